What follows belongs to an exercise in optimizing a design on an open flow for small area; a production flow would make more cautious choices.
Where RTL was checked, it was by simulation tests only, not by an equivalence proof against the original.
The runs stand in the order in which they began. Some may have run side by side, so a run need not build on the results above it, and the first need not be the original design.
The series may have gaps, and a smaller design here may also do less where the tests do not look.
Only the layout flow was run in runs 2 to 9, 11 and 12; the RTL was not checked for function there.
Power and IR drop assume default switching activity.

**flow/run.sh**
```bash
#!/bin/bash
# synth_recipe.tcl (not shown) runs the flow's synth.tcl, then flattens the netlist and writes it again
# the make line also repeats each setting of config.mk as NAME=value (left out here)
make -C /OpenROAD-flow-scripts/flow DESIGN_CONFIG=/design/flow/config.mk WORK_HOME=/design/flow/orfs CLKGATE_MAP_FILE= SYNTH_SCRIPT=/design/flow/synth_recipe.tcl finish
```
**flow/config.mk**
```make
export PLATFORM = sky130hd
export DESIGN_NAME = vm_core
export DESIGN_NICKNAME = vm_core
export VERILOG_FILES = /design/flow/design.v
export SDC_FILE = /design/flow/constraint.sdc
export NUM_CORES = 4
export LEC_CHECK = 0
export CAP_MARGIN = 20
export CORE_MARGIN = 2
export CORE_UTILIZATION = 30
export SLEW_MARGIN = 20
```
**flow/constraint.sdc**
```tcl
create_clock -name core_clock -period 10.0 [get_ports {clk}]
set_input_delay 2.0000 -clock core_clock [delete_from_list [all_inputs] [get_ports {clk}]]
set_output_delay 2.0000 -clock core_clock [all_outputs]
set_load 0.01 [all_outputs]
```
**flow/design.v**
```verilog
module vm_core (
    input  wire         clk,
    input  wire         rst,
    input  wire [159:0] image,
    output wire [1:0]   run_state,
    output wire [1:0]   fault_kind,
    output wire [15:0]  fault_addr,
    output wire [7:0]   fault_opcode,
    output wire [2:0]   fault_op,
    output wire [15:0]  ip,
    output wire [15:0]  r1,
    output wire [15:0]  r2,
    output wire [159:0] mem
);
    localparam [3:0] ST_CLR   = 4'd0;    
    localparam [3:0] ST_FETCH = 4'd1;    
    localparam [3:0] ST_D1    = 4'd2;    
    localparam [3:0] ST_D2    = 4'd3;    
    localparam [3:0] ST_SEEK  = 4'd4;    
    localparam [3:0] ST_CMP   = 4'd5;    
    localparam [3:0] ST_EXEC  = 4'd6;    
    localparam [3:0] ST_ALIGN = 4'd7;    
    localparam [3:0] ST_DONE  = 4'd8;
    reg [159:0] m;         
    reg [4:0]   rot;
    reg [15:0]  x0, x1, x2;
    reg [3:0]   st;
    reg [3:0]   cnt;
    reg [7:0]   fb;        
    reg [2:0]   opc;
    reg [1:0]   sa;        
    reg         eq;
    reg         c, c2;
    reg [2:0]   fop;
    reg [1:0]   code;
    wire [7:0] h0 = m[7:0];
    assign ip  = x0;
    assign r1  = x1;
    assign r2  = x2;
    assign mem = m;
    wire isLD   = (opc == 3'd1);
    wire isST   = (opc == 3'd2);
    wire isADD  = (opc == 3'd3);
    wire isSUB  = (opc == 3'd4);
    wire isJMP  = (opc == 3'd5);
    wire isJE   = (opc == 3'd6);
    wire isADDI = (opc == 3'd7);
    wire [4:0] p       = x0[4:0];
    wire       ip_neg  = x0[15];
    wire       ip_past = !x0[15] && (x0[14:5] != 10'd0 || x0[4:0] >= 5'd20);
    wire       at_ip   = (rot == p);
    wire       rot0    = (rot == 5'd0);
    wire h0_legal = (h0[7:3] == 5'd0) && (h0[2:0] != 3'd0);
    wire h0_halt  = (h0 == 8'hFF);
    wire opnd_oob = (h0[2:0] == 3'd5 || h0[2:0] == 3'd6) ? (p == 5'd19) :
                    (h0[2:0] == 3'd7) ? (p >= 5'd17) : (p >= 5'd18);
    wire h0_gt2  = (h0 > 8'd2);
    wire h0_gt18 = (h0 > 8'd18);
    wire h0_gt19 = (h0 > 8'd19);
    wire a  = (sa == 2'd0) ? x0[0] : (sa == 2'd1) ? x1[0] : x2[0];
    wire bq = (h0[1:0] == 2'd0) ? x0[0] : (h0[1:0] == 2'd1) ? x1[0] : x2[0];
    wire w0 = m[0];
    wire jumping = isJMP | (isJE & eq);
    wire opA = (isLD | isJMP | isJE) ? 1'b0 : a;
    wire opB = isADD ? bq : isSUB ? ~bq : (isJMP | isJE) ? (w0 & ~cnt[3]) : w0;
    wire res = opA ^ opB ^ c;
    wire c_n = (opA & opB) | (opA & c) | (opB & c);
    wire       dst_r1 = isADD | isSUB | ((isLD | isADDI) & (sa == 2'd1));
    wire       dst_r2 = (isLD | isADDI) & (sa == 2'd2);
    wire       dst_ip = ((isLD | isADDI) & (sa == 2'd0)) | jumping;
    wire lb0 = !jumping && !isJE && !isADDI;           
    wire lb1 = !jumping && !isADDI;                     
    wire lb2 = isADDI;                                  
    wire kb  = (cnt == 4'd0) ? lb0 : (cnt == 4'd1) ? lb1 : (cnt == 4'd2) ? lb2 : 1'b0;
    wire ips = dst_ip ? res : x0[0];
    wire ipo = jumping ? res : (ips ^ kb ^ c2);
    wire c2_n = (ips & kb) | (ips & c2) | (kb & c2);
    wire clr  = (st == ST_CLR);
    wire exec = (st == ST_EXEC);
    wire shreg = clr | exec | (st == ST_CMP);
    wire in0 = clr ? 1'b0 : exec ? ipo : x0[0];
    wire in1 = clr ? 1'b0 : (exec & dst_r1) ? res : x1[0];
    wire in2 = clr ? 1'b0 : (exec & dst_r2) ? res : x2[0];
    wire eq_n = eq & (x1[0] == x2[0]);
    reg        rotate;     
    reg        wsh;        
    reg [3:0]  st_n;
    reg        fb_ld;
    reg        end_now;    
    reg [1:0]  code_n;
    reg [2:0]  fop_n;
    always @* begin
        rotate  = 1'b0;
        wsh     = 1'b0;
        st_n    = st;
        fb_ld   = 1'b0;
        end_now = 1'b0;
        code_n  = 2'd3;
        fop_n   = 3'd0;
        case (st)
            ST_CLR: if (cnt == 4'd15) st_n = ST_FETCH;
            ST_FETCH: begin
                if (ip_past) begin
                    end_now = 1'b1; code_n = 2'd2;
                end else if (ip_neg) begin
                    end_now = 1'b1; fop_n = 3'd1;
                end else if (!at_ip) begin
                    rotate = 1'b1;
                end else begin
                    fb_ld = 1'b1;
                    if (h0_halt) begin
                        end_now = 1'b1; code_n = 2'd1;
                    end else if (!h0_legal) begin
                        end_now = 1'b1; fop_n = 3'd0;
                    end else if (opnd_oob) begin
                        end_now = 1'b1; fop_n = 3'd2;
                    end else begin
                        rotate = 1'b1; st_n = ST_D1;
                    end
                end
            end
            ST_D1: begin
                if (isJMP) begin
                    if (h0_gt19) begin
                        end_now = 1'b1; fop_n = 3'd5; fb_ld = 1'b1;
                    end else st_n = ST_EXEC;
                end else if (isJE) begin
                    st_n = ST_CMP;
                end else if (h0_gt2) begin
                    end_now = 1'b1; fop_n = 3'd0;
                end else begin
                    rotate = 1'b1; st_n = ST_D2;
                end
            end
            ST_D2: begin
                if (isLD | isST) begin
                    fb_ld = 1'b1;
                    if (h0_gt18) begin
                        end_now = 1'b1; fop_n = isLD ? 3'd3 : 3'd4;
                    end else st_n = ST_SEEK;
                end else if ((isADD | isSUB) & h0_gt2) begin
                    end_now = 1'b1; fop_n = 3'd0;
                end else st_n = ST_EXEC;
            end
            ST_SEEK: begin
                if (rot == fb[4:0]) st_n = ST_EXEC;
                else rotate = 1'b1;
            end
            ST_CMP: begin
                if (cnt == 4'd15) begin
                    if (eq_n & h0_gt19) begin
                        end_now = 1'b1; fop_n = 3'd5; fb_ld = 1'b1;
                    end else st_n = ST_EXEC;
                end
            end
            ST_EXEC: begin
                wsh = !(isADD | isSUB);
                if (cnt == 4'd15) st_n = ST_FETCH;
            end
            ST_ALIGN: begin
                if (rot0) st_n = ST_DONE;
                else rotate = 1'b1;
            end
            default: ;
        endcase
        if (end_now) st_n = rot0 ? ST_DONE : ST_ALIGN;
    end
    wire [4:0] rot_inc = (rot == 5'd19) ? 5'd0 : rot + 5'd1;
    wire [159:0] m_rot = {m[7:0], m[159:8]};
    wire [15:0]  w_sh  = {(isST ? a : m[0]), m[15:1]};
    always @(posedge clk) begin
        if (rst) begin
            m   <= image;
            rot <= 5'd0;
            st  <= ST_CLR;
            cnt <= 4'd0;
        end else begin
            if (rotate) begin
                m   <= m_rot;
                rot <= rot_inc;
            end else if (wsh) begin
                m[15:0] <= w_sh;
            end
            st  <= st_n;
            cnt <= (st_n != st) ? 4'd0 : cnt + 4'd1;
        end
    end
    always @(posedge clk) begin
        if (shreg) begin
            x0 <= {in0, x0[15:1]};
            x1 <= {in1, x1[15:1]};
            x2 <= {in2, x2[15:1]};
        end
        if (fb_ld) fb <= h0;
        if (st == ST_FETCH) opc <= h0[2:0];
        if (st == ST_D1) sa <= h0[1:0];
        if (st == ST_D1) eq <= 1'b1;
        else if (st == ST_CMP) eq <= eq_n;
        if (st != ST_EXEC) begin
            c  <= (st_n == ST_EXEC) & isSUB;
            c2 <= 1'b0;
        end else begin
            c  <= c_n;
            c2 <= c2_n;
        end
        if (end_now) begin
            code <= code_n;
            fop  <= fop_n;
        end
    end
    wire done    = (st == ST_DONE);
    wire faulted = (code == 2'd3);
    wire f_ip    = (fop == 3'd1) | (fop == 3'd0 & faulted);
    wire f_fb    = (fop == 3'd2) | (fop == 3'd0 & faulted);
    assign run_state    = done ? code : 2'd0;
    assign fault_op     = fop;
    assign fault_kind   = !faulted ? 2'd0 : (fop == 3'd0) ? 2'd1 : 2'd2;
    assign fault_addr   = f_ip ? x0 : (fop == 3'd2) ? 16'd20 :
                          (fop[2] | (fop == 3'd3)) ? {8'd0, fb} : 16'd0;
    assign fault_opcode = f_fb ? fb : (fop[2] | (fop == 3'd3)) ? {5'd0, opc} : 8'd0;
endmodule
```
==> results of run 1 <==
==> power groups by stage <==
stage	combinational, W	clock (W)	sequential (W)
after floorplan	0.000516	0	0.00179
after global placement	0.00136	0	0.00176
after detailed placement	0.00137	0	0.00177
after CTS	0.00138	0.000990	0.00175
after global routing	0.00145	0.00103	0.00179
final	0.00136	0.000963	0.00175
==> Yosys cell counts, types with 3 or more instances <==
cell      instances  area share, %
mux2i_1          21            1.9
dfxtp_1          16            2.9
nor2_1           31            1.0
a211oi_1          4           0.27
nand2_1          46            1.6
edfxtp_1        226             61
o22ai_1           5           0.28
nand2b_1          3           0.17
clkbuf_1         39            1.3
nand4_1           4           0.22
nor4_1            5           0.28
xor2_1            4           0.31
and2_1           11           0.62
nor3_1           11           0.49
a211o_1           5           0.39
o21ai_0          22           0.99
o21bai_1          3           0.20
or3_1             3           0.17
and4b_1           5           0.45
mux2_2          144             15
o21ai_1          15           0.67
and3_1           10           0.56
nand3b_1          3           0.20
a22o_1            6           0.47
ha_1              6           0.67
a21oi_1          24            1.1
xnor2_1          13            1.0
nand3_1          20           0.90
o211ai_1          4           0.27
inv_1            21           0.71
==> cell type report <==
type / instances / share of cell area, %
Antenna cell: 6 / 0.0909
Clock buffer: 32 / 4.33
Clock inverter: 20 / 0.879
Inverter: 21 / 0.477
Multi-Input combinational cell: 477 / 23.0
Sequential cell: 242 / 43.0
Tap cell: 468 / 3.55
Timing Repair Buffer: 408 / 24.6
==> flip-flops by register name, indices dropped and copies added, names as in the netlist <==
name / flops
c: 1
c2: 1
cnt: 4
code: 2
eq: 1
fb: 8
fop: 3
m: 160
opc: 3
rot: 5
sa: 2
st: 4
x0: 16
x1: 16
x2: 16
==> cell families (layout without fill, tap and decap cells) <==
logic type      Yosys count  in the layout  share of synthesized area [%]
flops                   242            242                           63.8
simple gates            172            172                           8.28
mux                     165            165                           16.4
compound gates          113            113                           6.66
buf+inv                  64            481                           2.25
xor+xnor                 17             17                           1.34
fa+ha+maj                10             10                           1.21
other cells               0              6                              0
==> worst register-to-register path, cell delays in order, from the launching register on <==
cell	delay, ps
edfxtp_1	480
or3_4	450
or4_4	500
or3_1	350
a211oi_2	360
nor3_4	80
buf_4	260
nand2_4	400
buf_4	680
buf_4	760
==> how the worst max path moves through the flow <==
| stage | slack [ps] | endpoint | start |
|---|---|---|---|
| floorplan | 4040 | m[100] | rst |
| global placement | 5200 | m[128] | rst |
| detailed placement | 5160 | m[128] | rst |
| CTS | 5190 | m[108] | m[5] |
| global route | 5000 | m[113] | m[5] |
| finish | 5240 | m[113] | m[5] |
==> metal layers <==
| layer | global-route usage [%] | vias to the layer above | wire [um] |
|---|---|---|---|
| met2 | 34.9 | 306 | 19800 |
| met3 | 8.15 | 48 | 3870 |
| met1 | 20.8 | 4031 | 13800 |
| li1 | - | 3803 | - |
| met5 | 0 | - | 38 |
| met4 | 3.06 | 6 | 615 |
==> through the flow <==
stage / setup WS (ps) / util [%] / std cells / hold slack (ps) / total power [W]
after global routing: 5000 / 45.1 / 1668 / 466 / 0.00427
after CTS: 5190 / 45.1 / 1668 / 450 / 0.00412
after floorplan: 4040 / - / 783 / 477 / 0.00231
after detailed placement: 5160 / 42.7 / 1616 / 437 / 0.00314
after global placement: 5200 / 42.7 / 1616 / 432 / 0.00313
final: 5240 / 45.1 / 1674 / 445 / 0.00407
==> impl_metrics.yaml, run 1 <==
routing:
  num_vias: 8194
  drc: 0
  wl_um: 38200
  ant_nets: 0
  drt-wirelength-per-cell_um: 22.8
  first_pass_iters: 4
  dr.first_iter.drc_count: 507
  vias_per_cell: 4.89
logic_synthesis:
  synth_nets: 953
  synth_edf_count: 226
  synth_area_per_cell_um2: 14.2
  async_flop_share_pct: 0
  ys_warn_count: 1
  synth.yosys.seq_area_share_pct: 63.8
  synthCells: 783
  ys_seq_elements: 242
  yosys_most_used_dff: "edfxtp_1"
  synth.distinct_cells: 67
  synth_area_um2: 11100
die:
  fp.dieH_um: 197
  ioPinCount: 401
  initial_core_util_pct: 30.4
  die_w_um: 197
  die_area_um2: 38700
  fp-row-count: 70
  core_um2: 36600
worst_setup_path:
  cp.depth: 9
  crit_type: "reg -> reg"
  reg2reg_depth: 9
  reg2reg_slack_ps: 5240
  crit_arrival_ps: 4940
  cp_slowest_stage_delay_ps: 750
  rr_endpoint: "m[113]"
  critical_path.slowest_cell: "buf_4"
  crit_path_start_kind: "flop"
  cp_num_buf_inv: 3
  cp_common_cell: "buf_4"
  r2r-start: "m[5]"
  cpLargestDelayFamily: "simple AND/OR/NAND/NOR gates"
  crit_path_end_kind: "flop"
  crit_required_ps: 10180
  path_max_fanout: 60
  path_cells: "or3_4 > or4_4 > or3_1 > a211oi_2 > nor3_4 > buf_4 > nand2_4 > buf_4 > buf_4"
global_route:
  grt_pass1_vias: 8403
  grt_overflow_total: 0
  antenna_found_initial: 9
  grtUsageTotal_pct: 19.1
  grt_pass1_wl_um: 54800
  grt_max_degree: 90
pwr:
  switchingPower_w: 0.00133
  power.density_nw_per_um2: 246
  clkPwrFrac_pct: 23.7
  p_sw_share_pct: 32.6
  p_leak_nw: 5.87
  seq_power_share_pct: 43.0
  peakVddDrop_mv: 0.115
  internal-power_w: 0.00274
  power_frac_comb_pct: 33.4
sta:
  worst_pin_slew_ps: 1040
  max_freq_ghz: 0.210
  min_period_over_period_pct: 47.6
  finalSetupViolCount: 0
  drv_slew: 0
  rsz0062_at_grt: "no"
  hold_viol: 0
  worst_clock_skew_ps: 14.3
  setup_tns_ps: 0
  slew_headroom_pct: 30.4
  period_minus_slack_ps: 4760
run:
  max-cap-violations: 0
clock_tree:
  ctsHoldBuffers: 0
  cts_buffer_depth: 3
  htree_levels: 1
  post-cts-setup-buffers: 0
  cts_inserted_buffers: 28
  cts_tree: "built"
  cts_resized: 0
  clkTransAtPathRegs_ps: 60
  root_buffer: "clkbuf_16"
  cts_num_sinks: 242
  clk_latency_ps: 550
placed_design:
  globalplace.congestion: 0.867
  portBuffers: 400
  placed_area_um2: 15600
  dp_hpwl_um: 29400
final_layout:
  final_cell_mix: "clkdlybuf4s50_1 (399), edfxtp_1 (226), mux2_2 (144)"
  n_fill_cell: 3369
  ff_latch_area_um2: 7110
  area_growth_pct: 48.3
  num-nets-final: 1348
  multiInputGateArea_um2: 3800
  fin_area_um2: 16500
  layout-drive-gt1-share_pct: 17.0
  layout_commonest_cell: "clkdlybuf4s50_1"
run_status:
  status: "finished clean"
min_path:
  holdPathStages: 0
  hp-start: "x1[15]"
  min_path_type: "reg -> reg"
  hold_path_end: "x1[14]"
==> inputs of run 2 (changes only) <==
--- a/flow/design.v
+++ b/flow/design.v
@@ -168,19 +168,21 @@
     wire [4:0] rot_inc = (rot == 5'd19) ? 5'd0 : rot + 5'd1;
     wire [159:0] m_rot = {m[7:0], m[159:8]};
     wire [15:0]  w_sh  = {(isST ? a : m[0]), m[15:1]};
+    wire sel_rot  = !rst & rotate;
+    wire sel_wsh  = !rst & wsh;
+    wire sel_hold = !rst & !rotate;           
+    wire sel_hw   = !rst & !rotate & !wsh;    
+    wire [159:0] m_n = ({160{rst}} & image) | ({160{sel_rot}} & m_rot) |
+                       ({144'd0, {16{sel_wsh}} & w_sh}) |
+                       ({{144{sel_hold}}, {16{sel_hw}}} & m);
+    always @(posedge clk) m <= m_n;
     always @(posedge clk) begin
         if (rst) begin
-            m   <= image;
             rot <= 5'd0;
             st  <= ST_CLR;
             cnt <= 4'd0;
         end else begin
-            if (rotate) begin
-                m   <= m_rot;
-                rot <= rot_inc;
-            end else if (wsh) begin
-                m[15:0] <= w_sh;
-            end
+            if (rotate) rot <= rot_inc;
             st  <= st_n;
             cnt <= (st_n != st) ? 4'd0 : cnt + 4'd1;
         end
--- a/flow/config.mk
+++ b/flow/config.mk
@@ -5,6 +5,7 @@
 export SDC_FILE = /design/flow/constraint.sdc
 export NUM_CORES = 4
 export LEC_CHECK = 0
+export ABC_AREA = 1
 export CAP_MARGIN = 20
 export CORE_MARGIN = 2
 export CORE_UTILIZATION = 30
==> run 2 against run 1 <==
  * Sequential cell count did not move
  * Clock skew is 12 ps higher
  * Clock power grew 2.6%
  * Setup slack gained 72 ps
  * Combinational power increased by 12%
  * Wire length grew 3.4%
  * Critical path depth down 4
  * Fmax rose by 1.5%
  * Sequential power is 7% lower
==> impl_metrics.yaml, run 2 <==
worst_setup_path:
  path_max_fanout: 16
  crit_required_ps: 8000
  crit_path_start_kind: "flop"
  crit_path_end_kind: "primary output"
  crit_type: "reg -> out"
  crit_arrival_ps: 2690
die:
  fp-row-count: 68
  core_um2: 34400
  die_area_um2: 36300
  initial_core_util_pct: 30.4
  ioPinCount: 401
  die_w_um: 190
  fp.dieH_um: 190
logic_synthesis:
  synth_area_um2: 10400
  synthCells: 1353
  synth_area_per_cell_um2: 7.71
  synthTopCellsByCount: "nand2_1 (600), dfxtp_1 (176), nand3_1 (173)"
  yosys_most_used_dff: "dfxtp_1"
  ys_seq_elements: 242
  synth_edf_count: 66
  post-synth-top-count-cell: "nand2_1"
  yosysTopAreaCell: "dfxtp_1"
  async_flop_share_pct: 0
  synth_area_leaders: "dfxtp_1 (34%), nand2_1 (22%), edfxtp_1 (19%)"
  synth.top_cell.area_share_pct: 33.8
  synth.distinct_cells: 42
  ys_warn_count: 1
  synth_nets: 1523
  synth.yosys.seq_area_share_pct: 52.8
pwr:
  peakVddDrop_mv: 0.146
  power.density_nw_per_um2: 264
  p_leak_nw: 6.53
sta:
  min_period_over_period_pct: 46.9
  rsz0062_at_grt: "no"
  setup_tns_ps: 0
  drv_slew: 0
  finalSetupViolCount: 0
  worst_pin_slew_ps: 1050
  slew_headroom_pct: 30.3
  worst_slack_ps: 5310
  worst_clock_skew_ps: 26.1
  max_freq_ghz: 0.213
  period_minus_slack_ps: 4690
  hold_viol: 0
min_path:
  min_path_type: "reg -> reg"
clock_tree:
  cts_num_sinks: 242
  cts_inserted_buffers: 28
  ctsHoldBuffers: 0
  cts_resized: 0
  htree_levels: 1
  root_buffer: "clkbuf_16"
  clkTransAtPathRegs_ps: 70
  cts_tree: "built"
  post-cts-setup-buffers: 0
  clk_latency_ps: 560
  cts_buffer_depth: 3
placed_design:
  pre_cts_ws_ps: 5360
  portBuffers: 400
  dp_hpwl_um: 29700
  globalplace.congestion: 0.875
final_layout:
  area_growth_pct: 50.2
  num-nets-final: 1902
  largest_reg_flops: 160
  layout-drive-gt1-share_pct: 4.57
  final_cell_mix: "nand2_1 (600), clkdlybuf4s50_1 (399), dfxtp_1 (176)"
  final_core_util_pct: 45.6
  largest-register: "m"
  layout_commonest_cell: "nand2_1"
routing:
  first_pass_iters: 7
  num_vias: 10300
  dr.first_iter.drc_count: 662
  wl_um: 39500
  ant_nets: 0
  drc: 0
  drt-wirelength-per-cell_um: 17.9
  vias_per_cell: 4.66
global_route:
  antenna_found_initial: 6
  grtUsageTotal_pct: 21.3
  grt_overflow_total: 0
  grt_pass1_wl_um: 60100
  grt_max_degree: 100
  grt_pass1_vias: 10100
run:
  max-cap-violations: 0
run_status:
  status: "finished clean"
[run 2: changes by cell type in the layout (fill, tap and decap cells not counted), moves of 10 or more]
| cell | change |
|---|---|
| a21oi_1 | -11 |
| and2_1 | -11 |
| and3_1 | -10 |
| dfxtp_1 | +160 |
| edfxtp_1 | -160 |
| inv_1 | +53 |
| mux2_2 | -144 |
| mux2i_1 | -21 |
| nand2_1 | +555 |
| nand3_1 | +152 |
| nand4_1 | +22 |
| nor2_1 | +37 |
| o21ai_1 | -15 |
| xnor2_1 | -10 |
[run 2: area by class of cell]
type | instances | area [um2]
inverter | 83 | 312
sequential | 242 | 5510
antenna | 4 | 10.0
tap | 455 | 569
fill | 3436 | 18700
multi-input combinational | 969 | 4320
clock inverter | 14 | 114
timing repair buffer | 408 | 4070
clock buffer | 36 | 771
[run 2: final timing paths]
kind | from | endpoint | slack (ps) | cells after the start
hold reg to reg | x1[5] | x1[4] | 450 | 0
hold / removal | x1[5] | x1[4] | 450 | 0
setup / recovery | fop[1] | fault_addr[0] | 5310 | 5
setup reg to reg | m[1] | m[8] | 5850 | 16
[run 2: per-stage QoR]
step	std cells	cell area [um2]	power, W	hold WS (ps)
floorplan	1353	10400	0.00228	445
global placement	2157	14800	0.00317	432
detailed placement	2157	14800	0.00318	433
CTS	2207	15700	0.00419	448
global route	2207	15700	0.00439	458
finish	2211	15700	0.00414	446
[run 2: power breakdown]
group / total, W / internal [W] / leakage (nW) / switching, W
clock network: 0.000988 / 0.000568 / 0.438 / 0.000420
logic: 0.00153 / 0.000717 / 3.96 / 0.000809
registers: 0.00163 / 0.00137 / 2.13 / 0.000263
total: 0.00414 / 0.00265 / 6.53 / 0.00149
[run 2: cells by family (layout without fill, tap and decap cells)]
logic type,after synthesis,count (layout),synth area share (%)
simple gates,890,890,35.7
other cells,0,4,0
flops,242,242,52.8
xor+xnor,7,7,0.588
compound gates,64,64,3.85
fa+ha+maj,8,8,1.10
buf+inv,142,541,5.96
[run 2: layer usage]
metal | GRT usage (%) | vias up | wire length, um
met5 | 0 | - | 28
met4 | 5.78 | 4 | 1120
met3 | 7.07 | 55 | 3400
met2 | 37.7 | 380 | 19200
met1 | 24.5 | 4701 | 15700
li1 | - | 5156 | -
[run 2: critical path, cell delays in order (launching register included)]
cell and delay (ps):
edfxtp_1 480, nor4_1 550, a31oi_1 80, buf_4 230
o22ai_1 200, clkdlybuf4s50_1 600
==> inputs of run 3 (changes only) <==
==> flow/flow/run.sh (new file) <==
#!/bin/bash
export BUFFER_PORTS_ARGS="-buffer_cell sky130_fd_sc_hd__buf_1"
bash standard.sh > standard.log 2>&1
==> flow/standard.sh (new file) <==
#!/bin/bash
# synth_recipe.tcl (not shown) runs the flow's synth.tcl, then flattens the netlist and writes it again
# the make line also repeats each setting of config.mk as NAME=value (left out here)
make -C /OpenROAD-flow-scripts/flow DESIGN_CONFIG=/design/flow/config.mk WORK_HOME=/design/flow/orfs CLKGATE_MAP_FILE= SYNTH_SCRIPT=/design/flow/synth_recipe.tcl "${@:-finish}"
removed: flow/run.sh
==> run 3 against run 2 <==
  * Critical path type unchanged
  * Setup slack gained 250 ps
  * Core utilization shrank 7.2 points
  * Sequential share of layout area grew 6.6 points
  * Clock skew grew 1.3 ps
  * Final cell count shrank 0.18%
  * Non-clock buffer count shrank 1
  * Via count grew 1.5%
  * Register-to-register slack gained 150 ps
  * Die area is the same
  * Largest cell class unchanged
  * Synthesized cell count is the same
  * Highest routed layer unchanged
==> impl_metrics.yaml, run 3 <==
die:
  initial_core_util_pct: 30.4
  core_um2: 34400
  fp-row-count: 68
  ioPinCount: 401
  fp.dieH_um: 190
  die_w_um: 190
  die_area_um2: 36300
pwr:
  p_leak_nw: 5.48
  peakVddDrop_mv: 0.209
  power.density_nw_per_um2: 287
  totalPowerFinal_w: 0.00378
clock_tree:
  cts_inserted_buffers: 28
  ctsHoldBuffers: 0
  cts_num_sinks: 242
  htree_levels: 1
  post-cts-setup-buffers: 0
  cts_resized: 0
  cts_buffer_depth: 3
  clk_latency_ps: 570
  root_buffer: "clkbuf_16"
  clkTransAtPathRegs_ps: 60
  cts_tree: "built"
final_layout:
  diodes: 0
  layout_commonest_cell: "nand2_1"
  num-nets-final: 1901
  area_growth_pct: 26.3
  largest_reg_flops: 160
  final_cell_mix: "nand2_1 (600), buf_1 (399), dfxtp_1 (176)"
  n_fill_cell: 3663
  largest-register: "m"
  layout-drive-gt1-share_pct: 4.51
logic_synthesis:
  synthTopCellsByCount: "nand2_1 (600), dfxtp_1 (176), nand3_1 (173)"
  synth.top_cell.area_share_pct: 33.8
  ys_warn_count: 1
  yosys_most_used_dff: "dfxtp_1"
  synth_nets: 1523
  synth_area_leaders: "dfxtp_1 (34%), nand2_1 (22%), edfxtp_1 (19%)"
  ys_seq_elements: 242
  post-synth-top-count-cell: "nand2_1"
  synth.yosys.seq_area_share_pct: 52.8
  synthCells: 1353
  synth_area_um2: 10400
  synth_area_per_cell_um2: 7.71
  synth_edf_count: 66
  synth.distinct_cells: 42
  async_flop_share_pct: 0
  yosysTopAreaCell: "dfxtp_1"
sta:
  slew_headroom_pct: 28.6
  drv_slew: 0
  max_freq_ghz: 0.225
  period_minus_slack_ps: 4440
  finalSetupViolCount: 0
  rsz0062_at_grt: "no"
  setup_tns_ps: 0
  hold_viol: 0
  whs_ps: 447
  worst_pin_slew_ps: 1070
  worst_clock_skew_ps: 27.4
  min_period_over_period_pct: 44.4
worst_setup_path:
  crit_path_end_kind: "primary output"
  crit_required_ps: 8000
  crit_arrival_ps: 2440
  crit_path_start_kind: "flop"
  crit_type: "reg -> out"
  reg2reg_depth: 15
  path_max_fanout: 15
routing:
  wl_um: 36500
  num_vias: 10500
  drt-wirelength-per-cell_um: 16.5
  vias_per_cell: 4.73
  dr.first_iter.drc_count: 758
  ant_nets: 0
  drc: 0
  first_pass_iters: 5
min_path:
  min_path_type: "reg -> reg"
  holdPathStages: 0
global_route:
  grt_overflow_total: 0
  grt_pass1_wl_um: 55000
  grtUsageTotal_pct: 19.3
  grt_max_degree: 115
  antenna_found_initial: 1
  grt_pass1_vias: 9740
placed_design:
  portBuffers: 400
  globalplace.congestion: 0.908
  dp_hpwl_um: 27100
run:
  max-cap-violations: 0
run_status:
  status: "finished clean"
==> run 3: layer usage <==
| layer | global-route usage, % | part of all wire (%) | up-vias |
|---|---|---|---|
| met4 | 6.47 | 3.5 | 2 |
| met1 | 23.0 | 40 | 4823 |
| met2 | 33.4 | 48 | 428 |
| met3 | 5.56 | 8.2 | 66 |
| met5 | 0 | 0.027 | - |
| li1 | - | - | 5131 |
==> run 3: cell families after synthesis <==
| group | count (synthesis) | share of synthesized area [%] |
|---|---|---|
| AND/OR/NAND/NOR | 890 | 35.7 |
| buffers and inverters | 142 | 5.96 |
| XOR/XNOR | 7 | 0.588 |
| adder cells (fa/ha/maj) | 8 | 1.10 |
| AO/OA/AOI/OAI | 64 | 3.85 |
| flip-flops | 242 | 52.8 |
==> run 3: worst max-delay path, stage by stage, from the launching register on <==
cell	delay, ps
edfxtp_1	480
nor4_1	630
a31oi_1	120
buf_4	230
o221ai_1	240
buf_1	200
==> run 3: area by class of cell <==
| class | instances | area (um2) | area share (%) |
|---|---|---|---|
| repair buffers | 407 | 1570 | 11.9 |
| flip-flops and latches | 242 | 5510 | 41.8 |
| inverters | 83 | 312 | 2.36 |
| clock buffers | 39 | 782 | 5.93 |
| clock inverters | 12 | 128 | 0.968 |
| well taps | 455 | 569 | 4.32 |
| multi-input cells | 969 | 4320 | 32.8 |
==> run 3: through the flow <==
stage / instances / instance area (um2) / setup slack, ps / util (%)
3_3_place_gp: 2156 / 12300 / 5640 / 35.7
3_5_place_dp: 2156 / 12300 / 5600 / 35.7
2_1_floorplan: 1353 / 10400 / 6240 / -
5_1_grt: 2207 / 13200 / 5410 / 38.3
4_1_cts: 2207 / 13200 / 5490 / 38.3
6_report: 2207 / 13200 / 5560 / 38.3
==> run 3: worst paths after layout <==
| kind | startpoint | to | slack, ps |
|---|---|---|---|
| worst max-delay path | fop[1] | fault_addr[4] | 5560 |
| worst min-delay path | x1[13] | x1[12] | 450 |
| worst min register to register | x1[13] | x1[12] | 450 |
| worst max register to register | m[1] | m[8] | 6000 |
==> run 3: power by group <==
| part | total (W) | switching [W] | internal (W) |
|---|---|---|---|
| sequential | 0.00163 | 0.000266 | 0.00137 |
| clock | 0.00102 | 0.000425 | 0.000598 |
| combinational | 0.00112 | 0.000784 | 0.000338 |
==> inputs of run 4 (changes only) <==
--- a/flow/config.mk
+++ b/flow/config.mk
@@ -9,4 +9,5 @@
 export CAP_MARGIN = 20
 export CORE_MARGIN = 2
 export CORE_UTILIZATION = 30
+export CTS_BUF_LIST = sky130_fd_sc_hd__clkbuf_4
 export SLEW_MARGIN = 20
==> run 4 against run 3 <==
  * Critical path depth did not move
  * Sequential power barely moved
  * Final cell count rose by 3.7%
  * Final area rose by 0.23%
  * Register-to-register slack improved by 60 ps
  * Sequential cell count did not move
  * Die area did not move
  * Highest routed layer unchanged
  * Synthesized cell count did not move
  * Wire length rose by 1.6%
  * Hold slack barely moved
  * Combinational power barely moved
==> impl_metrics.yaml, run 4 <==
clock_tree:
  clk_latency_ps: 740
  cts_num_sinks: 242
  htree_levels: 3
  root_buffer: "clkbuf_4"
  cts_resized: 0
  cts_buffer_depth: 3
  post-cts-setup-buffers: 0
  cts_inserted_buffers: 72
  ctsHoldBuffers: 0
  clkTransAtPathRegs_ps: 60
  cts_tree: "built"
worst_setup_path:
  crit_path_start_kind: "flop"
  crit_arrival_ps: 2610
  crit_required_ps: 8000
  crit_type: "reg -> out"
  path_max_fanout: 15
  crit_path_end_kind: "primary output"
sta:
  worst_clock_skew_ps: 59.6
  worst_pin_slew_ps: 1050
  min_period_over_period_pct: 46.1
  finalSetupViolCount: 0
  rsz0062_at_grt: "no"
  slew_headroom_pct: 29.4
  hold_viol: 0
  setup_tns_ps: 0
  period_minus_slack_ps: 4610
  drv_slew: 0
  max_freq_ghz: 0.217
routing:
  num_vias: 10700
  vias_per_cell: 4.67
  drt-wirelength-per-cell_um: 16.2
  first_pass_iters: 5
  drc: 0
  ant_nets: 0
  wl_um: 37100
  dr.first_iter.drc_count: 723
logic_synthesis:
  synthTopCellsByCount: "nand2_1 (600), dfxtp_1 (176), nand3_1 (173)"
  synth_nets: 1523
  yosys_most_used_dff: "dfxtp_1"
  ys_warn_count: 1
  synth.yosys.seq_area_share_pct: 52.8
  synth.distinct_cells: 42
  async_flop_share_pct: 0
  synth.top_cell.area_share_pct: 33.8
  yosysTopAreaCell: "dfxtp_1"
  ys_seq_elements: 242
  synth_edf_count: 66
  synthCells: 1353
  synth_area_per_cell_um2: 7.71
  synth_area_leaders: "dfxtp_1 (34%), nand2_1 (22%), edfxtp_1 (19%)"
  post-synth-top-count-cell: "nand2_1"
  synth_area_um2: 10400
run_status:
  status: "finished clean"
die:
  die_area_um2: 36300
  fp-row-count: 68
  fp.dieH_um: 190
  initial_core_util_pct: 30.4
  core_um2: 34400
  ioPinCount: 401
  die_w_um: 190
global_route:
  grt_pass1_vias: 10100
  antenna_found_initial: 2
  grt_max_degree: 115
  grtUsageTotal_pct: 20.0
  grt_pass1_wl_um: 56200
  grt_overflow_total: 0
final_layout:
  largest-register: "m"
  layout_commonest_cell: "nand2_1"
  largest_reg_flops: 160
  area_growth_pct: 26.6
  n_fill_cell: 3698
  final_cell_mix: "nand2_1 (600), buf_1 (399), dfxtp_1 (176)"
  fin_area_um2: 13200
  layout-drive-gt1-share_pct: 8.19
  num-nets-final: 1945
pwr:
  seq_power_share_pct: 43.7
  power.density_nw_per_um2: 282
  internal-power_w: 0.00222
  p_sw_share_pct: 40.5
  power_frac_comb_pct: 30.1
  peakVddDrop_mv: 0.135
  p_leak_nw: 5.58
  switchingPower_w: 0.00151
  clkPwrFrac_pct: 26.2
placed_design:
  globalplace.congestion: 0.908
  placed_area_um2: 12300
  portBuffers: 400
  dp_hpwl_um: 27100
run:
  max-cap-violations: 0
min_path:
  min_path_type: "reg -> reg"
-- run 4: cell counts after synthesis --
No cell type changed its count.
-- run 4: area by class of cell --
class / count / area (um2) / share of cell area [%]
sequential: 242 / 5510 / 41.7
multi-input combinational: 969 / 4320 / 32.7
timing repair buffer: 407 / 1570 / 11.9
clock buffer: 106 / 796 / 6.02
tap: 455 / 569 / 4.31
inverter: 83 / 312 / 2.36
clock inverter: 25 / 141 / 1.07
antenna: 1 / 2.50 / 0.0189
-- run 4: worst paths after layout --
path / start / end / slack (ps) / cells past startpoint
worst min register to register: m[97] / m[89] / 450 / 2
worst min-delay path: m[97] / m[89] / 450 / 2
worst max-delay path: fop[1] / fault_addr[4] / 5390 / 5
worst max register to register: m[1] / m[11] / 6060 / 15
-- run 4: per-stage QoR --
stage / util, % / setup slack (ps) / instances / hold WS, ps / total power [W]
2_1_floorplan: - / 6240 / 1353 / 445 / 0.00228
4_1_cts: 38.4 / 5270 / 2287 / 453 / 0.00378
3_3_place_gp: 35.7 / 5640 / 2156 / 433 / 0.00276
5_1_grt: 38.4 / 5180 / 2288 / 463 / 0.00400
3_5_place_dp: 35.7 / 5600 / 2156 / 435 / 0.00278
6_report: 38.4 / 5390 / 2288 / 447 / 0.00373
-- run 4: critical path: stages, from the launching register on --
cell	delay [ps]
edfxtp_1	490
nor4_1	650
a31oi_1	120
buf_4	230
o221ai_1	230
buf_1	200
-- run 4: cells by family after synthesis --
| group | Yosys count | synth area share, % |
|---|---|---|
| DFF | 242 | 52.8 |
| xor gates and xnor gates | 7 | 0.588 |
| and+or+nand+nor | 890 | 35.7 |
| buffers and inverters | 142 | 5.96 |
| AOI/OAI and AO/OA | 64 | 3.85 |
| adders and majority gates | 8 | 1.10 |
-- run 4: power groups by stage --
stage	registers (W)	clock network (W)	logic (W)
after floorplan	0.00168	0	0.000601
after global placement	0.00164	0	0.00112
after detailed placement	0.00165	0	0.00113
after CTS	0.00163	0.00101	0.00113
after global routing	0.00166	0.00107	0.00126
final	0.00163	0.000977	0.00112
-- run 4: per-layer routing --
metal,wire [um],up-vias,track usage (%),part of all wire (%)
li1,-,5266,-,-
met1,14800,4902,23.0,40
met2,17800,443,33.7,48
met3,3310,64,7.32,8.9
met4,1120,2,8.44,3.0
met5,10,-,0,0.027
==> inputs of run 5 (changes only) <==
--- a/flow/config.mk
+++ b/flow/config.mk
@@ -9,5 +9,7 @@
 export CAP_MARGIN = 20
 export CORE_MARGIN = 2
 export CORE_UTILIZATION = 30
-export CTS_BUF_LIST = sky130_fd_sc_hd__clkbuf_4
+export CTS_BUF_LIST = sky130_fd_sc_hd__clkbuf_16
+export CTS_CLUSTER_DIAMETER = 60
+export CTS_CLUSTER_SIZE = 24
 export SLEW_MARGIN = 20
==> run 5 against run 4 <==
  * First-iteration DRC count shrank 6.9%
  * Die area is the same
  * Final area grew 0.28%
  * Highest routed layer unchanged
  * Hold slack gained 7.5 ps
  * Global-route usage shrank 0.80 points
  * Largest power group unchanged
  * Final cell count shrank 3.6%
  * Core utilization grew 0.11 points
  * Setup slack gained 140 ps
==> impl_metrics.yaml, run 5 <==
min_path:
  hp-start: "x1[12]"
  holdPathStages: 0
  min_path_type: "reg -> reg"
  hold_path_end: "x1[11]"
sta:
  slew_headroom_pct: 27.6
  worst_pin_slew_ps: 1080
  hold_viol: 0
  setup_tns_ps: 0
  drv_slew: 0
  period_minus_slack_ps: 4470
  rsz0062_at_grt: "no"
  worst_clock_skew_ps: 21.9
  min_period_over_period_pct: 44.7
  worst_slack_ps: 5530
  max_freq_ghz: 0.224
  finalSetupViolCount: 0
worst_setup_path:
  crit_required_ps: 8000
  path_max_fanout: 15
  crit_arrival_ps: 2470
  rr_endpoint: "m[43]"
  critical_path.slowest_cell: "nor4_1"
  cpLargestDelayFamily: "simple AND/OR/NAND/NOR gates"
  reg2reg_depth: 15
  path_cells: "nor4_1 > a31oi_1 > buf_4 > o221ai_1 > buf_1"
  r2r-start: "m[1]"
  crit_type: "reg -> out"
  crit_path_end_kind: "primary output"
  crit_path_start_kind: "flop"
  reg2reg_slack_ps: 6010
  cp_slowest_stage_delay_ps: 660
  cp_num_buf_inv: 2
logic_synthesis:
  synth-xor-area-share_pct: 0.588
  synthAdderAreaFrac_pct: 1.10
  yosys_most_used_dff: "dfxtp_1"
  synth_area_um2: 10400
  synth_nets: 1523
  synthCells: 1353
  async_flop_share_pct: 0
  ys_seq_elements: 242
  post-synth-top-count-cell: "nand2_1"
  yosysTopAreaCell: "dfxtp_1"
  synth_area_per_cell_um2: 7.71
  synth_mux_area_share_pct: 0
  synth.top_cell.area_share_pct: 33.8
  synthTopCellsByCount: "nand2_1 (600), dfxtp_1 (176), nand3_1 (173)"
  synth.distinct_cells: 42
  synth_area_leaders: "dfxtp_1 (34%), nand2_1 (22%), edfxtp_1 (19%)"
  yosys.area_share.simple_pct: 35.7
  synth_edf_count: 66
  synth.yosys.seq_area_share_pct: 52.8
  synth_comb_area_leader: "simple AND/OR/NAND/NOR gates"
  synth_compound_area_share_pct: 3.85
  ys_warn_count: 1
final_layout:
  num-nets-final: 1900
  largest-register: "m"
  ff_latch_area_um2: 5510
  fin_area_um2: 13200
  multiInputGateArea_um2: 4320
  layout_commonest_cell: "nand2_1"
  layout-drive-gt1-share_pct: 4.80
  largest_reg_flops: 160
  area_growth_pct: 26.9
  diodes: 0
  final_cell_mix: "nand2_1 (600), buf_1 (399), dfxtp_1 (176)"
  n_fill_cell: 3644
die:
  ioPinCount: 401
  fp-row-count: 68
  initial_core_util_pct: 30.4
  fp.dieH_um: 190
  core_um2: 34400
  die_area_um2: 36300
  die_w_um: 190
pwr:
  peakVddDrop_mv: 0.229
  power.density_nw_per_um2: 289
  p_leak_nw: 5.50
routing:
  vias_per_cell: 4.74
  dr.first_iter.drc_count: 673
  wl_met3_um: 3030
  first_pass_iters: 5
  num_vias: 10500
  drc: 0
  wl_met1_um: 14600
  wl_um: 36400
  highest_layer: "met5"
  met2_wirelength_um: 17400
  drt-wirelength-per-cell_um: 16.5
  ant_nets: 0
global_route:
  grt_pass1_vias: 9754
  grt_max_degree: 115
  grtUsageTotal_pct: 19.2
  grt_pass1_wl_um: 54900
  antenna_found_initial: 1
  grt_overflow_total: 0
clock_tree:
  cts_num_sinks: 242
  cts_buffer_depth: 3
  htree_levels: 1
  clk_latency_ps: 550
  cts_tree: "built"
  cts_inserted_buffers: 27
  ctsHoldBuffers: 0
  root_buffer: "clkbuf_16"
  post-cts-setup-buffers: 0
  clkTransAtPathRegs_ps: 80
  cts_resized: 0
run:
  max-cap-violations: 0
placed_design:
  placed_area_um2: 12300
  portBuffers: 400
  globalplace.congestion: 0.908
  dp_hpwl_um: 27100
  pre_cts_ws_ps: 5600
run_status:
  status: "finished clean"
==> run 5: how the worst max path moves through the flow <==
| stage | startpoint | endpoint | slack, ps | cells past startpoint |
|---|---|---|---|---|
| finish | fop[1] | fault_addr[4] | 5530 | 5 |
| global route | fop[1] | fault_addr[4] | 5420 | 5 |
| CTS | fop[1] | fault_addr[4] | 5490 | 5 |
| detailed placement | rst | m[8] | 5600 | 5 |
| global placement | rst | rot[0] | 5640 | 5 |
| floorplan | fop[1] | fault_addr[6] | 6240 | 4 |
==> run 5: metal layers <==
metal	track usage (%)	vias to the layer above
met3	5.43	68
met4	6.98	2
met2	33.0	437
met1	22.9	4823
li1	-	5127
met5	0	-
==> run 5: metrics by stage <==
step	hold WS (ps)	total power (W)	utilization, %	instances
floorplan	445	0.00228	-	1353
global placement	433	0.00276	35.7	2156
detailed placement	435	0.00278	35.7	2156
CTS	452	0.00386	38.5	2205
global route	462	0.00406	38.5	2205
finish	455	0.00383	38.5	2205
==> run 5: report_power, final <==
part / internal [W] / leakage (nW) / switching, W
Clock: 0.000566 / 0.469 / 0.000511
Combinational: 0.000338 / 2.90 / 0.000782
Sequential: 0.00136 / 2.13 / 0.000265
==> run 5: area by class of cell <==
class,instances,area share (%)
flip-flops and latches,242,41.6
multi-input cells,969,32.6
repair buffers,407,11.8
inverters,83,2.35
clock buffers,27,5.10
clock inverters,22,2.28
well taps,455,4.30
==> run 5: kinds of logic (layout without fill, tap and decap cells) <==
logic type               Yosys count  in the layout
XOR/XNOR                           7              7
AND/OR/NAND/NOR                  890            890
flip-flops                       242            242
buffers and inverters            142            539
adder cells (fa/ha/maj)            8              8
AO/OA/AOI/OAI                     64             64
==> inputs of run 6 (changes only) <==
--- a/flow/config.mk
+++ b/flow/config.mk
@@ -9,7 +9,7 @@
 export CAP_MARGIN = 20
 export CORE_MARGIN = 2
 export CORE_UTILIZATION = 30
-export CTS_BUF_LIST = sky130_fd_sc_hd__clkbuf_16
-export CTS_CLUSTER_DIAMETER = 60
-export CTS_CLUSTER_SIZE = 24
+export CTS_BUF_LIST = sky130_fd_sc_hd__clkbuf_8
+export CTS_CLUSTER_DIAMETER = 50
+export CTS_CLUSTER_SIZE = 15
 export SLEW_MARGIN = 20
==> run 6 against run 5 <==
  * Core utilization down 0.64 points
  * Clock skew rose by 2.1 ps
  * Final cell count rose by 0.41%
  * Still clean
  * Setup slack worse by 38 ps
  * Non-clock buffer count is the same
  * Synthesized cell count did not move
  * Hold slack got worse by 1.3 ps
  * Area after synthesis unchanged
  * Register-to-register slack hardly changed
  * Clock power down about 20%
  * Global-route usage rose by 0.062 points
==> impl_metrics.yaml, run 6 <==
run_status:
  status: "finished clean"
final_layout:
  final_cell_mix: "nand2_1 (600), buf_1 (399), dfxtp_1 (176)"
  diodes: 0
  num-nets-final: 1904
  layout_commonest_cell: "nand2_1"
  largest-register: "m"
  largest_reg_flops: 160
  area_growth_pct: 24.8
  layout-drive-gt1-share_pct: 5.17
pwr:
  totalPowerFinal_w: 0.00361
  p_leak_nw: 5.41
  power.density_nw_per_um2: 277
  peakVddDrop_mv: 0.159
die:
  initial_core_util_pct: 30.4
  fp-row-count: 68
  die_w_um: 190
  ioPinCount: 401
  core_um2: 34400
  die_area_um2: 36300
  fp.dieH_um: 190
worst_setup_path:
  crit_path_start_kind: "flop"
  crit_arrival_ps: 2500
  reg2reg_slack_ps: 6020
  path_max_fanout: 15
  crit_required_ps: 8000
  crit_type: "reg -> out"
  crit_path_end_kind: "primary output"
routing:
  num_vias: 10500
  ant_nets: 0
  wl_um: 36400
  drc: 0
  vias_per_cell: 4.72
  drt-wirelength-per-cell_um: 16.4
  dr.first_iter.drc_count: 718
  first_pass_iters: 5
logic_synthesis:
  ys_seq_elements: 242
  synth.distinct_cells: 42
  post-synth-top-count-cell: "nand2_1"
  synth.yosys.seq_area_share_pct: 52.8
  synth_edf_count: 66
  ys_warn_count: 1
  synthCells: 1353
  synthTopCellsByCount: "nand2_1 (600), dfxtp_1 (176), nand3_1 (173)"
  synth_nets: 1523
  yosysTopAreaCell: "dfxtp_1"
  synth_area_leaders: "dfxtp_1 (34%), nand2_1 (22%), edfxtp_1 (19%)"
  synth_area_per_cell_um2: 7.71
  synth_area_um2: 10400
  async_flop_share_pct: 0
  synth.top_cell.area_share_pct: 33.8
  yosys_most_used_dff: "dfxtp_1"
global_route:
  grt_pass1_wl_um: 55100
  antenna_found_initial: 1
  grt_pass1_vias: 9810
  grtUsageTotal_pct: 19.3
  grt_max_degree: 115
  grt_overflow_total: 0
sta:
  slew_headroom_pct: 27.2
  max_freq_ghz: 0.222
  worst_clock_skew_ps: 24.0
  rsz0062_at_grt: "no"
  finalSetupViolCount: 0
  drv_slew: 0
  hold_viol: 0
  setup_tns_ps: 0
  period_minus_slack_ps: 4500
  worst_pin_slew_ps: 1090
  min_period_over_period_pct: 45.0
placed_design:
  globalplace.congestion: 0.908
  dp_hpwl_um: 27100
  portBuffers: 400
clock_tree:
  cts_tree: "built"
  clkTransAtPathRegs_ps: 80
  clk_latency_ps: 610
  cts_num_sinks: 242
  cts_inserted_buffers: 31
  cts_buffer_depth: 3
  post-cts-setup-buffers: 0
  cts_resized: 0
  root_buffer: "clkbuf_8"
  ctsHoldBuffers: 0
  htree_levels: 1
run:
  max-cap-violations: 0
min_path:
  min_path_type: "reg -> reg"
## run 6: cell counts after synthesis
No cell type changed its count.
## run 6: logic make-up (layout without fill, tap and decap cells)
| group | after synthesis | count (layout) | synth area share, % |
|---|---|---|---|
| adder cells (fa/ha/maj) | 8 | 8 | 1.10 |
| AO/OA/AOI/OAI | 64 | 64 | 3.85 |
| XOR/XNOR | 7 | 7 | 0.588 |
| AND/OR/NAND/NOR | 890 | 890 | 35.7 |
| flip-flops | 242 | 242 | 52.8 |
| buffers and inverters | 142 | 548 | 5.96 |
## run 6: where the power goes
part | internal (W) | leakage [nW] | switching (W) | total, W
combinational | 0.000338 | 2.90 | 0.000782 | 0.00112
clock | 0.000410 | 0.383 | 0.000456 | 0.000866
sequential | 0.00136 | 2.13 | 0.000265 | 0.00163
## run 6: area by class of cell
| class | count | area [um2] |
|---|---|---|
| clock buffers | 32 | 440 |
| inverters | 83 | 312 |
| well taps | 455 | 569 |
| flip-flops and latches | 242 | 5510 |
| fillers | 3681 | 21300 |
| repair buffers | 407 | 1570 |
| clock inverters | 26 | 318 |
| multi-input cells | 969 | 4320 |
## run 6: routing by layer
metal / wire length, um / GRT usage [%] / vias up / part of all wire, %
li1: - / - / 5139 / -
met1: 14500 / 23.0 / 4809 / 40
met2: 17500 / 33.2 / 419 / 48
met3: 3070 / 5.39 / 82 / 8.4
met4: 1380 / 6.89 / 2 / 3.8
met5: 10 / 0 / - / 0.027
## run 6: path summary, 6_finish.rpt
kind	from	to	cells past startpoint
min reg2reg	x1[13]	x1[12]	0
min	x1[13]	x1[12]	0
max reg2reg	m[1]	m[8]	15
max	fop[1]	fault_addr[4]	5
## run 6: per-stage QoR
stage | utilization, % | worst slack, ps | std cells | area (um2) | hold WS, ps
after floorplan | - | 6240 | 1353 | 10400 | 445
final | 37.9 | 5500 | 2214 | 13000 | 453
after global routing | 37.9 | 5330 | 2214 | 13000 | 466
after global placement | 35.7 | 5640 | 2156 | 12300 | 433
after CTS | 37.9 | 5400 | 2214 | 13000 | 455
after detailed placement | 35.7 | 5600 | 2156 | 12300 | 435
## run 6: worst max-delay path, cell delays in order (launching register included)
cell,delay [ps]
edfxtp_1,490
nor4_1,640
a31oi_1,110
buf_4,230
o221ai_1,220
buf_1,200
==> inputs of run 7 (changes only) <==
--- a/flow/config.mk
+++ b/flow/config.mk
@@ -8,7 +8,7 @@
 export ABC_AREA = 1
 export CAP_MARGIN = 20
 export CORE_MARGIN = 2
-export CORE_UTILIZATION = 30
+export CORE_UTILIZATION = 60
 export CTS_BUF_LIST = sky130_fd_sc_hd__clkbuf_8
 export CTS_CLUSTER_DIAMETER = 50
 export CTS_CLUSTER_SIZE = 15
==> run 7 against run 6 <==
  * Still clean
  * First-iteration DRC count increased by 37%
  * Clock skew decreased by 4.3 ps
  * Global-route usage increased by 15 points
  * Fmax increased by 5.9%
  * Critical endpoint is now fault_addr[2]
  * Largest power group unchanged
  * Highest routed layer unchanged
==> impl_metrics.yaml, run 7 <==
run_status:
  status: "finished clean"
logic_synthesis:
  synth_nets: 1523
  synth_area_um2: 10400
  synth.top_cell.area_share_pct: 33.8
  synth_compound_area_share_pct: 3.85
  yosys_most_used_dff: "dfxtp_1"
  synthAdderAreaFrac_pct: 1.10
  synth-xor-area-share_pct: 0.588
  synth_edf_count: 66
  async_flop_share_pct: 0
  synth_comb_area_leader: "simple AND/OR/NAND/NOR gates"
  synth_area_leaders: "dfxtp_1 (34%), nand2_1 (22%), edfxtp_1 (19%)"
  post-synth-top-count-cell: "nand2_1"
  synth.yosys.seq_area_share_pct: 52.8
  synthTopCellsByCount: "nand2_1 (600), dfxtp_1 (176), nand3_1 (173)"
  synth_area_per_cell_um2: 7.71
  ys_seq_elements: 242
  synth_mux_area_share_pct: 0
  ys_warn_count: 1
  synth.distinct_cells: 42
  synthCells: 1353
  yosys.area_share.simple_pct: 35.7
  yosysTopAreaCell: "dfxtp_1"
routing:
  first_pass_iters: 7
  num_vias: 10700
  ant_nets: 0
  vias_per_cell: 5.41
  dr.first_iter.drc_count: 985
  drc: 0
  wl_um: 33800
  drt-wirelength-per-cell_um: 17.1
pwr:
  power_frac_comb_pct: 33.4
  switchingPower_w: 0.00143
  seq_power_share_pct: 47.8
  p_sw_share_pct: 41.9
  internal-power_w: 0.00198
  clkPwrFrac_pct: 18.8
  p_leak_nw: 5.30
  power.density_nw_per_um2: 273
  peakVddDrop_mv: 0.230
clock_tree:
  cts_inserted_buffers: 24
  htree_levels: 1
  root_buffer: "clkbuf_8"
  cts_buffer_depth: 3
  ctsHoldBuffers: 0
  cts_tree: "built"
  cts_num_sinks: 242
  cts_resized: 0
  post-cts-setup-buffers: 0
  clk_latency_ps: 550
  clkTransAtPathRegs_ps: 100
worst_setup_path:
  path_max_fanout: 16
  path_cells: "nor4_1 > a31oi_1 > buf_4 > o221ai_1 > buf_1"
  crit_path_start_kind: "flop"
  cp_slowest_stage_delay_ps: 560
  crit_required_ps: 8000
  crit_arrival_ps: 2250
  crit_type: "reg -> out"
  cpLargestDelayFamily: "simple AND/OR/NAND/NOR gates"
  cp_num_buf_inv: 2
  critical_path.slowest_cell: "nor4_1"
  crit_path_end_kind: "primary output"
sta:
  worst_pin_slew_ps: 958
  worst_clock_skew_ps: 19.7
  max_freq_ghz: 0.235
  hold_viol: 0
  drv_slew: 0
  period_minus_slack_ps: 4250
  rsz0062_at_grt: "no"
  slew_headroom_pct: 36.2
  setup_tns_ps: 0
  min_period_over_period_pct: 42.5
  finalSetupViolCount: 0
global_route:
  use_met3_pct: 7.35
  grt_pass1_vias: 9402
  grt_pass1_wl_um: 50300
  use_met1_pct: 45.1
  grt_max_degree: 93
  grt_most_used_layer: "met2"
  met2_usage_pct: 56.8
  grtUsageTotal_pct: 34.7
  antenna_found_initial: 3
  grt_overflow_total: 0
die:
  fp.dieH_um: 136
  ioPinCount: 401
  initial_core_util_pct: 60.7
  core_um2: 17200
  fp-row-count: 48
  die_w_um: 136
  die_area_um2: 18500
run:
  max-cap-violations: 0
final_layout:
  area_growth_pct: 19.5
  largest_reg_flops: 160
  layout-drive-gt1-share_pct: 4.01
  final_cell_mix: "nand2_1 (600), buf_1 (399), dfxtp_1 (176)"
  largest-register: "m"
  num-nets-final: 1898
  final_core_util_pct: 72.6
  layout_commonest_cell: "nand2_1"
placed_design:
  portBuffers: 400
  dp_hpwl_um: 25300
  globalplace.congestion: 0.958
min_path:
  min_path_type: "reg -> reg"
[run 7: worst register-to-register path, cell delays in order, from the launching register on]
cell and delay, ps:
dfxtp_1 590, inv_1 190, nand2_1 160, nand3_1 100, nand2_1 100, nand2_1 50
nand2_1 80, nand2_1 80, nand2_1 100, nand3_1 110, nand2_4 170, inv_2 70
nor2_4 700, buf_4 750, buf_4 540, nand2_1 120, nand3_1 90
[run 7: per-layer routing]
layer / vias up / part of all wire, %
met5: - / 0.038
met4: 2 / 4.0
met3: 83 / 9.3
met2: 588 / 48
met1: 4864 / 38
li1: 5118 / -
[run 7: cell families (layout without fill, tap and decap cells)]
group / after synthesis / in the layout
buffers and inverters: 142 / 533
adder cells (fa/ha/maj): 8 / 8
AND/OR/NAND/NOR: 890 / 890
XOR/XNOR: 7 / 7
flip-flops: 242 / 242
AO/OA/AOI/OAI: 64 / 64
other: 0 / 2
[run 7: worst paths after layout]
kind                                       to  startpoint  slack, ps  cells past startpoint
worst max-delay path            fault_addr[2]      fop[1]       5750                      5
worst min-delay path                   x1[11]      x1[12]        460                      0
worst max register to register         m[113]        m[0]       5940                     16
worst min register to register         x1[11]      x1[12]        460                      0
[run 7: stage by stage]
stage	instances	setup WS (ps)	power [W]	area (um2)	hold WS, ps
floorplan	1353	6240	0.00228	10400	445
global placement	1927	5620	0.00273	12000	430
detailed placement	1927	5580	0.00276	12000	435
CTS	1969	5700	0.00339	12500	461
global route	1971	5600	0.00359	12500	467
finish	1971	5750	0.00340	12500	463
[run 7: final cells by class]
| class | count | area (um2) |
|---|---|---|
| Tap cell | 225 | 282 |
| Clock inverter | 17 | 140 |
| Timing Repair Buffer | 408 | 1570 |
| Antenna cell | 2 | 5.00 |
| Clock buffer | 25 | 344 |
| Sequential cell | 242 | 5510 |
| Fill cell | 1462 | 4710 |
| Inverter | 83 | 312 |
| Multi-Input combinational cell | 969 | 4310 |
[run 7: power by group through the flow]
stage               clock network [W]  registers, W  logic, W
floorplan                           0       0.00168  0.000601
global placement                    0       0.00163   0.00110
detailed placement                  0       0.00164   0.00112
CTS                          0.000645       0.00162   0.00113
global route                 0.000683       0.00166   0.00125
finish                       0.000640       0.00163   0.00114
==> inputs of run 8 (changes only) <==
--- a/flow/config.mk
+++ b/flow/config.mk
@@ -8,8 +8,8 @@
 export ABC_AREA = 1
 export CAP_MARGIN = 20
 export CORE_MARGIN = 2
-export CORE_UTILIZATION = 60
-export CTS_BUF_LIST = sky130_fd_sc_hd__clkbuf_8
-export CTS_CLUSTER_DIAMETER = 50
-export CTS_CLUSTER_SIZE = 15
+export CORE_UTILIZATION = 30
+export CTS_BUF_LIST = sky130_fd_sc_hd__clkbuf_16
+export CTS_CLUSTER_DIAMETER = 120
+export CTS_CLUSTER_SIZE = 20
 export SLEW_MARGIN = 20
==> run 8 against run 7 <==
  * Via count fell by 3.2%
  * Critical path depth unchanged
  * Largest power group unchanged
  * Largest cell class unchanged
  * Combinational power barely moved
  * Non-clock buffer count shrank 1
==> impl_metrics.yaml, run 8 <==
run_status:
  status: "finished clean"
min_path:
  min_path_type: "reg -> reg"
logic_synthesis:
  post-synth-top-count-cell: "nand2_1"
  synthTopCellsByCount: "nand2_1 (600), dfxtp_1 (176), nand3_1 (173)"
  ys_seq_elements: 242
  yosysTopAreaCell: "dfxtp_1"
  synth-xor-area-share_pct: 0.588
  synth_comb_area_leader: "simple AND/OR/NAND/NOR gates"
  synth.top_cell.area_share_pct: 33.8
  synthAdderAreaFrac_pct: 1.10
  synth_compound_area_share_pct: 3.85
  synth.yosys.seq_area_share_pct: 52.8
  synth_mux_area_share_pct: 0
  ys_warn_count: 1
  synthCells: 1353
  synth_nets: 1523
  synth_area_per_cell_um2: 7.71
  synth_edf_count: 66
  async_flop_share_pct: 0
  yosys_most_used_dff: "dfxtp_1"
  synth_area_leaders: "dfxtp_1 (34%), nand2_1 (22%), edfxtp_1 (19%)"
  synth_area_um2: 10400
  synth.distinct_cells: 42
  yosys.area_share.simple_pct: 35.7
clock_tree:
  clkTransAtPathRegs_ps: 100
  cts_buffer_depth: 3
  clk_latency_ps: 510
  root_buffer: "clkbuf_16"
  cts_num_sinks: 242
  post-cts-setup-buffers: 0
  cts_inserted_buffers: 16
  cts_tree: "built"
  htree_levels: 1
  cts_resized: 0
  ctsHoldBuffers: 0
sta:
  worst_clock_skew_ps: 25.6
  setup_tns_ps: 0
  hold_viol: 0
  min_period_over_period_pct: 44.6
  period_minus_slack_ps: 4460
  worst_pin_slew_ps: 1080
  finalSetupViolCount: 0
  max_freq_ghz: 0.224
  slew_headroom_pct: 27.3
  drv_slew: 0
  rsz0062_at_grt: "no"
routing:
  ant_nets: 0
  drc: 0
  dr.first_iter.drc_count: 686
  num_vias: 10300
  drt-wirelength-per-cell_um: 16.6
  first_pass_iters: 7
  wl_um: 36300
  vias_per_cell: 4.73
final_layout:
  area_growth_pct: 22.0
  layout_commonest_cell: "nand2_1"
  diodes: 0
  largest_reg_flops: 160
  final_core_util_pct: 37.0
  layout-drive-gt1-share_pct: 3.13
  largest-register: "m"
  n_fill_cell: 3698
  num-nets-final: 1889
  fin_area_um2: 12700
  final_cell_mix: "nand2_1 (600), buf_1 (399), dfxtp_1 (176)"
placed_design:
  placed_area_um2: 12300
  portBuffers: 400
  dp_hpwl_um: 27100
  globalplace.congestion: 0.908
die:
  ioPinCount: 401
  fp.dieH_um: 190
  fp-row-count: 68
  die_area_um2: 36300
  core_um2: 34400
  die_w_um: 190
  initial_core_util_pct: 30.4
global_route:
  grt_overflow_total: 0
  grt_pass1_wl_um: 54600
  grt_pass1_vias: 9587
  grtUsageTotal_pct: 19.2
  grt_max_degree: 115
  antenna_found_initial: 1
worst_setup_path:
  path_max_fanout: 15
  crit_type: "reg -> out"
  crit_arrival_ps: 2460
  crit_path_start_kind: "flop"
  crit_path_end_kind: "primary output"
  crit_required_ps: 8000
pwr:
  power.density_nw_per_um2: 268
  peakVddDrop_mv: 0.146
  p_leak_nw: 5.27
run:
  max-cap-violations: 0
-- run 8: cell counts after synthesis --
Identical to the previous run, type by type.
-- run 8: area by class of cell --
type                    instances  area (um2)  area share (%)
well taps                     455         569            4.47
clock buffers                  17         425            3.34
multi-input cells             969        4320            33.9
clock inverters                 6        40.0           0.314
inverters                      83         312            2.45
repair buffers                407        1570            12.3
flip-flops and latches        242        5510            43.2
-- run 8: where the power goes --
| group | total (W) | internal (W) | switching [W] |
|---|---|---|---|
| registers | 0.00163 | 0.00136 | 0.000265 |
| logic | 0.00112 | 0.000338 | 0.000784 |
| clock network | 0.000669 | 0.000310 | 0.000359 |
| total | 0.00342 | 0.00201 | 0.00141 |
-- run 8: cell families after synthesis --
family | Yosys count
adders and majority gates | 8
DFF | 242
xor gates and xnor gates | 7
and+or+nand+nor | 890
buffers and inverters | 142
AOI/OAI and AO/OA | 64
-- run 8: per-stage QoR --
step / hold WS (ps) / worst slack [ps] / instances / total power, W
after CTS: 450 / 5530 / 2179 / 0.00345
after global placement: 433 / 5640 / 2156 / 0.00276
after floorplan: 445 / 6240 / 1353 / 0.00228
after global routing: 467 / 5450 / 2179 / 0.00364
final: 443 / 5540 / 2179 / 0.00342
after detailed placement: 435 / 5600 / 2156 / 0.00278
-- run 8: layer usage --
layer / track usage (%) / vias up / part of all wire (%)
met5: 0 / - / 0.028
met4: 5.93 / 2 / 3.2
met3: 4.93 / 52 / 7.6
met2: 33.5 / 388 / 49
met1: 23.0 / 4778 / 41
li1: - / 5091 / -
-- run 8: worst max-delay path, cell delays in order, from the launching register on --
cell and delay (ps):
edfxtp_1 500, nor4_1 660, a31oi_1 120, buf_4 230, o221ai_1 240, buf_1 200
-- run 8: worst paths after layout --
check,startpoint,endpoint,slack [ps],depth (start not counted)
max reg2reg,m[1],m[43],6020,15
min reg2reg,x1[13],x1[12],440,0
min,x1[13],x1[12],440,0
max,fop[1],fault_addr[4],5540,5
==> inputs of run 9 (changes only) <==
--- a/flow/config.mk
+++ b/flow/config.mk
@@ -9,7 +9,7 @@
 export CAP_MARGIN = 20
 export CORE_MARGIN = 2
 export CORE_UTILIZATION = 30
-export CTS_BUF_LIST = sky130_fd_sc_hd__clkbuf_16
+export CTS_BUF_LIST = sky130_fd_sc_hd__clkbuf_8
 export CTS_CLUSTER_DIAMETER = 120
-export CTS_CLUSTER_SIZE = 20
+export CTS_CLUSTER_SIZE = 14
 export SLEW_MARGIN = 20
==> run 9 against run 8 <==
  * Still clean on timing, DRC and antenna
  * Via count increased by 0.13%
  * Clock-buffer cell count increased by 4
  * Clock skew increased by 1.1 ps
  * Hold slack improved by 3.6 ps
  * Register-to-register slack about the same
  * Sequential share of layout area increased by 0.37 points
  * Area after synthesis unchanged
  * Sequential power about the same
  * Largest power group unchanged
==> impl_metrics.yaml, run 9 <==
worst_setup_path:
  crit_path_start_kind: "flop"
  critical_path.slowest_cell: "nor4_1"
  cpLargestDelayFamily: "simple AND/OR/NAND/NOR gates"
  path_cells: "nor4_1 > a31oi_1 > buf_4 > o221ai_1 > buf_1"
  crit_path_end_kind: "primary output"
  cp_slowest_stage_delay_ps: 650
  crit_arrival_ps: 2490
  crit_type: "reg -> out"
  crit_required_ps: 8000
  cp_num_buf_inv: 2
  path_max_fanout: 15
  reg2reg_slack_ps: 6020
clock_tree:
  root_buffer: "clkbuf_8"
  ctsHoldBuffers: 0
  cts_buffer_depth: 3
  post-cts-setup-buffers: 0
  cts_tree: "built"
  cts_num_sinks: 242
  clkTransAtPathRegs_ps: 110
  cts_inserted_buffers: 21
  clk_latency_ps: 570
  htree_levels: 1
  cts_resized: 0
die:
  fp.dieH_um: 190
  fp-row-count: 68
  die_area_um2: 36300
  core_um2: 34400
  die_w_um: 190
  ioPinCount: 401
  initial_core_util_pct: 30.4
final_layout:
  stdcell_count: 2186
  largest_reg_flops: 160
  layout-drive-gt1-share_pct: 3.41
  num-nets-final: 1894
  area_growth_pct: 21.0
  diodes: 0
  final_core_util_pct: 36.7
  n_fill_cell: 3711
  largest-register: "m"
  final_cell_mix: "nand2_1 (600), buf_1 (399), dfxtp_1 (176)"
  layout_commonest_cell: "nand2_1"
routing:
  ant_nets: 0
  drt-wirelength-per-cell_um: 16.6
  dr.first_iter.drc_count: 696
  num_vias: 10300
  vias_per_cell: 4.72
  drc: 0
  first_pass_iters: 5
  wl_um: 36300
logic_synthesis:
  synth_area_per_cell_um2: 7.71
  ys_seq_elements: 242
  ys_warn_count: 1
  synth.top_cell.area_share_pct: 33.8
  synth_area_um2: 10400
  yosysTopAreaCell: "dfxtp_1"
  synth_area_leaders: "dfxtp_1 (34%), nand2_1 (22%), edfxtp_1 (19%)"
  async_flop_share_pct: 0
  yosys_most_used_dff: "dfxtp_1"
  synth_nets: 1523
  synthTopCellsByCount: "nand2_1 (600), dfxtp_1 (176), nand3_1 (173)"
  post-synth-top-count-cell: "nand2_1"
  synth.distinct_cells: 42
  synthCells: 1353
  synth.yosys.seq_area_share_pct: 52.8
  synth_edf_count: 66
sta:
  drv_slew: 0
  whs_ps: 447
  hold_viol: 0
  setup_tns_ps: 0
  worst_slack_ps: 5510
  finalSetupViolCount: 0
  worst_clock_skew_ps: 26.7
  worst_pin_slew_ps: 1090
  rsz0062_at_grt: "no"
  period_minus_slack_ps: 4490
  slew_headroom_pct: 26.6
  min_period_over_period_pct: 44.9
  max_freq_ghz: 0.223
placed_design:
  dp_hpwl_um: 27100
  pre_cts_ws_ps: 5600
  placed_cells: 2156
  portBuffers: 400
  globalplace.congestion: 0.908
pwr:
  peakVddDrop_mv: 0.162
  p_leak_nw: 5.23
  power.density_nw_per_um2: 263
global_route:
  use_met3_pct: 5.19
  use_met1_pct: 23.1
  grt_max_degree: 115
  antenna_found_initial: 1
  grt_pass1_wl_um: 54600
  grt_most_used_layer: "met2"
  met2_usage_pct: 33.2
  grtUsageTotal_pct: 19.2
  grt_pass1_vias: 9604
  grt_overflow_total: 0
min_path:
  min_path_type: "reg -> reg"
run_status:
  status: "finished clean"
run:
  max-cap-violations: 0
run 9: cell families after synthesis:
logic type                 after synthesis  share of synthesized area, %
adders and majority gates                8                          1.10
DFF                                    242                          52.8
and+or+nand+nor                        890                          35.7
buffers and inverters                  142                          5.96
AOI/OAI and AO/OA                       64                          3.85
xor gates and xnor gates                 7                         0.588
run 9: where the power goes:
part / switching, W / internal (W) / total [W]
Sequential: 0.000263 / 0.00136 / 0.00163
Clock: 0.000349 / 0.000221 / 0.000570
Combinational: 0.000781 / 0.000338 / 0.00112
run 9: worst paths after layout:
kind | end | startpoint | depth (start not counted)
worst min register to register | x2[11] | x2[12] | 0
worst min-delay path | x2[11] | x2[12] | 0
worst max-delay path | fault_addr[4] | fop[1] | 5
worst max register to register | m[46] | m[1] | 15
run 9: layout make-up:
class	instances	area, um2	share of cell area, %
flip-flops and latches	242	5510	43.6
clock buffers	21	289	2.29
inverters	83	312	2.47
repair buffers	407	1570	12.4
clock inverters	9	68.8	0.545
multi-input cells	969	4320	34.2
well taps	455	569	4.51
run 9: metrics by stage:
step | area [um2] | power (W)
final | 12600 | 0.00332
after global routing | 12600 | 0.00354
after CTS | 12600 | 0.00335
after detailed placement | 12300 | 0.00278
after global placement | 12300 | 0.00276
after floorplan | 10400 | 0.00228
run 9: per-layer routing:
layer | part of all wire [%] | wire (um) | up-vias
li1 | - | - | 5095
met3 | 8.4 | 3050 | 57
met2 | 48 | 17400 | 406
met4 | 3.1 | 1140 | 2
met1 | 40 | 14700 | 4764
met5 | 0.028 | 10 | -
==> inputs of run 10 (changes only) <==
--- a/flow/design.v
+++ b/flow/design.v
@@ -31,8 +31,7 @@
     reg [1:0]   sa;        
     reg         eq;
     reg         c, c2;
-    reg [2:0]   fop;
-    reg [1:0]   code;
+    reg [2:0]   oc;        
     wire [7:0] h0 = m[7:0];
     assign ip  = x0;
     assign r1  = x1;
@@ -87,33 +86,31 @@
     reg [3:0]  st_n;
     reg        fb_ld;
     reg        end_now;    
-    reg [1:0]  code_n;
-    reg [2:0]  fop_n;
+    reg [2:0]  oc_n;
     always @* begin
         rotate  = 1'b0;
         wsh     = 1'b0;
         st_n    = st;
         fb_ld   = 1'b0;
         end_now = 1'b0;
-        code_n  = 2'd3;
-        fop_n   = 3'd0;
+        oc_n    = 3'd0;
         case (st)
             ST_CLR: if (cnt == 4'd15) st_n = ST_FETCH;
             ST_FETCH: begin
                 if (ip_past) begin
-                    end_now = 1'b1; code_n = 2'd2;
+                    end_now = 1'b1; oc_n = 3'd7;
                 end else if (ip_neg) begin
-                    end_now = 1'b1; fop_n = 3'd1;
+                    end_now = 1'b1; oc_n = 3'd1;
                 end else if (!at_ip) begin
                     rotate = 1'b1;
                 end else begin
                     fb_ld = 1'b1;
                     if (h0_halt) begin
-                        end_now = 1'b1; code_n = 2'd1;
+                        end_now = 1'b1; oc_n = 3'd6;
                     end else if (!h0_legal) begin
-                        end_now = 1'b1; fop_n = 3'd0;
+                        end_now = 1'b1; oc_n = 3'd0;
                     end else if (opnd_oob) begin
-                        end_now = 1'b1; fop_n = 3'd2;
+                        end_now = 1'b1; oc_n = 3'd2;
                     end else begin
                         rotate = 1'b1; st_n = ST_D1;
                     end
@@ -122,12 +119,12 @@
             ST_D1: begin
                 if (isJMP) begin
                     if (h0_gt19) begin
-                        end_now = 1'b1; fop_n = 3'd5; fb_ld = 1'b1;
+                        end_now = 1'b1; oc_n = 3'd5; fb_ld = 1'b1;
                     end else st_n = ST_EXEC;
                 end else if (isJE) begin
                     st_n = ST_CMP;
                 end else if (h0_gt2) begin
-                    end_now = 1'b1; fop_n = 3'd0;
+                    end_now = 1'b1; oc_n = 3'd0;
                 end else begin
                     rotate = 1'b1; st_n = ST_D2;
                 end
@@ -136,10 +133,10 @@
                 if (isLD | isST) begin
                     fb_ld = 1'b1;
                     if (h0_gt18) begin
-                        end_now = 1'b1; fop_n = isLD ? 3'd3 : 3'd4;
+                        end_now = 1'b1; oc_n = isLD ? 3'd3 : 3'd4;
                     end else st_n = ST_SEEK;
                 end else if ((isADD | isSUB) & h0_gt2) begin
-                    end_now = 1'b1; fop_n = 3'd0;
+                    end_now = 1'b1; oc_n = 3'd0;
                 end else st_n = ST_EXEC;
             end
             ST_SEEK: begin
@@ -149,7 +146,7 @@
             ST_CMP: begin
                 if (cnt == 4'd15) begin
                     if (eq_n & h0_gt19) begin
-                        end_now = 1'b1; fop_n = 3'd5; fb_ld = 1'b1;
+                        end_now = 1'b1; oc_n = 3'd5; fb_ld = 1'b1;
                     end else st_n = ST_EXEC;
                 end
             end
@@ -205,19 +202,18 @@
             c  <= c_n;
             c2 <= c2_n;
         end
-        if (end_now) begin
-            code <= code_n;
-            fop  <= fop_n;
-        end
+        if (end_now) oc <= oc_n;
     end
     wire done    = (st == ST_DONE);
-    wire faulted = (code == 2'd3);
-    wire f_ip    = (fop == 3'd1) | (fop == 3'd0 & faulted);
-    wire f_fb    = (fop == 3'd2) | (fop == 3'd0 & faulted);
-    assign run_state    = done ? code : 2'd0;
+    wire faulted = !(oc[2] & oc[1]);
+    wire [2:0] fop = faulted ? oc : 3'd0;
+    wire f_ip    = (oc == 3'd1) | (oc == 3'd0);
+    wire f_fb    = (oc == 3'd2) | (oc == 3'd0);
+    wire f_by    = (oc == 3'd3) | (oc == 3'd4) | (oc == 3'd5);
+    assign run_state    = !done ? 2'd0 : faulted ? 2'd3 : oc[0] ? 2'd2 : 2'd1;
     assign fault_op     = fop;
-    assign fault_kind   = !faulted ? 2'd0 : (fop == 3'd0) ? 2'd1 : 2'd2;
-    assign fault_addr   = f_ip ? x0 : (fop == 3'd2) ? 16'd20 :
-                          (fop[2] | (fop == 3'd3)) ? {8'd0, fb} : 16'd0;
-    assign fault_opcode = f_fb ? fb : (fop[2] | (fop == 3'd3)) ? {5'd0, opc} : 8'd0;
+    assign fault_kind   = !faulted ? 2'd0 : (oc == 3'd0) ? 2'd1 : 2'd2;
+    assign fault_addr   = f_ip ? x0 : (oc == 3'd2) ? 16'd20 :
+                          f_by ? {8'd0, fb} : 16'd0;
+    assign fault_opcode = f_fb ? fb : f_by ? {5'd0, opc} : 8'd0;
 endmodule
--- a/flow/config.mk
+++ b/flow/config.mk
@@ -9,7 +9,7 @@
 export CAP_MARGIN = 20
 export CORE_MARGIN = 2
 export CORE_UTILIZATION = 30
-export CTS_BUF_LIST = sky130_fd_sc_hd__clkbuf_8
+export CTS_BUF_LIST = sky130_fd_sc_hd__clkbuf_16
 export CTS_CLUSTER_DIAMETER = 120
-export CTS_CLUSTER_SIZE = 14
+export CTS_CLUSTER_SIZE = 20
 export SLEW_MARGIN = 20
==> run 10 against run 9 <==
  * Global-route usage is 0.26 points higher
  * Still clean on timing, DRC and antenna
  * Fmax shrank 3.0%
  * Clock-buffer cell count down 4
  * Final area up 0.60%
  * Clock skew decreased by 3.5 ps
  * Synthesized cell count fell by 6.4%
  * Critical path depth increased by 3
  * Sequential power about the same
  * Area after synthesis is 0.65% lower
  * Total power up 4.8%
  * Critical endpoint is now m[3]
==> impl_metrics.yaml, run 10 <==
logic_synthesis:
  synth-xor-area-share_pct: 0.422
  synth_nets: 1437
  synth_area_um2: 10400
  yosysTopAreaCell: "dfxtp_1"
  yosys_most_used_dff: "dfxtp_1"
  synth.top_cell.area_share_pct: 34.0
  synth_area_leaders: "dfxtp_1 (34%), edfxtp_1 (19%), nand2_1 (16%)"
  synthTopCellsByCount: "nand2_1 (430), dfxtp_1 (176), inv_1 (147)"
  synth_area_per_cell_um2: 8.18
  synth_comb_area_leader: "simple AND/OR/NAND/NOR gates"
  synth_edf_count: 64
  synth_compound_area_share_pct: 12.4
  ys_seq_elements: 240
  synth.distinct_cells: 45
  synthCells: 1267
  post-synth-top-count-cell: "nand2_1"
  synthAdderAreaFrac_pct: 1.11
  yosys.area_share.simple_pct: 25.0
  synth_mux_area_share_pct: 0
  synth.yosys.seq_area_share_pct: 52.5
  ys_warn_count: 1
  async_flop_share_pct: 0
sta:
  finalSetupViolCount: 0
  worst_clock_skew_ps: 23.2
  setup_tns_ps: 0
  worst_pin_slew_ps: 1070
  slew_headroom_pct: 28.7
  max_freq_ghz: 0.216
  min_period_over_period_pct: 46.3
  whs_ps: 453
  period_minus_slack_ps: 4630
  drv_slew: 0
  hold_viol: 0
  rsz0062_at_grt: "no"
placed_design:
  placed_cells: 2070
  globalplace.congestion: 0.872
  portBuffers: 400
  dp_hpwl_um: 27100
  placed_area_um2: 12200
final_layout:
  largest_reg_flops: 160
  layout_commonest_cell: "nand2_1"
  largest-register: "m"
  area_growth_pct: 22.5
  stdcell_count: 2094
  layout-drive-gt1-share_pct: 4.03
  num-nets-final: 1803
  fin_area_um2: 12700
  final_cell_mix: "nand2_1 (430), buf_1 (399), dfxtp_1 (176)"
clock_tree:
  cts_inserted_buffers: 16
  cts_resized: 0
  cts_num_sinks: 240
  cts_tree: "built"
  clk_latency_ps: 510
  post-cts-setup-buffers: 0
  htree_levels: 1
  cts_buffer_depth: 3
  root_buffer: "clkbuf_16"
  clkTransAtPathRegs_ps: 90
  ctsHoldBuffers: 0
global_route:
  grt_overflow_total: 0
  grt_max_degree: 93
  grt_pass1_wl_um: 55000
  grt_pass1_vias: 9832
  antenna_found_initial: 2
  grtUsageTotal_pct: 19.4
die:
  die_w_um: 190
  ioPinCount: 401
  core_um2: 34300
  initial_core_util_pct: 30.2
  fp.dieH_um: 190
  fp-row-count: 68
  die_area_um2: 36100
pwr:
  power.density_nw_per_um2: 274
  totalPowerFinal_w: 0.00347
  peakVddDrop_mv: 0.186
  p_leak_nw: 5.17
worst_setup_path:
  crit_path_end_kind: "flop"
  crit_type: "in -> reg"
  crit_required_ps: 10390
  reg2reg_slack_ps: 5890
  r2r-start: "m[1]"
  crit_arrival_ps: 5020
  reg2reg_depth: 15
  rr_endpoint: "m[3]"
  crit_path_start_kind: "input pin"
  path_max_fanout: 91
min_path:
  hp-start: "x2[5]"
  holdPathStages: 0
  hold_path_end: "x2[4]"
  min_path_type: "reg -> reg"
routing:
  ant_nets: 0
  vias_per_cell: 4.80
  drc: 0
  num_vias: 10000
  first_pass_iters: 5
  drt-wirelength-per-cell_um: 17.5
  wl_um: 36600
  dr.first_iter.drc_count: 501
run_status:
  status: "finished clean"
run:
  max-cap-violations: 0
-- run 10: cell types whose count changed in the layout (fill, tap and decap cells not counted), moves of 17 or more --
cell and change:
nand2_1 -170, nand3_1 -104, o211ai_1 +35, o221ai_1 +63, clkbuf_16 +17, clkbuf_8 -21, inv_1 +71
-- run 10: how the worst max path moves through the flow --
| stage | startpoint | end | cells after the start |
|---|---|---|---|
| floorplan | oc[2] | fault_addr[5] | 6 |
| CTS | rst | m[3] | 8 |
| global route | rst | m[3] | 8 |
| detailed placement | rst | m[3] | 8 |
| global placement | rst | m[5] | 8 |
| finish | rst | m[3] | 8 |
-- run 10: where the power goes --
part	total (W)	switching, W	internal [W]
combinational	0.00120	0.000847	0.000358
clock	0.000664	0.000353	0.000311
sequential	0.00161	0.000244	0.00136
-- run 10: worst max-delay path: stages --
cell and delay [ps]:
clkbuf_4 100, buf_4 630, inv_1 240, nand2_4 760
inv_2 560, buf_4 440, nand2_1 140, nand4_1 90
-- run 10: cells by family (layout without fill, tap and decap cells) --
| kind of cell | after synthesis | in the layout |
|---|---|---|
| XOR/XNOR | 5 | 5 |
| adder cells (fa/ha/maj) | 8 | 8 |
| flip-flops | 240 | 240 |
| AO/OA/AOI/OAI | 175 | 175 |
| other | 0 | 1 |
| AND/OR/NAND/NOR | 619 | 619 |
| buffers and inverters | 220 | 591 |
-- run 10: stage by stage --
stage	util, %	setup slack, ps
2_1_floorplan	-	6690
3_3_place_gp	35.7	4770
3_5_place_dp	35.7	4740
4_1_cts	37.0	5290
5_1_grt	37.0	5080
6_report	37.0	5370
-- run 10: layout make-up --
class                      instances  area, um2
antenna                            1       2.50
sequential                       240       5450
timing repair buffer             407       1560
clock inverter                     6       37.5
inverter                         161        604
tap                              455        569
clock buffer                      17        425
fill                            3695      21600
multi-input combinational        807       4060
-- run 10: per-layer routing --
metal  vias up  global-route usage [%]  wire length, um
met4         2                    6.47             1150
met1      4639                    23.4            14600
met5         -                       0               13
li1       4931                       -                -
met3        62                    4.72             3000
met2       410                    34.0            17900
==> inputs of run 11 (changes only) <==
--- a/flow/design.v
+++ b/flow/design.v
@@ -97,14 +97,13 @@
         case (st)
             ST_CLR: if (cnt == 4'd15) st_n = ST_FETCH;
             ST_FETCH: begin
+                rotate = 1'b1;
+                fb_ld  = 1'b1;
                 if (ip_past) begin
                     end_now = 1'b1; oc_n = 3'd7;
                 end else if (ip_neg) begin
                     end_now = 1'b1; oc_n = 3'd1;
-                end else if (!at_ip) begin
-                    rotate = 1'b1;
-                end else begin
-                    fb_ld = 1'b1;
+                end else if (at_ip) begin
                     if (h0_halt) begin
                         end_now = 1'b1; oc_n = 3'd6;
                     end else if (!h0_legal) begin
@@ -112,21 +111,23 @@
                     end else if (opnd_oob) begin
                         end_now = 1'b1; oc_n = 3'd2;
                     end else begin
-                        rotate = 1'b1; st_n = ST_D1;
+                        st_n = ST_D1;
                     end
                 end
             end
             ST_D1: begin
+                rotate = !(isJMP | isJE);
+                fb_ld  = isJMP | isJE;
                 if (isJMP) begin
                     if (h0_gt19) begin
-                        end_now = 1'b1; oc_n = 3'd5; fb_ld = 1'b1;
+                        end_now = 1'b1; oc_n = 3'd5;
                     end else st_n = ST_EXEC;
                 end else if (isJE) begin
                     st_n = ST_CMP;
                 end else if (h0_gt2) begin
                     end_now = 1'b1; oc_n = 3'd0;
                 end else begin
-                    rotate = 1'b1; st_n = ST_D2;
+                    st_n = ST_D2;
                 end
             end
             ST_D2: begin
@@ -144,9 +145,10 @@
                 else rotate = 1'b1;
             end
             ST_CMP: begin
+                fb_ld = 1'b1;
                 if (cnt == 4'd15) begin
                     if (eq_n & h0_gt19) begin
-                        end_now = 1'b1; oc_n = 3'd5; fb_ld = 1'b1;
+                        end_now = 1'b1; oc_n = 3'd5;
                     end else st_n = ST_EXEC;
                 end
             end
@@ -160,7 +162,7 @@
             end
             default: ;
         endcase
-        if (end_now) st_n = rot0 ? ST_DONE : ST_ALIGN;
+        if (end_now) st_n = ST_ALIGN;
     end
     wire [4:0] rot_inc = (rot == 5'd19) ? 5'd0 : rot + 5'd1;
     wire [159:0] m_rot = {m[7:0], m[159:8]};
==> run 11 against run 10 <==
  * Clock power decreased by 9.0%
  * First-iteration DRC count increased by 19%
  * Register-to-register slack improved by 230 ps
  * Critical path depth decreased by 1
  * Critical endpoint is now m[132]
  * Final cell count decreased by 0.24%
  * Setup slack got worse by 65 ps
  * Still clean on timing, DRC and antenna
  * Highest routed layer unchanged
==> impl_metrics.yaml, run 11 <==
run_status:
  status: "finished clean"
clock_tree:
  clk_latency_ps: 510
  cts_buffer_depth: 3
  cts_tree: "built"
  root_buffer: "clkbuf_16"
  post-cts-setup-buffers: 0
  htree_levels: 1
  cts_num_sinks: 240
  clkTransAtPathRegs_ps: 90
  ctsHoldBuffers: 0
  cts_inserted_buffers: 15
  cts_resized: 0
logic_synthesis:
  synth.yosys.seq_area_share_pct: 52.8
  ys_warn_count: 1
  async_flop_share_pct: 0
  synth_edf_count: 64
  synthCells: 1272
  yosys_most_used_dff: "dfxtp_1"
  yosysTopAreaCell: "dfxtp_1"
  synth_area_um2: 10300
  ys_seq_elements: 240
  synth.distinct_cells: 41
  post-synth-top-count-cell: "nand2_1"
  synth.top_cell.area_share_pct: 34.2
  synthTopCellsByCount: "nand2_1 (443), dfxtp_1 (176), inv_1 (149)"
  synth_area_per_cell_um2: 8.11
  synth_area_leaders: "dfxtp_1 (34%), edfxtp_1 (19%), nand2_1 (16%)"
  synth_nets: 1442
final_layout:
  largest_reg_flops: 160
  fin_area_um2: 12600
  area_growth_pct: 22.2
  final_cell_mix: "nand2_1 (443), buf_1 (399), dfxtp_1 (176)"
  layout_commonest_cell: "nand2_1"
  final_core_util_pct: 37.4
  largest-register: "m"
  stdcell_count: 2089
  num-nets-final: 1806
  layout-drive-gt1-share_pct: 2.68
sta:
  period_minus_slack_ps: 4690
  max_freq_ghz: 0.213
  drv_slew: 0
  rsz0062_at_grt: "no"
  worst_pin_slew_ps: 1020
  setup_tns_ps: 0
  slew_headroom_pct: 32.3
  worst_clock_skew_ps: 29.8
  min_period_over_period_pct: 46.9
  finalSetupViolCount: 0
  hold_viol: 0
die:
  core_um2: 33700
  die_w_um: 189
  initial_core_util_pct: 30.6
  fp.dieH_um: 189
  fp-row-count: 67
  die_area_um2: 35900
  ioPinCount: 401
pwr:
  internal-power_w: 0.00228
  power_frac_comb_pct: 40.8
  totalPowerFinal_w: 0.00418
  switchingPower_w: 0.00190
  clkPwrFrac_pct: 14.4
  p_sw_share_pct: 45.5
  seq_power_share_pct: 44.7
  peakVddDrop_mv: 0.196
  power.density_nw_per_um2: 332
  p_leak_nw: 5.07
placed_design:
  globalplace.congestion: 0.921
  dp_hpwl_um: 27000
  placed_area_um2: 12200
  portBuffers: 400
  placed_cells: 2066
routing:
  drc: 0
  drt-wirelength-per-cell_um: 17.3
  dr.first_iter.drc_count: 595
  ant_nets: 0
  first_pass_iters: 5
  num_vias: 10000
  vias_per_cell: 4.80
  wl_um: 36200
global_route:
  grtUsageTotal_pct: 19.3
  grt_overflow_total: 0
  antenna_found_initial: 3
  grt_max_degree: 103
  grt_pass1_vias: 9538
  grt_pass1_wl_um: 54400
worst_setup_path:
  path_max_fanout: 79
  path_cells: "clkbuf_4 > inv_1 > nand2_4 > clkinv_2 > buf_4 > nand2_1 > o211ai_1"
  crit_path_start_kind: "input pin"
  crit_path_end_kind: "flop"
  cp_slowest_stage_delay_ps: 740
  cpLargestDelayFamily: "buffers and inverters"
  critical_path.slowest_cell: "nand2_4"
  reg2reg_slack_ps: 6120
  crit_arrival_ps: 5060
  crit_type: "in -> reg"
  crit_required_ps: 10370
  cp_num_buf_inv: 4
min_path:
  min_path_type: "reg -> reg"
run:
  max-cap-violations: 0
[run 11: power by group through the flow]
stage	Clock [W]	Sequential, W	Combinational [W]
4_1_cts	0.000628	0.00188	0.00173
3_5_place_dp	0	0.00189	0.00172
6_report	0.000604	0.00187	0.00171
3_3_place_gp	0	0.00189	0.00170
2_1_floorplan	0	0.00195	0.000898
5_1_grt	0.000654	0.00193	0.00190
[run 11: routing by layer]
layer | share of wire (%) | vias up | track usage [%] | wire (um)
li1 | - | 4915 | - | -
met1 | 40 | 4682 | 23.2 | 14600
met2 | 49 | 375 | 34.4 | 17900
met3 | 7.6 | 44 | 4.50 | 2740
met4 | 2.6 | 2 | 5.13 | 955
met5 | 0.033 | - | 0 | 12
[run 11: cell type report]
class | instances | area [um2]
fill | 3618 | 21100
sequential | 240 | 5450
multi-input combinational | 816 | 4020
timing repair buffer | 406 | 1580
inverter | 157 | 591
tap | 448 | 561
clock buffer | 15 | 375
clock inverter | 5 | 23.8
antenna | 2 | 5.00
[run 11: kinds of logic (layout without fill, tap and decap cells)]
family / count (synthesis) / after routing / synth area share (%)
AOI/OAI and AO/OA: 184 / 184 / 12.8
xor gates and xnor gates: 4 / 4 / 0.340
adders and majority gates: 8 / 8 / 1.12
buffers and inverters: 216 / 583 / 8.31
DFF: 240 / 240 / 52.8
other: 0 / 2 / 0
and+or+nand+nor: 620 / 620 / 24.6
[run 11: final timing paths]
path / cells past startpoint / end / from
worst min register to register: 0 / x1[5] / x1[6]
worst max register to register: 12 / m[132] / rot[0]
worst max-delay path: 7 / m[132] / rst
worst min-delay path: 0 / x1[5] / x1[6]
[run 11: worst register-to-register path: cells and delay by family (launching register included)]
kind	cells	cell delay (ps)
AND/OR/NAND/NOR	6	1590
buffers and inverters	4	1510
flip-flops	1	380
adder cells (fa/ha/maj)	1	180
AO/OA/AOI/OAI	1	100
[run 11: stage by stage]
stage / worst slack, ps / hold slack, ps
finish: 5310 / 451
CTS: 5290 / 451
floorplan: 6690 / 451
global placement: 4840 / 436
global route: 5040 / 461
detailed placement: 4750 / 435
==> inputs of run 12 (changes only) <==
--- a/flow/design.v
+++ b/flow/design.v
@@ -48,7 +48,6 @@
     wire       ip_neg  = x0[15];
     wire       ip_past = !x0[15] && (x0[14:5] != 10'd0 || x0[4:0] >= 5'd20);
     wire       at_ip   = (rot == p);
-    wire       rot0    = (rot == 5'd0);
     wire h0_legal = (h0[7:3] == 5'd0) && (h0[2:0] != 3'd0);
     wire h0_halt  = (h0 == 8'hFF);
     wire opnd_oob = (h0[2:0] == 3'd5 || h0[2:0] == 3'd6) ? (p == 5'd19) :
@@ -81,14 +80,14 @@
     wire in1 = clr ? 1'b0 : (exec & dst_r1) ? res : x1[0];
     wire in2 = clr ? 1'b0 : (exec & dst_r2) ? res : x2[0];
     wire eq_n = eq & (x1[0] == x2[0]);
-    reg        rotate;     
+    reg        rq;         
+    wire       rotate = rq;
     reg        wsh;        
     reg [3:0]  st_n;
     reg        fb_ld;
     reg        end_now;    
     reg [2:0]  oc_n;
     always @* begin
-        rotate  = 1'b0;
         wsh     = 1'b0;
         st_n    = st;
         fb_ld   = 1'b0;
@@ -97,7 +96,6 @@
         case (st)
             ST_CLR: if (cnt == 4'd15) st_n = ST_FETCH;
             ST_FETCH: begin
-                rotate = 1'b1;
                 fb_ld  = 1'b1;
                 if (ip_past) begin
                     end_now = 1'b1; oc_n = 3'd7;
@@ -116,7 +114,6 @@
                 end
             end
             ST_D1: begin
-                rotate = !(isJMP | isJE);
                 fb_ld  = isJMP | isJE;
                 if (isJMP) begin
                     if (h0_gt19) begin
@@ -141,8 +138,7 @@
                 end else st_n = ST_EXEC;
             end
             ST_SEEK: begin
-                if (rot == fb[4:0]) st_n = ST_EXEC;
-                else rotate = 1'b1;
+                if (!rq) st_n = ST_EXEC;
             end
             ST_CMP: begin
                 fb_ld = 1'b1;
@@ -157,8 +153,7 @@
                 if (cnt == 4'd15) st_n = ST_FETCH;
             end
             ST_ALIGN: begin
-                if (rot0) st_n = ST_DONE;
-                else rotate = 1'b1;
+                if (!rq) st_n = ST_DONE;
             end
             default: ;
         endcase
@@ -175,13 +170,22 @@
                        ({144'd0, {16{sel_wsh}} & w_sh}) |
                        ({{144{sel_hold}}, {16{sel_hw}}} & m);
     always @(posedge clk) m <= m_n;
+    wire [4:0] rot_n = rq ? rot_inc : rot;
+    wire [4:0] fb_n  = fb_ld ? h0[4:0] : fb[4:0];
+    wire       d1_jmp = (h0[2:0] == 3'd5) | (h0[2:0] == 3'd6);
+    wire       rq_n  = (st_n == ST_FETCH) |
+                       ((st_n == ST_D1) & !d1_jmp) |
+                       ((st_n == ST_SEEK) & (rot_n != fb_n)) |
+                       ((st_n == ST_ALIGN) & (rot_n != 5'd0));
     always @(posedge clk) begin
         if (rst) begin
+            rq  <= 1'b0;
             rot <= 5'd0;
             st  <= ST_CLR;
             cnt <= 4'd0;
         end else begin
             if (rotate) rot <= rot_inc;
+            rq  <= rq_n;
             st  <= st_n;
             cnt <= (st_n != st) ? 4'd0 : cnt + 4'd1;
         end
==> run 12 against run 11 <==
  * Wire length shrank 0.98%
  * Synthesized cell count rose by 5.6%
  * Register-to-register slack improved by 510 ps
  * Sequential share of layout area is 0.99 points lower
  * Non-clock buffer count is the same
  * Final area rose by 2.7%
  * Global-route usage is 0.58 points lower
  * First-iteration DRC count grew 8.9%
  * Critical path depth is 1 lower
  * Hold slack improved by 1.8 ps
  * Core utilization is 0.079 points higher
==> impl_metrics.yaml, run 12 <==
final_layout:
  layout-drive-gt1-share_pct: 4.25
  num-nets-final: 1879
  largest_reg_flops: 160
  final_cell_mix: "nand2_1 (512), buf_1 (399), dfxtp_1 (177)"
  largest-register: "m"
  layout_commonest_cell: "nand2_1"
  final_core_util_pct: 37.5
  area_growth_pct: 22.9
clock_tree:
  clkTransAtPathRegs_ps: 80
  cts_num_sinks: 241
  cts_tree: "built"
  ctsHoldBuffers: 0
  root_buffer: "clkbuf_16"
  cts_inserted_buffers: 16
  htree_levels: 1
  cts_buffer_depth: 3
  clk_latency_ps: 510
  post-cts-setup-buffers: 0
  cts_resized: 0
logic_synthesis:
  synth.top_cell.area_share_pct: 33.6
  yosys_most_used_dff: "dfxtp_1"
  synthCells: 1343
  synth_area_um2: 10500
  ys_warn_count: 1
  synth_nets: 1512
  async_flop_share_pct: 0
  post-synth-top-count-cell: "nand2_1"
  synth_area_leaders: "dfxtp_1 (34%), edfxtp_1 (18%), nand2_1 (18%)"
  synth_area_per_cell_um2: 7.85
  synthTopCellsByCount: "nand2_1 (512), dfxtp_1 (177), nand3_1 (126)"
  synth.distinct_cells: 46
  ys_seq_elements: 241
  synth_edf_count: 64
  synth.yosys.seq_area_share_pct: 51.9
  yosysTopAreaCell: "dfxtp_1"
run:
  max-cap-violations: 0
routing:
  vias_per_cell: 4.75
  drc: 0
  drt-wirelength-per-cell_um: 16.5
  first_pass_iters: 5
  dr.first_iter.drc_count: 648
  wl_um: 35800
  num_vias: 10300
  ant_nets: 0
die:
  initial_core_util_pct: 30.5
  die_w_um: 191
  die_area_um2: 36600
  ioPinCount: 401
  fp-row-count: 68
  fp.dieH_um: 191
  core_um2: 34500
global_route:
  grt_pass1_vias: 9684
  grtUsageTotal_pct: 18.7
  grt_max_degree: 107
  grt_overflow_total: 0
  grt_pass1_wl_um: 54000
  antenna_found_initial: 4
worst_setup_path:
  crit_required_ps: 8000
  path_max_fanout: 15
  crit_type: "reg -> out"
  crit_path_start_kind: "flop"
  crit_arrival_ps: 2300
  crit_path_end_kind: "primary output"
sta:
  worst_clock_skew_ps: 34.6
  hold_viol: 0
  worst_pin_slew_ps: 1040
  finalSetupViolCount: 0
  slew_headroom_pct: 30.5
  drv_slew: 0
  period_minus_slack_ps: 4300
  max_freq_ghz: 0.232
  min_period_over_period_pct: 43.0
  rsz0062_at_grt: "no"
  setup_tns_ps: 0
placed_design:
  dp_hpwl_um: 26800
  globalplace.congestion: 0.875
  portBuffers: 400
pwr:
  power.density_nw_per_um2: 278
  peakVddDrop_mv: 0.161
  p_leak_nw: 5.37
run_status:
  status: "finished clean"
min_path:
  min_path_type: "reg -> reg"
## run 12: metrics by stage
stage / power, W / hold slack [ps] / worst slack [ps] / instances / area, um2
4_1_cts: 0.00364 / 453 / 5620 / 2171 / 12900
3_3_place_gp: 0.00293 / 428 / 5150 / 2147 / 12500
6_report: 0.00359 / 452 / 5700 / 2173 / 12900
2_1_floorplan: 0.00240 / 463 / 6690 / 1343 / 10500
5_1_grt: 0.00386 / 465 / 5520 / 2172 / 12900
3_5_place_dp: 0.00295 / 435 / 5100 / 2147 / 12500
## run 12: final timing paths
path | endpoint | from | slack, ps | cells after the start
setup reg to reg | x0[15] | m[1] | 6630 | 11
hold / removal | x2[11] | x2[12] | 450 | 0
hold reg to reg | x2[11] | x2[12] | 450 | 0
setup / recovery | fault_addr[1] | oc[0] | 5700 | 6
## run 12: logic make-up (layout without fill, tap and decap cells)
group	Yosys count	in the layout	synth area share, %
flops	241	241	51.9
compound gates	123	123	8.42
fa+ha+maj	7	7	0.974
other cells	0	2	0
buf+inv	192	565	6.94
simple gates	776	776	31.5
xor+xnor	4	4	0.333
## run 12: critical path, cell delays in order, from the launching register on
cell,delay (ps)
edfxtp_1,460
nor2_1,200
inv_1,210
a21oi_1,260
inv_1,250
o22ai_1,250
buf_1,180
## run 12: layer usage
metal  vias to the layer above  share of wire, %  track usage [%]
met5                         -             0.084                0
met4                         4               2.5             5.18
met3                        51               7.2             4.28
met2                       352                47             31.4
met1                      4800                43             24.0
li1                       5118                 -                -
## run 12: power by group
group          switching, W  internal [W]
Clock              0.000349      0.000327
Sequential         0.000255       0.00136
Combinational      0.000908      0.000396
## run 12: cell type report
type                       count  area (um2)
tap                          455         569
antenna                        2        5.00
fill                        3722       21600
timing repair buffer         406        1550
sequential                   241        5470
clock buffer                  18         450
clock inverter                 6        35.0
multi-input combinational    910        4360
inverter                     135         507

port drivers added, routing unchanged:
The flow's constraints put no driver on any port. The routed layouts listed below were extracted and timed again, unchanged, in two steps.
Step 1, drivers: a clkbuf_16 drives clk and a buf_2 each remaining input, both assumed.
Step 2 adds t to the input delays and takes it off the output delays; t is the mean of the earliest and latest rising clock arrival at the registers after step 1. Input paths then give back, and output paths get back, about the clock's delay inside the block.
Slacks: ideal / step 1 / step 2; pairs: ideal / step 1.
| run | t, ns | setup slack, ns | worst hold slack (ns) | worst setup path at the end | worst register clock-pin slew, ns |
|---|---|---|---|---|---|
| run 1 | 0.596 | 5.236 / 5.236 / 5.161 | 0.445 / 0.445 / 0.445 | input to register | 0.06 / 0.06 |
| run 2 | 0.597 | 5.308 / 5.257 / 5.283 | 0.446 / 0.446 / 0.446 | input to register | 0.07 / 0.07 |
| run 3 | 0.607 | 5.561 / 5.511 / 5.818 | 0.447 / 0.447 / 0.447 | input to register | 0.06 / 0.06 |
| run 4 | 0.749 | 5.390 / 5.342 / 5.853 | 0.447 / 0.447 / 0.447 | input to register | 0.07 / 0.07 |
| run 5 | 0.598 | 5.534 / 5.480 / 5.851 | 0.455 / 0.455 / 0.455 | input to register | 0.08 / 0.08 |
| run 6 | 0.650 | 5.496 / 5.449 / 5.850 | 0.453 / 0.453 / 0.453 | input to register | 0.10 / 0.10 |
| run 7 | 0.579 | 5.748 / 5.706 / 5.516 | 0.463 / 0.463 / 0.463 | input to register | 0.10 / 0.10 |
| run 8 | 0.551 | 5.540 / 5.488 / 5.841 | 0.443 / 0.443 / 0.443 | input to register | 0.10 / 0.10 |
| run 9 | 0.601 | 5.509 / 5.462 / 5.843 | 0.447 / 0.447 / 0.447 | input to register | 0.12 / 0.12 |
| run 10 | 0.549 | 5.372 / 5.402 / 4.853 | 0.453 / 0.453 / 0.453 | input to register | 0.10 / 0.10 |
| run 11 | 0.546 | 5.307 / 5.335 / 4.789 | 0.451 / 0.451 / 0.451 | input to register | 0.09 / 0.09 |
| run 12 | 0.538 | 5.699 / 5.652 / 5.441 | 0.452 / 0.452 / 0.452 | input to register | 0.09 / 0.09 |
After both steps setup and hold are still met in every run listed. The setup slack of run 10, which loses most, moves by +0.030 ns with the drivers and by -0.519 ns with both steps.
